What follows belongs to an exercise in optimizing a design on an open flow for small area; a production flow would make more cautious choices. At most, simulation tests tie the RTL to the original design; equivalence was not proved. Order is by start time. A run may have started before the one above it ended, and the first run may already hold edits. Not every run is shown, and edits may drop behaviour that the tests do not exercise. Only the layout flow was run in run 1; the RTL was not checked for function there. Power is estimated from default activity; no workload was simulated.

[flow/config.mk]
export PLATFORM = sky130hd
export DESIGN_NAME = axi_rd_tracker
export DESIGN_NICKNAME = axi_rd_tracker
export VERILOG_FILES = /design/flow/design.v
export SDC_FILE = /design/flow/constraint.sdc
export NUM_CORES = 4
export LEC_CHECK = 0
export CAP_MARGIN = 20
export CORE_MARGIN = 2
export CORE_UTILIZATION = 40
export PLACE_DENSITY = 0.6
export SLEW_MARGIN = 20
[flow/constraint.sdc]
create_clock -name core_clock -period 12.0 [get_ports {clk}]
set_input_delay 2.4000 -clock core_clock [delete_from_list [all_inputs] [get_ports {clk}]]
set_output_delay 2.4000 -clock core_clock [all_outputs]
set_load 0.01 [all_outputs]
[flow/design.v]
module axi_rd_tracker (
    input  wire        clk,
    input  wire        rst_n,
    input  wire        arvalid,
    output reg         arready,
    input  wire [7:0]  arid,
    input  wire [31:0] araddr,
    input  wire [3:0]  arlen,
    output wire        rvalid,
    input  wire        rready,
    output wire [7:0]  rid,
    output wire [31:0] rdata,
    output wire        rlast,
    output reg         be_req_valid,
    output reg  [31:0] be_req_addr,
    output reg  [3:0]  be_req_len,
    input  wire        cpl_valid,
    input  wire [31:0] cpl_addr,
    input  wire [31:0] cpl_data,
    output wire [4:0]  inflight,
    output reg         fault
);
    localparam N       = 32;     
    localparam PQD     = 8;      
    localparam R_LAT   = 2;      
    localparam W_EFF   = 16;     
    localparam BW      = 42;     
    localparam [BW-1:0] FILL_BEAT = {1'b0, 1'b0, 8'd0, 32'hAAAAAAAA};
    localparam [BW-1:0] GAP_BEAT  = {1'b0, 1'b0, 8'd0, 32'h55555555};
    reg [29:0]  t_addr [0:N-1];
    reg [7:0]   t_id   [0:N-1];
    reg [31:0]  t_data [0:N-1];
    reg [N-1:0] t_last;
    reg [N-1:0] t_fill;
    reg [4:0]   t_head;
    reg [4:0]   t_tail;
    reg [5:0]   t_count;
    reg [BW-1:0] pq [0:PQD-1];
    reg [2:0]    pq_rd;
    reg [2:0]    pq_wr;
    reg [3:0]    pq_count;
    reg [BW-1:0] lq [0:R_LAT-1];
    reg [BW-1:0] rout;
    assign rvalid   = rout[41];
    assign rlast    = rout[40];
    assign rid      = rout[39:32];
    assign rdata    = rout[31:0];
    assign inflight = t_count[4:0];
    wire       ar_hs    = arvalid & arready & ~fault;
    wire [5:0] ar_beats = {2'b00, arlen} + 6'd1;
    wire          head_ok = (t_count != 6'd0) && t_fill[t_head];
    wire          pq_room = (pq_count <= PQD - 2);
    wire          drain   = ~fault & head_ok & pq_room;
    wire [BW-1:0] d_beat  = {1'b1, t_last[t_head], t_id[t_head], t_data[t_head]};
    wire          d_last  = t_last[t_head];
    wire [1:0]    n_push  = drain ? (d_last ? 2'd2 : 2'd1) : 2'd0;
    wire          advance = ~fault & ~(rvalid & ~rready);
    wire          pq_any  = (pq_count != 4'd0) || (n_push != 2'd0);
    wire          pq_pop  = advance & pq_any;
    wire [BW-1:0] next_in = (pq_count != 4'd0) ? pq[pq_rd] :
                            (n_push != 2'd0)   ? d_beat    : FILL_BEAT;
    reg [N-1:0]   occupied;
    reg [N-1:0]   match;
    reg [4:0]     off;
    integer       j;
    always @(*) begin
        for (j = 0; j < N; j = j + 1) begin
            off         = j[4:0] - t_head;
            occupied[j] = ({1'b0, off} < t_count);
            match[j]    = occupied[j] && !t_fill[j] &&
                          (t_addr[j] == cpl_addr[31:2]) && (cpl_addr[1:0] == 2'b00);
        end
    end
    wire [2*N-1:0] match_dbl = {match, match} >> t_head;
    wire [N-1:0]   match_rot = match_dbl[N-1:0];
    wire [N-1:0]   first_rot = match_rot & (~match_rot + 1'b1);
    wire [2*N-1:0] first_dbl = {first_rot, first_rot} << t_head;
    wire [N-1:0]   cpl_onehot = first_dbl[2*N-1:N];
    wire           cpl_found  = |match;
    wire cpl_fill = ~fault & cpl_valid & cpl_found;
    wire cpl_bad  = ~fault & cpl_valid & ~cpl_found;
    reg [N-1:0] alloc;
    reg [N-1:0] alloc_last;
    reg [4:0]   aoff [0:N-1];
    integer     m;
    always @(*) begin
        for (m = 0; m < N; m = m + 1) begin
            aoff[m]       = m[4:0] - t_tail;
            alloc[m]      = ar_hs && (aoff[m] <= {1'b0, arlen});
            alloc_last[m] = (aoff[m] == {1'b0, arlen});
        end
    end
    wire [5:0] count_next = t_count + (ar_hs ? ar_beats : 6'd0) - (drain ? 6'd1 : 6'd0);
    integer i;
    always @(posedge clk) begin
        if (!rst_n) begin
            t_head       <= 5'd0;
            t_tail       <= 5'd0;
            t_count      <= 6'd0;
            t_fill       <= {N{1'b0}};
            pq_rd        <= 3'd0;
            pq_wr        <= 3'd0;
            pq_count     <= 4'd0;
            for (i = 0; i < R_LAT; i = i + 1)
                lq[i] <= FILL_BEAT;
            rout         <= FILL_BEAT;
            arready      <= (W_EFF >= 1);
            be_req_valid <= 1'b0;
            fault        <= 1'b0;
        end else begin
            be_req_valid <= ar_hs;
            if (ar_hs) begin
                be_req_addr <= {araddr[31:2], 2'b00};
                be_req_len  <= arlen;
            end
            if (!fault) begin
                for (i = 0; i < N; i = i + 1) begin
                    if (alloc[i]) begin
                        t_addr[i] <= araddr[31:2] + {25'd0, aoff[i]};
                        t_id[i]   <= arid;
                        t_last[i] <= alloc_last[i];
                        t_fill[i] <= 1'b0;
                    end
                end
                if (ar_hs)
                    t_tail <= t_tail + ar_beats[4:0];
                for (i = 0; i < N; i = i + 1) begin
                    if (cpl_fill && cpl_onehot[i]) begin
                        t_fill[i] <= 1'b1;
                        t_data[i] <= cpl_data;
                    end
                end
                if (drain)
                    t_head <= t_head + 5'd1;
                t_count <= count_next;
                if (drain) begin
                    pq[pq_wr] <= d_beat;
                    if (d_last)
                        pq[pq_wr + 3'd1] <= GAP_BEAT;
                end
                pq_wr    <= pq_wr + {1'b0, n_push};
                pq_rd    <= pq_rd + {2'b00, pq_pop};
                pq_count <= pq_count + {2'b00, n_push} - {3'b000, pq_pop};
                if (advance) begin
                    rout <= lq[0];
                    for (i = 0; i < R_LAT - 1; i = i + 1)
                        lq[i] <= lq[i + 1];
                    lq[R_LAT - 1] <= next_in;
                end
                arready <= drain ? 1'b0 : (count_next < W_EFF);
                if (cpl_bad)
                    fault <= 1'b1;
            end
        end
    end
endmodule
[flow/run.sh]
#!/bin/bash
# synth_recipe.tcl (not shown) runs the flow's synth.tcl, then flattens the netlist and writes it again
# the make line also repeats each setting of config.mk as NAME=value (left out here)
make -C /OpenROAD-flow-scripts/flow DESIGN_CONFIG=/design/flow/config.mk WORK_HOME=/design/flow/orfs CLKGATE_MAP_FILE= SYNTH_SCRIPT=/design/flow/synth_recipe.tcl finish
==> impl_results.md, run 1 <==
- Slowest cell delay on critical path: about 0.99 ns
- GRT Overall Usage: 0.329
- Final hold vios: 0
- Worst vdd ir: around 150 µV
- Row cnt: 213
- GPL Wtd Cong: 1.03
- Post-Route WL: between 500 and 600 mm
- Tmin final: between 9 and 10 ns
- Critical path class: input port to flip-flop
- Ports: 199
- Footprint of the multi-input gates: 52800 µm²
- Num CTS Buffers: 313
- Die area: 344000 µm²
- Fillers: 30.2k
- Cell variety after synth: 106
- Synth area leaders: edfxtp_1 (51%), dfxtp_1 (7.8%), xor2_1 (7.7%)
- Setup ws final: 2.27 ns
- Bufs and invs on worst path: 2
- Area leader, netlist: edfxtp_1
- FF+latch area: 79800 µm²
- CP Data Arrival Time: 10.38 ns
- Synthesis-to-layout area growth: 14.0%
- Post-route ant nets: 0
- Avg Synthesized Cell Area: 12.1 µm²
- Clock buffer depth: 4
- Post-Route Skew: a little under 0.1 ns
- Largest delay share family, worst path: compound AO/OA/AOI/OAI gates
- Placement Setup Slack: 1.62 ns
- Post-route cell area: between 150000 and 200000 µm²
- Crit end category: flip-flop
- Max cap viols: 0
- Post-synth ARST share: 0
- Port Buffer Count: 194
- Number of global-route vias before repair: about 100k
- RSZ-0062 raised after global routing: no
- Placed instance area: 145000 µm²
- CTS-repair resized insts: 0
- Status: no timing/DRC/antenna violations
- FF+latch count, synth: 2832
- PwrDens: 157 nW/µm²
- Largest net degree at the start of global routing: 100
- Postcts setup bufs: 0
- Top cells by count, synth: edfxtp_1 (2306), xor2_1 (1200), nand2_1 (1185)
- Worst Hold Class: flip-flop to flip-flop
- H-tree depth: 5
- CTS hold repair buffers: 0
- Avg Vias per Cell: 6.36
- Critical Path RT: 12.64 ns
- FMAX: 103 MHz
- Least-Margin Pin Slew: 1.35 ns
- Initial core utilization: 0.403
- Clock sink total: 2832
- Post-route DRC: 0
- Detail Placement HPWL: around 380 mm
- DRT Pass-1 Iters: 9
- Initial antenna violation count: 40
- Top FF cell, synth: edfxtp_1
- Most common cell in the netlist: edfxtp_1
- Max-slew violation count: 0
- Worst-Skew Late Latency: slightly below 1 ns
- Reg clk slew, reported paths: 0.06 ns
- First-pass GRT wire length: 797 mm
- Most used cell along the critical path: mux2i_1
- Initial DRC Count: 16.2k
- Routed WL per cell: 36.2 µm
- Post-synthesis cell count: 11.3k
- Leak pwr: 0.0520 µW
- Slowest-stage cell, CP: or4_1
- Chip width: ~600 µm
- Final worst-path cycle share: 0.811
- CTS tree: done
- Relative slew slack: 0.0932
- Post-Syn Area: 136000 µm²
- Routed via count: slightly above 100k
- YS warnings: 6
- Final number of setup-violating endpoints: 0
- Fin Setup TNS: 0 ns
- Critical path cell sequence: clkdlybuf4s50_1 > or2_1 > a211oi_1 > nand4_1 > or4_1 > o2bb2ai_1 > o22ai_1 > o21ai_0 > a22oi_1 > or3_1 > a2111o_1 > mux2i_1 > nand2_1 > o21ai_1 > mux2i_1 > a211oi_4 > buf_12
- Startpoint Class: input port
- Gr ovfl total: 0
- Number of flops mapped to enable cells by yosys: 2306
- DIE HEIGHT: 587 µm
- CTS root buffer: clkbuf_16
- Share of layout cells above drive strength 1: 0.120
- Core ar.: 337000 µm²
- Sequential area share after synthesis: 0.588
- Layout Nets: 11.8k
- Top cell type's share of synthesized area: 0.510
- Max Fanout on Critical Path: 27
[where the power goes]
part | switching [µW] | internal, µW | total (µW)
clock network | 4120 | 5460 | 9580
logic | 2420 | 1040 | 3460
registers | 163 | 11100 | 11200
total | 6710 | 17600 | 24300
[through the flow]
stage	hold WS, ns	utilization	cells	power [µW]
3_3_place_gp	0.438	0.429	15700	14700
3_5_place_dp	0.443	0.429	15700	14800
6_report	0.453	0.459	16200	24300
4_1_cts	0.452	0.459	16200	24200
5_1_grt	0.468	0.459	16200	24800
2_1_floorplan	0.429	-	11300	13400
[worst min-delay path: stages, from the launching register on]
cell and delay [ns]:
dfxtp_1 0.31, nand2_1 0.05, a21oi_1 0.05
[final timing paths]
path	slack (ns)	from	end	cells past startpoint
max	2.27	cpl_addr[1]	t_data[12][10]	17
min	0.45	pq[3][11]	pq[3][11]	2
max reg2reg	2.38	t_head[2]	t_data[26][2]	22
min reg2reg	0.45	pq[3][11]	pq[3][11]	2
[kinds of logic after synthesis]
logic type	count (synthesis)	synth area share
and+or+nand+nor	3255	0.111
muxes	227	0.0271
DFF	2832	0.588
other	1	0.0000276
xor gates and xnor gates	1866	0.120
AOI/OAI and AO/OA	1917	0.102
buffers and inverters	940	0.0316
adders and majority gates	218	0.0205
[layer usage]
| layer | global-route usage | vias up | part of all wire |
|---|---|---|---|
| li1 | - | 42100 | - |
| met1 | 0.418 | 52000 | 0.36 |
| met2 | 0.503 | 7582 | 0.44 |
| met3 | 0.0813 | 1708 | 0.12 |
| met4 | 0.207 | 34 | 0.075 |
| met5 | 0 | - | 0.00039 |
[cell type report]
cell class              instances  area share
repair buffers                690      0.0381
multi-input cells            7485       0.341
diodes                         21    0.000340
clock inverters               153     0.00936
clock buffers                 408      0.0551
flip-flops and latches       2832       0.516
inverters                     145     0.00353
well taps                    4515      0.0365
[flip-flops by register name (all words and copies together), names as in the netlist, 5 cells and up, named ones only]
| signal | count |
|---|---|
| be_req_addr | 30 |
| lq | 84 |
| pq | 336 |
| rout | 42 |
| t_addr | 960 |
| t_count | 6 |
| t_data | 1024 |
| t_fill | 32 |
| t_head | 5 |
| t_id | 256 |
| t_last | 32 |
| t_tail | 5 |
[placed cells by master, fill, tap and decap left out, drive strengths merged, types with 110 or more instances in the layout]
cell type      netlist  final
buf                231    562
o211ai             180    180
edfxtp            2306   2306
mux4               110    110
clkdlybuf4s50        0    128
nor3               148    148
clkinv               3    111
a221oi             118    118
a21oi              413    413
dfxtp              526    526
ha                 210    210
nand2             1185   1185
nand3              243    243
inv                142    155
nor4               266    266
clkbuf             564    408
a22oi              258    258
xnor2              665    665
xor2              1201   1201
o21ai              203    203
a222oi             119    119
nand4              224    224
nor2               837    837
==> run 2, diff against run 1 <==
==> flow/design.v (replaced) <==
module axi_rd_tracker (
    input  wire        clk,
    input  wire        rst_n,
    input  wire        arvalid,
    output reg         arready,
    input  wire [7:0]  arid,
    input  wire [31:0] araddr,
    input  wire [3:0]  arlen,
    output wire        rvalid,
    input  wire        rready,
    output wire [7:0]  rid,
    output wire [31:0] rdata,
    output wire        rlast,
    output reg         be_req_valid,
    output wire [31:0] be_req_addr,
    output reg  [3:0]  be_req_len,
    input  wire        cpl_valid,
    input  wire [31:0] cpl_addr,
    input  wire [31:0] cpl_data,
    output wire [4:0]  inflight,
    output reg         fault
);
    localparam NS  = 41;     
    localparam NU  = 16;     
    localparam NI  = 21;     
    reg [31:0]   dbuf  [0:NS-1];
    reg [NS-1:0] s_fill;             
    reg [NS-1:0] s_last;             
    reg [25:0]   u_hi   [0:NU-1];    
    reg [3:0]    u_lo   [0:NU-1];    
    reg [5:0]    u_slot [0:NU-1];    
    reg [15:0]   u_mask [0:NU-1];    
    reg [3:0]    uh, ut;             
    reg [5:0]    tail;               
    reg [5:0]    hs;                 
    reg [5:0]    pf;                 
    reg [5:0]    op;                 
    reg [4:0]    t_count;
    reg [3:0]    pq_count;
    reg          gap_front;          
    reg [7:0]    idf [0:NI-1];
    reg [4:0]    iw, ir;
    reg [1:0]    lq1, lq0, ro;
    reg          pv;
    reg [NU-1:0] psel;
    reg [3:0]    plo;
    reg [31:0]   pdata;
    reg [29:0]   be_addr_q;
    function [5:0] inc_s(input [5:0] p);
        inc_s = (p == NS - 1) ? 6'd0 : p + 6'd1;
    endfunction
    function [4:0] inc_i(input [4:0] p);
        inc_i = (p == NI - 1) ? 5'd0 : p + 5'd1;
    endfunction
    integer u, b, i;
    assign rvalid      = ro[1];
    assign rlast       = ro[1] & ro[0];
    assign rid         = ro[1] ? idf[ir] : 8'd0;
    assign rdata       = ro[1] ? dbuf[op] : (ro[0] ? 32'h55555555 : 32'hAAAAAAAA);
    assign inflight    = t_count;
    assign be_req_addr = {be_addr_q, 2'b00};
    wire ar_hs = arvalid & arready & ~fault;
    reg [5:0] p_base;
    reg [3:0] p_lo0;
    always @(*) begin
        p_base = 6'd0;
        p_lo0  = 4'd0;
        for (u = 0; u < NU; u = u + 1) begin
            p_base = p_base | (psel[u] ? u_slot[u] : 6'd0);
            p_lo0  = p_lo0  | (psel[u] ? u_lo[u]   : 4'd0);
        end
    end
    wire [3:0] p_k    = plo - p_lo0;
    wire [6:0] p_sum  = {1'b0, p_base} + {3'b000, p_k};
    wire [5:0] p_slot = (p_sum >= NS) ? p_sum - NS : p_sum[5:0];
    wire head_ok = s_fill[hs] | (pv & (p_slot == hs));
    wire d_last  = s_last[hs];
    wire pq_room = (pq_count <= 4'd6);
    wire drain   = ~fault & head_ok & pq_room;
    wire [1:0] n_push = drain ? (d_last ? 2'd2 : 2'd1) : 2'd0;
    wire advance = ~fault & ~(ro[1] & ~rready);
    wire pq_any  = (pq_count != 4'd0);
    wire pop     = advance & (pq_any | drain);
    wire f_last  = s_last[pf];
    wire [1:0] next_in = pq_any ? (gap_front ? 2'b01 : {1'b1, f_last}) :
                         drain  ? {1'b1, d_last} : 2'b00;
    wire deliver = advance & ro[1];
    wire [25:0] a_hi  = cpl_addr[31:6];
    wire [25:0] a_hm1 = cpl_addr[31:6] - 26'd1;
    wire [3:0]  a_lo  = cpl_addr[5:2];
    wire        a_ok  = cpl_valid & (cpl_addr[1:0] == 2'b00);
    reg [15:0]   lo_dec;
    reg [NU-1:0] e0, e1, bw, cand;
    always @(*) begin
        for (u = 0; u < 16; u = u + 1)
            lo_dec[u] = (a_lo == u);
        for (u = 0; u < NU; u = u + 1) begin
            e0[u]   = (u_hi[u] == a_hi);
            e1[u]   = (u_hi[u] == a_hm1);
            bw[u]   = (a_lo < u_lo[u]);
            cand[u] = a_ok & u_mask[u][a_lo] & ((e0[u] & ~bw[u]) | (e1[u] & bw[u]));
        end
    end
    reg [NU-1:0] c_hi, sel;
    reg          any_hi, seen;
    always @(*) begin
        for (u = 0; u < NU; u = u + 1)
            c_hi[u] = cand[u] & (u >= uh);
        any_hi = |c_hi;
        seen   = 1'b0;
        for (u = 0; u < NU; u = u + 1) begin
            sel[u] = (any_hi ? c_hi[u] : cand[u]) & ~seen;
            seen   = seen | (any_hi ? c_hi[u] : cand[u]);
        end
    end
    wire found    = |cand;
    wire cpl_fill = ~fault & found;
    wire cpl_bad  = ~fault & cpl_valid & ~found;
    wire [6:0] e_sum  = {1'b0, tail} + {3'b000, arlen};
    wire [5:0] e_slot = (e_sum >= NS) ? e_sum - NS : e_sum[5:0];
    reg [15:0] a_mask;
    reg [3:0]  a_off;
    always @(*)
        for (u = 0; u < 16; u = u + 1) begin
            a_off     = u[3:0] - araddr[5:2];
            a_mask[u] = (a_off <= arlen);
        end
    reg [NU-1:0] u_alloc;
    always @(*)
        for (u = 0; u < NU; u = u + 1)
            u_alloc[u] = ar_hs && (ut == u);
    reg [NU-1:0] m_load;
    reg [15:0]   m_val;
    always @(*) begin
        for (u = 0; u < NU; u = u + 1)
            m_load[u] = u_alloc[u] | ~rst_n;
        m_val = a_mask & {16{rst_n}};
    end
    wire [4:0] count_next = t_count + (ar_hs ? {1'b0, arlen} + 5'd1 : 5'd0) - {4'd0, drain};
    always @(posedge clk) begin
        be_addr_q  <= araddr[31:2];
        be_req_len <= arlen;
        psel       <= sel;
        plo        <= a_lo;
        pdata      <= cpl_data;
    end
    always @(posedge clk)
        for (i = 0; i < NS; i = i + 1)
            if (pv && p_slot == i)
                dbuf[i] <= pdata;
    always @(posedge clk)
        for (i = 0; i < NU; i = i + 1)
            if (u_alloc[i]) begin
                u_hi[i]   <= araddr[31:6];
                u_lo[i]   <= araddr[5:2];
                u_slot[i] <= tail;
            end
    always @(posedge clk)
        if (ar_hs)
            idf[iw] <= arid;
    always @(posedge clk)
        for (i = 0; i < NU; i = i + 1)
            for (b = 0; b < 16; b = b + 1)
                u_mask[i][b] <= (m_load[i] & m_val[b]) |
                                (u_mask[i][b] & ~m_load[i] & ~(cpl_fill & sel[i] & lo_dec[b]));
    always @(posedge clk) begin
        if (!rst_n) begin
            s_fill       <= {NS{1'b0}};
            s_last       <= {NS{1'b0}};
            uh           <= 4'd0;
            ut           <= 4'd0;
            tail         <= 6'd0;
            hs           <= 6'd0;
            pf           <= 6'd0;
            op           <= 6'd0;
            t_count      <= 5'd0;
            pq_count     <= 4'd0;
            gap_front    <= 1'b0;
            iw           <= 5'd0;
            ir           <= 5'd0;
            lq1          <= 2'b00;
            lq0          <= 2'b00;
            ro           <= 2'b00;
            pv           <= 1'b0;
            arready      <= 1'b1;
            be_req_valid <= 1'b0;
            fault        <= 1'b0;
        end else begin
            be_req_valid <= ar_hs;
            pv           <= cpl_fill;
            if (pv)
                s_fill[p_slot] <= 1'b1;
            if (!fault) begin
                if (ar_hs) begin
                    ut             <= ut + 4'd1;
                    iw             <= inc_i(iw);
                    tail           <= inc_s(e_slot);
                    s_last[e_slot] <= 1'b1;
                end
                if (drain) begin
                    hs <= inc_s(hs);
                    if (d_last)
                        uh <= uh + 4'd1;
                end
                t_count <= count_next;
                if (pop) begin
                    if (pq_any) begin
                        if (gap_front)
                            gap_front <= 1'b0;
                        else begin
                            gap_front <= f_last;
                            pf        <= inc_s(pf);
                        end
                    end else begin
                        gap_front <= d_last;
                        pf        <= inc_s(pf);
                    end
                end
                pq_count <= pq_count + {2'b00, n_push} - {3'b000, pop};
                if (advance) begin
                    ro  <= lq0;
                    lq0 <= lq1;
                    lq1 <= next_in;
                end
                if (deliver) begin
                    op         <= inc_s(op);
                    s_fill[op] <= 1'b0;
                    s_last[op] <= 1'b0;
                    if (ro[0])
                        ir <= inc_i(ir);
                end
                arready <= drain ? 1'b0 : (count_next < 5'd16);
                if (cpl_bad)
                    fault <= 1'b1;
            end
        end
    end
endmodule
--- a/flow/config.mk
+++ b/flow/config.mk
@@ -6,7 +6,11 @@
 export NUM_CORES = 4
 export LEC_CHECK = 0
+export ABC_AREA = 1
 export CAP_MARGIN = 20
 export CORE_MARGIN = 2
 export CORE_UTILIZATION = 40
+export CTS_BUF_LIST = sky130_fd_sc_hd__clkbuf_16
+export CTS_CLUSTER_DIAMETER = 100
+export CTS_CLUSTER_SIZE = 22
 export PLACE_DENSITY = 0.6
 export SLEW_MARGIN = 20
==> impl_results.md, run 2 <==
- Port Buffer Count: 194 (unchanged)
- Register bank with the most flops: dbuf (was t_data)
- Most common cell in the netlist: nand2_1 (was edfxtp_1)
- CP Data Arrival Time: 9.94 ns (was 10.38 ns)
- Fin Setup TNS: 0 ns (unchanged)
- FF+latch count, synth: 2547 (was 2832)
- Post-Syn Area: 112000 µm² (was 136000 µm²)
- FF+latch area: 71600 µm² (was 79800 µm²)
- Final worst-path cycle share: 0.765 (was 0.811)
- Least-Margin Pin Slew: 1.19 ns (was 1.35 ns)
- CTS root buffer: clkbuf_16 (unchanged)
- Post-Route WL: 408 mm (was 588 mm)
- Avg Synthesized Cell Area: 10.8 µm² (was 12.1 µm²)
- CTS hold repair buffers: 0 (unchanged)
- Worst vdd ir: 153 µV (was 148 µV)
- Commonest non-fill, non-tap cell in the layout: nand2_1 (was edfxtp_1)
- Post-route DRC: 0 (unchanged)
- Crit end category: flip-flop (unchanged)
- Cell variety after synth: 73 (was 106)
- Final hold vios: 0 (unchanged)
- Routed via count: 82.6k (was 103k)
- Top FF cell, synth: edfxtp_1 (unchanged)
- Slowest-stage cell, CP: clkinv_1 (was or4_1)
- Post-synthesis cell count: 10.4k (was 11.3k)
- GPL Wtd Cong: 1.02 (was 1.03)
- Relative slew slack: 0.202 (was 0.0932)
- Tmin final: 9.18 ns (was 9.73 ns)
- Startpoint Class: flip-flop (was input port)
- GRT Overall Usage: 0.277 (was 0.329)
- Core ar.: 279000 µm² (was 337000 µm²)
- Critical Path RT: 12.76 ns (was 12.64 ns)
- Critical path class: flip-flop to flip-flop (was input port to flip-flop)
- Largest net degree at the start of global routing: 82 (was 100)
- DRT Pass-1 Iters: 6 (was 9)
- Met2 WL: 184 mm (was 259 mm)
- Sequential area share after synthesis: 0.638 (was 0.588)
- Post-route cell area: 124000 µm² (was 155000 µm²)
- Synthesis-to-layout area growth: 10.5% (was 14.0%)
- CTS-repair resized insts: 0 (unchanged)
- Row cnt: 194 (was 213)
- Status: no timing/DRC/antenna violations (unchanged)
- Post-Route Skew: 0.106 ns (was 0.0962 ns)
- Slowest cell delay on critical path: 0.71 ns (was 0.99 ns)
- Synth area leaders: edfxtp_1 (55%), dfxtp_1 (8.8%), nand2_1 (7.2%) (was edfxtp_1 (51%), dfxtp_1 (7.8%), xor2_1 (7.7%))
- Gr ovfl total: 0 (unchanged)
- Max FFs per register: 1312 (was 1024)
- Placement Setup Slack: 2.24 ns (was 1.62 ns)
- Max cap viols: 0 (unchanged)
- Max Used Layer: met5 (unchanged)
- Overall power: 17600 µW (was 24300 µW)
- Ports: 199 (unchanged)
- Top cells by count, synth: nand2_1 (2149), edfxtp_1 (2056), inv_1 (896) (was edfxtp_1 (2306), xor2_1 (1200), nand2_1 (1185))
- Fillers: 25.7k (was 30.2k)
- Post-route ant nets: 0 (unchanged)
- Routed WL per cell: 28.5 µm (was 36.2 µm)
- Initial core utilization: 0.402 (was 0.403)
- FMAX: 109 MHz (was 103 MHz)
- DIE HEIGHT: 534 µm (was 587 µm)
- Num CTS Buffers: 152 (was 313)
- Max Fanout on Critical Path: 9 (was 27)
- Most frequent cells in the layout: nand2_1 (2149), edfxtp_1 (2056), inv_1 (957) (was edfxtp_1 (2306), xor2_1 (1199), nand2_1 (1177))
- Finished Layout Cells: 14.3k (was 16.2k)
- Avg Vias per Cell: 5.78 (was 6.36)
- First-pass GRT wire length: 570 mm (was 797 mm)
- Worst-Skew Late Latency: 0.90 ns (was 0.98 ns)
- Final number of setup-violating endpoints: 0 (unchanged)
- YS warnings: 6 (unchanged)
- Reg clk slew, reported paths: 0.09 ns (was 0.06 ns)
- Top cell type's share of synthesized area: 0.550 (was 0.510)
- Post-synth ARST share: 0 (unchanged)
- Largest delay share family, worst path: compound AO/OA/AOI/OAI gates (unchanged)
- WL met1: 164 mm (was 213 mm)
- Share of layout cells above drive strength 1: 0.0686 (was 0.120)
- Placed instance area: 119000 µm² (was 145000 µm²)
- Layout Nets: 10.7k (was 11.8k)
- CTS tree: done (unchanged)
- Dpl cells: 14.0k (was 15.7k)
- Chip width: 534 µm (was 587 µm)
- PwrDens: 142 nW/µm² (was 157 nW/µm²)
- Area leader, netlist: edfxtp_1 (unchanged)
- RSZ-0062 raised after global routing: no (unchanged)
- Setup ws final: 2.82 ns (was 2.27 ns)
- Detail Placement HPWL: 255 mm (was 377 mm)
- Postcts setup bufs: 0 (unchanged)
- Clock sink total: 2547 (was 2832)
- Initial DRC Count: 11.0k (was 16.2k)
- Bufs and invs on worst path: 7 (was 2)
- Footprint of the multi-input gates: 35800 µm² (was 52800 µm²)
- Metal3 WL: 37.7 mm (was 71.4 mm)
- H-tree depth: 4 (was 5)
- Number of flops mapped to enable cells by yosys: 2056 (was 2306)
- Initial antenna violation count: 24 (was 40)
- Leak pwr: 0.0452 µW (was 0.0520 µW)
- Clock buffer depth: 4 (unchanged)
- Die area: 285000 µm² (was 344000 µm²)
- Max-slew violation count: 0 (unchanged)
- Worst Hold Class: flip-flop to flip-flop (unchanged)
- Number of global-route vias before repair: 76.9k (was 98.1k)
- Biggest regs: dbuf (1312), u_hi (416), u_mask (256) (was t_data (1024), t_addr (960), pq (336))
-- run 2: changes by cell type in the layout (fill, tap and decap cells not counted), sizes merged, moves of 182 or more --
cell    change
buf       -285
clkbuf    -251
edfxtp    -250
inv       +829
nand2     +985
nor4      -182
o21ai     +345
xnor2     -513
xor2      -854
-- run 2: layout make-up --
class	instances	area share
clock inverters	97	0.00535
flip-flops and latches	2547	0.577
diodes	5	0.000101
multi-input cells	6380	0.288
clock buffers	157	0.0317
repair buffers	462	0.0318
inverters	928	0.0281
well taps	3724	0.0376
-- run 2: path summary, 6_finish.rpt --
check / from / cells past startpoint / slack, ns / end
hold reg to reg: lq1[1] / 2 / 0.47 / lq1[1]
hold / removal: lq1[1] / 2 / 0.47 / lq1[1]
setup / recovery: psel[1] / 41 / 2.82 / t_count[4]
setup reg to reg: psel[1] / 41 / 2.82 / t_count[4]
-- run 2: tightest hold or removal path, delay by kind of cell (launching register included) --
family             cells  cell delay [ns]
DFF                    1             0.31
and+or+nand+nor        1             0.06
AOI/OAI and AO/OA      1             0.06
-- run 2: through the flow --
stage	hold slack [ns]	utilization
2_1_floorplan	0.431	-
3_5_place_dp	0.450	0.428
6_report	0.465	0.444
4_1_cts	0.464	0.444
5_1_grt	0.484	0.444
3_3_place_gp	0.446	0.427
-- run 2: routing by layer --
layer,global-route usage,vias up
met3,0.0462,816
met4,0.123,20
met5,0,-
li1,-,36500
met2,0.438,4318
met1,0.375,40900
-- run 2: report_power, final --
group | leakage, µW | internal, µW | switching, µW | total, µW
logic | 0.0201 | 622 | 1510 | 2130
clock network | 0.00247 | 2490 | 3050 | 5540
registers | 0.0226 | 9770 | 146 | 9920
total | 0.0452 | 12900 | 4700 | 17600
-- run 2: cells by family (layout without fill, tap and decap cells) --
kind of cell / after synthesis / count (layout) / share of synthesized area
AOI/OAI and AO/OA: 1826 / 1826 / 0.107
buffers and inverters: 1426 / 1644 / 0.0510
xor gates and xnor gates: 499 / 499 / 0.0389
DFF: 2547 / 2547 / 0.638
adders and majority gates: 149 / 149 / 0.0169
other: 1 / 7 / 0.0000334
and+or+nand+nor: 3904 / 3904 / 0.148
==> run 3, diff against run 2 <==
--- a/flow/config.mk
+++ b/flow/config.mk
@@ -7,10 +7,10 @@
 export LEC_CHECK = 0
 export ABC_AREA = 1
-export CAP_MARGIN = 20
+export CAP_MARGIN = 10
 export CORE_MARGIN = 2
 export CORE_UTILIZATION = 40
 export CTS_BUF_LIST = sky130_fd_sc_hd__clkbuf_16
-export CTS_CLUSTER_DIAMETER = 100
-export CTS_CLUSTER_SIZE = 22
+export CTS_CLUSTER_DIAMETER = 80
+export CTS_CLUSTER_SIZE = 18
 export PLACE_DENSITY = 0.6
-export SLEW_MARGIN = 20
+export SLEW_MARGIN = 10
==> impl_results.md, run 3 <==
- Row cnt: 194 (unchanged)
- Slowest-stage cell, CP: clkinv_1 (unchanged)
- Worst Reg-to-Reg Cells: 38 (was 41)
- Synth area leaders: edfxtp_1 (55%), dfxtp_1 (8.8%), nand2_1 (7.2%) (unchanged)
- Critical Path Stages: 38 (was 41)
- Area leader, netlist: edfxtp_1 (unchanged)
- Slowest cell delay on critical path: 0.74 ns (was 0.71 ns)
- Sequential area share after synthesis: 0.638 (unchanged)
- Detail Placement HPWL: 255 mm (about the same)
- Core ar.: 279000 µm² (unchanged)
- Synthesis-to-layout area growth: 11.4% (was 10.5%)
- Ports: 199 (unchanged)
- Number of global-route vias before repair: 77.6k (was 76.9k)
- Initial DRC Count: 10.9k (was 11.0k)
- PwrDens: 146 nW/µm² (was 142 nW/µm²)
- Gr ovfl total: 0 (unchanged)
- Num CTS Buffers: 182 (was 152)
- Worst Hold Class: flip-flop to flip-flop (unchanged)
- Final hold vios: 0 (unchanged)
- Worst vdd ir: 120 µV (was 153 µV)
- Chip width: 534 µm (unchanged)
- Die area: 285000 µm² (unchanged)
- Post-Route Skew: 0.120 ns (was 0.106 ns)
- DIE HEIGHT: 534 µm (unchanged)
- Placement Setup Slack: 2.26 ns (was 2.24 ns)
- FF-to-FF setup slack: 2.69 ns (was 2.82 ns)
- Most common cell in the netlist: nand2_1 (unchanged)
- Post-route ant nets: 0 (unchanged)
- Clock sink total: 2547 (unchanged)
- Share of layout cells above drive strength 1: 0.0717 (was 0.0686)
- Reg clk slew, reported paths: 0.08 ns (was 0.09 ns)
- Post-route DRC: 0 (unchanged)
- Most used cell along the critical path: nand2_1
- Hold Crit Start: lq1[1] (unchanged)
- H-tree depth: 4 (unchanged)
- Initial antenna violation count: 16 (was 24)
- Critical Path RT: 12.79 ns (was 12.76 ns)
- Fin Setup TNS: 0 ns (unchanged)
- Setup ws final: 2.69 ns (was 2.82 ns)
- Reg2reg end: pq_count[3] (was t_count[4])
- Cell Int Power: 13400 µW (was 12900 µW)
- Postcts setup bufs: 0 (unchanged)
- Max FFs per register: 1312 (unchanged)
- Routed via count: 82.8k (was 82.6k)
- Critical path class: flip-flop to flip-flop (unchanged)
- Final worst-path cycle share: 0.776 (was 0.765)
- Max Fanout on Critical Path: 9 (unchanged)
- GPL Wtd Cong: 1.02 (unchanged)
- Final number of setup-violating endpoints: 0 (unchanged)
- Post-Syn Area: 112000 µm² (unchanged)
- Top cells by count, synth: nand2_1 (2149), edfxtp_1 (2056), inv_1 (896) (unchanged)
- CTS-repair resized insts: 0 (unchanged)
- Post-Route WL: 409 mm (was 408 mm)
- Largest net degree at the start of global routing: 82 (unchanged)
- Leak pwr: 0.0457 µW (was 0.0452 µW)
- Avg Vias per Cell: 5.77 (was 5.78)
- CP Data Arrival Time: 10.10 ns (was 9.94 ns)
- Register bank with the most flops: dbuf (unchanged)
- Commonest non-fill, non-tap cell in the layout: nand2_1 (unchanged)
- Crit end category: flip-flop (unchanged)
- Tmin final: 9.31 ns (was 9.18 ns)
- CTS hold repair buffers: 0 (unchanged)
- Comb pwr share: 0.117 (was 0.121)
- RSZ-0062 raised after global routing: no (unchanged)
- Least-Margin Pin Slew: 1.32 ns (was 1.19 ns)
- Hold Path Stages: 2 (unchanged)
- Routed WL per cell: 28.5 µm (about the same)
- Sequential power share: 0.543 (was 0.564)
- Initial core utilization: 0.402 (unchanged)
- Largest delay share family, worst path: compound AO/OA/AOI/OAI gates (unchanged)
- Layout Nets: 10.8k (was 10.7k)
- CTS root buffer: clkbuf_16 (unchanged)
- First-pass GRT wire length: 573 mm (was 570 mm)
- Top FF cell, synth: edfxtp_1 (unchanged)
- Top cell type's share of synthesized area: 0.550 (unchanged)
- Status: no timing/DRC/antenna violations (unchanged)
- Avg Synthesized Cell Area: 10.8 µm² (unchanged)
- Biggest regs: dbuf (1312), u_hi (416), u_mask (256) (unchanged)
- Number of flops mapped to enable cells by yosys: 2056 (unchanged)
- Clk pwr share: 0.341 (was 0.315)
- Hold EP: lq1[1] (unchanged)
- Port Buffer Count: 194 (unchanged)
- FF+latch count, synth: 2547 (unchanged)
- Max-slew violation count: 0 (unchanged)
- Post-synthesis cell count: 10.4k (unchanged)
- Relative slew slack: 0.111 (was 0.202)
- Net Sw Frac: 0.269 (was 0.267)
- GRT Overall Usage: 0.278 (was 0.277)
- Max cap viols: 0 (unchanged)
- Post-synth ARST share: 0 (unchanged)
- Overall power: 18300 µW (was 17600 µW)
- Most frequent cells in the layout: nand2_1 (2149), edfxtp_1 (2056), inv_1 (976) (was nand2_1 (2149), edfxtp_1 (2056), inv_1 (957))
- CTS tree: done (unchanged)
- Worst-Skew Late Latency: 0.94 ns (was 0.90 ns)
- Startpoint Class: flip-flop (unchanged)
- Bufs and invs on worst path: 5 (was 7)
- Sw Pwr: 4920 µW (was 4700 µW)
- Cell variety after synth: 73 (unchanged)
- DRT Pass-1 Iters: 6 (unchanged)
- Clock buffer depth: 4 (unchanged)
- Reg2reg start: psel[1] (unchanged)
- YS warnings: 6 (unchanged)
- FMAX: 107 MHz (was 109 MHz)
run 3: power groups by stage:
stage	Sequential (µW)	Clock [µW]	Combinational, µW
3_3_place_gp	10100	0	2040
4_1_cts	9910	6300	2090
3_5_place_dp	10100	0	2080
5_1_grt	9940	6580	2300
2_1_floorplan	10100	0	1230
6_report	9920	6230	2130
run 3: tightest hold or removal path, stage by stage, from the launching register on:
cell and delay [ns]:
dfxtp_1 0.31, nand2_1 0.06, a21oi_1 0.05
run 3: cell families (layout without fill, tap and decap cells):
family,Yosys count,count (layout),share of synthesized area
fa+ha+maj,149,149,0.0169
flops,2547,2547,0.638
other cells,1,6,0.0000334
buf+inv,1426,1708,0.0510
compound gates,1826,1826,0.107
simple gates,3904,3904,0.148
xor+xnor,499,499,0.0389
run 3: area by class of cell:
class | count | area [µm²]
Inverter | 928 | 3480
Multi-Input combinational cell | 6380 | 35800
Timing Repair Buffer | 460 | 3910
Sequential cell | 2547 | 71600
Antenna cell | 4 | 10.0
Clock inverter | 135 | 983
Clock buffer | 185 | 4630
Tap cell | 3724 | 4660
Fill cell | 25700 | 154000
run 3: worst max path at each step:
stage	start	slack (ns)	to
6_report	psel[1]	2.69	pq_count[3]
5_1_grt	psel[1]	2.41	t_count[4]
4_1_cts	psel[1]	2.86	pq_count[3]
3_5_place_dp	cpl_addr[7]	2.26	u_mask[15][5]
3_3_place_gp	cpl_addr[7]	2.26	u_mask[15][9]
2_1_floorplan	psel[0]	5.59	arready
run 3: per-layer routing:
metal	wire length (µm)	GRT usage	vias up
li1	-	-	36600
met1	164000	0.377	41000
met2	185000	0.439	4395
met3	39200	0.0483	832
met4	21000	0.123	8
met5	54	0	-
run 3: through the flow:
stage / cells / hold WS, ns / instance area, µm² / util
after floorplan: 10400 / 0.431 / 112000 / -
after global placement: 14000 / 0.446 / 119000 / 0.427
after detailed placement: 14000 / 0.447 / 119000 / 0.427
after CTS: 14400 / 0.463 / 125000 / 0.448
after global routing: 14400 / 0.482 / 125000 / 0.448
final: 14400 / 0.464 / 125000 / 0.448
==> run 4, diff against run 3 <==
==> flow/flow/run.sh (new file) <==
#!/bin/bash
set -euo pipefail
export BUFFER_PORTS_ARGS="-buffer_cell sky130_fd_sc_hd__buf_1"
export CTS_ARGS="-sink_clustering_enable -repair_clock_nets -sink_clustering_size 25 -sink_clustering_max_diameter 100 -buf_list sky130_fd_sc_hd__clkbuf_16 -dont_use_dummy_load"
export RECOVER_POWER=100
bash standard.sh > make.log 2>&1
==> flow/standard.sh (new file) <==
#!/bin/bash
# synth_recipe.tcl (not shown) runs the flow's synth.tcl, then flattens the netlist and writes it again
# the make line also repeats each setting of config.mk as NAME=value (left out here)
make -C /OpenROAD-flow-scripts/flow DESIGN_CONFIG=/design/flow/config.mk WORK_HOME=/design/flow/orfs CLKGATE_MAP_FILE= SYNTH_SCRIPT=/design/flow/synth_recipe.tcl "${@:-finish}"
==> flow/config.mk (replaced) <==
export PLATFORM = sky130hd
export DESIGN_NAME = axi_rd_tracker
export DESIGN_NICKNAME = axi_rd_tracker
export VERILOG_FILES = /design/flow/design.v
export SDC_FILE = /design/flow/constraint.sdc
export NUM_CORES = 4
export LEC_CHECK = 0
export ABC_AREA = 1
export CAP_MARGIN = 20
export CORE_MARGIN = 2
export CORE_UTILIZATION = 40
export PLACE_DENSITY = 0.6
export SLEW_MARGIN = 20
removed: flow/run.sh
==> impl_results.md, run 4 <==
- Least-Margin Pin Slew: 4.11 ns (was 1.32 ns)
- Slowest-stage cell, CP: clkbuf_1 (was clkinv_1)
- Top FF cell, synth: edfxtp_1 (unchanged)
- Fin util: 0.434 (was 0.448)
- Final worst-path cycle share: 0.879 (was 0.776)
- Top cells by count, synth: nand2_1 (2149), edfxtp_1 (2056), inv_1 (896) (unchanged)
- Post-synthesis cell count: 10.4k (unchanged)
- Die area: 285000 µm² (unchanged)
- Worst Hold Class: flip-flop to flip-flop (unchanged)
- Number of flops mapped to enable cells by yosys: 2056 (unchanged)
- Hold Crit Start: s_fill[40] (was lq1[1])
- Worst-Skew Late Latency: 0.89 ns (was 0.94 ns)
- Layout Nets: 10.7k (was 10.8k)
- PwrDens: 140 nW/µm² (was 146 nW/µm²)
- Row cnt: 194 (unchanged)
- Initial DRC Count: 10.6k (was 10.9k)
- Routed WL per cell: 29.1 µm (was 28.5 µm)
- Initial core utilization: 0.402 (unchanged)
- Number of global-route vias before repair: 77.8k (was 77.6k)
- Max Fanout on Critical Path: 61 (was 9)
- FF-to-FF setup slack: 2.25 ns (was 2.69 ns)
- Logic power comb: 2050 µW (was 2130 µW)
- Post-synth ARST share: 0 (unchanged)
- Post-Route Skew: 0.0967 ns (was 0.120 ns)
- Bufs and invs on worst path: 5 (unchanged)
- Max cap viols: 121 (was 0)
- Biggest consumer: sequential cells (unchanged)
- Post-route cell area: 121000 µm² (was 125000 µm²)
- Startpoint Class: flip-flop (unchanged)
- Comb pwr share: 0.121 (was 0.117)
- Seq group: 9930 µW (was 9920 µW)
- Worst vdd ir: 127 µV (was 120 µV)
- Synth area leaders: edfxtp_1 (55%), dfxtp_1 (8.8%), nand2_1 (7.2%) (unchanged)
- Routed via count: 82.6k (was 82.8k)
- Largest net degree at the start of global routing: 82 (unchanged)
- Cell variety after synth: 73 (unchanged)
- Max-slew violation count: 3955 (was 0)
- First-pass GRT wire length: 575 mm (was 573 mm)
- YS warnings: 6 (unchanged)
- Sequential area share after synthesis: 0.638 (unchanged)
- Max FFs per register: 1312 (unchanged)
- Crit end category: primary output (was flip-flop)
- GPL Wtd Cong: 1.02 (about the same)
- Initial antenna violation count: 28 (was 16)
- Worst hold slack: 0.468 ns (was 0.464 ns)
- Post-Syn Area: 112000 µm² (unchanged)
- Area leader, netlist: edfxtp_1 (unchanged)
- CTS root buffer: clkbuf_16 (unchanged)
- SO Viols: capacitance limit, slew limit
- Reg2reg start: psel[1] (unchanged)
- Leak pwr: 0.0434 µW (was 0.0457 µW)
- Critical path cell sequence: nor2_4 > inv_1 > nor2_4 > buf_4 > inv_1 > nand3_1 > nor3_1 > nand4_1 > clkbuf_1 > nand2_1 > o211ai_1 > nand2_1 > buf_1
- CP Data Arrival Time: 8.15 ns (was 10.10 ns)
- Worst Reg-to-Reg Cells: 28 (was 38)
- Detail Placement HPWL: 254 mm (was 255 mm)
- H-tree depth: 4 (unchanged)
- Avg Synthesized Cell Area: 10.8 µm² (unchanged)
- Synthesis-to-layout area growth: 8.04% (was 11.4%)
- RSZ-0062 raised after global routing: no (unchanged)
- Status: failed layout checks (was no timing/DRC/antenna violations)
- Critical path class: flip-flop to primary output (was flip-flop to flip-flop)
- Top cell type's share of synthesized area: 0.550 (unchanged)
- Cell Int Power: 12500 µW (was 13400 µW)
- Placed instance area: 118000 µm² (was 119000 µm²)
- Final number of setup-violating endpoints: 0 (unchanged)
- DRT Pass-1 Iters: 8 (was 6)
- CTS tree: done (unchanged)
- Largest delay share family, worst path: buffers and inverters (was compound AO/OA/AOI/OAI gates)
- Tmin final: 10.55 ns (was 9.31 ns)
- FMAX: 94.8 MHz (was 107 MHz)
- Avg Vias per Cell: 5.82 (was 5.77)
- Ports: 199 (unchanged)
- Hold EP: s_fill[40] (was lq1[1])
- Post-route ant nets: 0 (unchanged)
- Dpl cells: 14.0k (about the same)
- CTS hold repair buffers: 0 (unchanged)
- Share of layout cells above drive strength 1: 0.0494 (was 0.0717)
- Post-route DRC: 0 (unchanged)
- CTS-repair resized insts: 0 (unchanged)
- Final hold vios: 0 (unchanged)
- Clock buffer depth: 4 (unchanged)
- Postcts setup bufs: 0 (unchanged)
- Sequential power share: 0.586 (was 0.543)
- Critical Path Stages: 13 (was 38)
- Reg clk slew, reported paths: 0.09 ns (was 0.08 ns)
- Core ar.: 279000 µm² (unchanged)
- Finished Layout Cells: 14.2k (was 14.4k)
- Net Sw Frac: 0.265 (was 0.269)
- Post-Route WL: 412 mm (was 409 mm)
- Slowest cell delay on critical path: 2.70 ns (was 0.74 ns)
- Sw Pwr: 4490 µW (was 4920 µW)
- GRT Overall Usage: 0.281 (was 0.278)
- Port Buffer Count: 194 (unchanged)
- Most common cell in the netlist: nand2_1 (unchanged)
- Commonest non-fill, non-tap cell in the layout: nand2_1 (unchanged)
- FF+latch count, synth: 2547 (unchanged)
- Biggest regs: dbuf (1312), u_hi (416), u_mask (256) (unchanged)
- Clock sink total: 2547 (unchanged)
- Critical Path RT: 9.60 ns (was 12.79 ns)
- Hold Path Stages: 2 (unchanged)
- Register bank with the most flops: dbuf (unchanged)
- Reg2reg end: dbuf[27][25] (was pq_count[3])
- P_clk: 4970 µW (was 6230 µW)
- Chip width: 534 µm (unchanged)
- Setup crit end: rdata[1] (was pq_count[3])
- Fin Setup TNS: 0 ns (unchanged)
- Gr ovfl total: 0 (unchanged)
- DIE HEIGHT: 534 µm (unchanged)
- Most frequent cells in the layout: nand2_1 (2151), edfxtp_1 (2056), inv_1 (900) (was nand2_1 (2149), edfxtp_1 (2056), inv_1 (976))
- Num CTS Buffers: 143 (was 182)
- Clk pwr share: 0.293 (was 0.341)
- CP Launch Point: op[4] (was psel[1])
- Relative slew slack: -1.74 (was 0.111)
==> run 4: cell types whose count changed in the layout (fill, tap and decap cells not counted), sizes merged <==
cell | before | now
clkdlybuf4s50 | 186 | 0
bufinv | 5 | 0
buf | 274 | 303
inv | 1014 | 912
diode | 4 | 9
clkinv | 39 | 16
clkbuf | 185 | 298
clkinvlp | 5 | 0
==> run 4: worst max path at each step <==
| stage | endpoint | slack (ns) | depth (start not counted) |
|---|---|---|---|
| after detailed placement | u_mask[8][11] | 2.80 | 30 |
| after CTS | arready | 3.21 | 38 |
| after global placement | u_mask[15][3] | 2.91 | 33 |
| after floorplan | arready | 5.59 | 42 |
==> run 4: cells by family (layout without fill, tap and decap cells) <==
logic type / Yosys count / after routing / synth area share
AO/OA/AOI/OAI: 1826 / 1826 / 0.107
XOR/XNOR: 499 / 499 / 0.0389
adder cells (fa/ha/maj): 149 / 149 / 0.0169
buffers and inverters: 1426 / 1529 / 0.0510
flip-flops: 2547 / 2547 / 0.638
other: 1 / 11 / 0.0000334
AND/OR/NAND/NOR: 3904 / 3904 / 0.148
==> run 4: final cells by class <==
class	count	area, µm²
antenna	9	22.5
clock buffer	143	3580
tap	3724	4660
timing repair buffer	458	2270
sequential	2547	71600
fill	26200	158000
multi-input combinational	6380	35700
inverter	928	3480
==> run 4: routing by layer <==
| metal | global-route usage | part of all wire |
|---|---|---|
| met3 | 0.0473 | 0.095 |
| met5 | 0 | 0.00025 |
| met1 | 0.377 | 0.40 |
| met4 | 0.126 | 0.055 |
| met2 | 0.446 | 0.45 |
==> run 4: per-stage QoR <==
step           worst slack, ns  total power [µW]
2_1_floorplan             5.59             11300
3_3_place_gp              2.91             12100
3_5_place_dp              2.80             12100
4_1_cts                   3.21             17000
5_1_grt                   1.15             17500
6_report                  1.45             16900
==> run 4: power by group through the flow <==
| stage | combinational (µW) | clock, µW | sequential (µW) |
|---|---|---|---|
| 3_5_place_dp | 2010 | 0 | 10100 |
| 3_3_place_gp | 1970 | 0 | 10100 |
| 4_1_cts | 2020 | 5040 | 9910 |
| 2_1_floorplan | 1230 | 0 | 10100 |
==> run 5, diff against run 4 <==
==> flow/run.sh (new file) <==
#!/bin/bash
# synth_recipe.tcl (not shown) runs the flow's synth.tcl, then flattens the netlist and writes it again
# the make line also repeats each setting of config.mk as NAME=value (left out here)
make -C /OpenROAD-flow-scripts/flow DESIGN_CONFIG=/design/flow/config.mk WORK_HOME=/design/flow/orfs CLKGATE_MAP_FILE= SYNTH_SCRIPT=/design/flow/synth_recipe.tcl finish
--- a/flow/config.mk
+++ b/flow/config.mk
@@ -10,4 +10,7 @@
 export CORE_MARGIN = 2
 export CORE_UTILIZATION = 40
+export CTS_BUF_LIST = sky130_fd_sc_hd__clkbuf_16
+export CTS_CLUSTER_DIAMETER = 100
+export CTS_CLUSTER_SIZE = 26
 export PLACE_DENSITY = 0.6
 export SLEW_MARGIN = 20
removed: flow/flow/run.sh
removed: flow/standard.sh
==> impl_results.md, run 5 <==
- Status: no timing/DRC/antenna violations (was failed layout checks)
- Clock buffer depth: 4 (unchanged)
- Port Buffer Count: 194 (unchanged)
- Largest net degree at the start of global routing: 82 (unchanged)
- Biggest regs: dbuf (1312), u_hi (416), u_mask (256) (unchanged)
- Core ar.: 279000 µm² (unchanged)
- Top FF cell, synth: edfxtp_1 (unchanged)
- CP Launch Point: psel[1] (was op[4])
- Placed instance area: 119000 µm² (was 118000 µm²)
- Post-synthesis cell count: 10.4k (unchanged)
- Post-route cell area: 124000 µm² (was 121000 µm²)
- FMAX: 109 MHz (was 94.8 MHz)
- CTS root buffer: clkbuf_16 (unchanged)
- Max FFs per register: 1312 (unchanged)
- Worst vdd ir: 165 µV (was 127 µV)
- Max cap viols: 0 (was 121)
- Reg2reg start: psel[1] (unchanged)
- Most common cell in the netlist: nand2_1 (unchanged)
- Post-Route WL: 408 mm (was 412 mm)
- Commonest non-fill, non-tap cell in the layout: nand2_1 (unchanged)
- Max Fanout on Critical Path: 9 (was 61)
- Fin Setup TNS: 0 ns (unchanged)
- Post-Route Skew: 0.0759 ns (was 0.0967 ns)
- PwrDens: 141 nW/µm² (was 140 nW/µm²)
- DRT Pass-1 Iters: 8 (unchanged)
- Most frequent cells in the layout: nand2_1 (2149), edfxtp_1 (2056), inv_1 (935) (was nand2_1 (2151), edfxtp_1 (2056), inv_1 (900))
- Sequential area share after synthesis: 0.638 (unchanged)
- YS warnings: 6 (unchanged)
- Initial DRC Count: 11.1k (was 10.6k)
- Number of global-route vias before repair: 76.8k (was 77.8k)
- Critical Path RT: 12.79 ns (was 9.60 ns)
- DIE HEIGHT: 534 µm (unchanged)
- Chip width: 534 µm (unchanged)
- CP Data Arrival Time: 9.98 ns (was 8.15 ns)
- Max-slew violation count: 0 (was 3955)
- Register bank with the most flops: dbuf (unchanged)
- Row cnt: 194 (unchanged)
- Initial core utilization: 0.402 (unchanged)
- RSZ-0062 raised after global routing: no (unchanged)
- Worst-Skew Late Latency: 0.90 ns (was 0.89 ns)
- Final number of setup-violating endpoints: 0 (unchanged)
- Clock sink total: 2547 (unchanged)
- Leak pwr: 0.0450 µW (was 0.0434 µW)
- Synthesis-to-layout area growth: 10.4% (was 8.04%)
- Startpoint Class: flip-flop (unchanged)
- Critical path class: flip-flop to flip-flop (was flip-flop to primary output)
- Post-route DRC: 0 (unchanged)
- Relative slew slack: 0.175 (was -1.74)
- CTS hold repair buffers: 0 (unchanged)
- Post-Syn Area: 112000 µm² (unchanged)
- Initial antenna violation count: 19 (was 28)
- Reg2reg end: t_count[4] (was dbuf[27][25])
- FF-to-FF setup slack: 2.81 ns (was 2.25 ns)
- GRT Overall Usage: 0.277 (was 0.281)
- Final worst-path cycle share: 0.766 (was 0.879)
- GPL Wtd Cong: 1.02 (about the same)
- Layout Nets: 10.7k (about the same)
- H-tree depth: 4 (unchanged)
- Final hold vios: 0 (unchanged)
- Top cells by count, synth: nand2_1 (2149), edfxtp_1 (2056), inv_1 (896) (unchanged)
- CTS-repair resized insts: 0 (unchanged)
- Setup crit end: t_count[4] (was rdata[1])
- Num CTS Buffers: 136 (was 143)
- Slowest-stage cell, CP: clkinv_1 (was clkbuf_1)
- Worst Hold Class: flip-flop to flip-flop (unchanged)
- Largest delay share family, worst path: compound AO/OA/AOI/OAI gates (was buffers and inverters)
- Least-Margin Pin Slew: 1.23 ns (was 4.11 ns)
- Synth area leaders: edfxtp_1 (55%), dfxtp_1 (8.8%), nand2_1 (7.2%) (unchanged)
- FF+latch count, synth: 2547 (unchanged)
- Post-route ant nets: 0 (unchanged)
- Top cell type's share of synthesized area: 0.550 (unchanged)
- Postcts setup bufs: 0 (unchanged)
- Die area: 285000 µm² (unchanged)
- CTS tree: done (unchanged)
- Cell variety after synth: 73 (unchanged)
- Post-synth ARST share: 0 (unchanged)
- Routed via count: 82.7k (was 82.6k)
- Routed WL per cell: 28.5 µm (was 29.1 µm)
- Bufs and invs on worst path: 7 (was 5)
- Crit end category: flip-flop (was primary output)
- Detail Placement HPWL: 255 mm (was 254 mm)
- Avg Vias per Cell: 5.79 (was 5.82)
- Critical Path Stages: 41 (was 13)
- Ports: 199 (unchanged)
- Area leader, netlist: edfxtp_1 (unchanged)
- Reg clk slew, reported paths: 0.11 ns (was 0.09 ns)
- Avg Synthesized Cell Area: 10.8 µm² (unchanged)
- Share of layout cells above drive strength 1: 0.0694 (was 0.0494)
- Worst Reg-to-Reg Cells: 41 (was 28)
- Tmin final: 9.19 ns (was 10.55 ns)
- Gr ovfl total: 0 (unchanged)
- Slowest cell delay on critical path: 0.72 ns (was 2.70 ns)
- Number of flops mapped to enable cells by yosys: 2056 (unchanged)
- First-pass GRT wire length: 569 mm (was 575 mm)
-- run 5: cell counts after synthesis --
Identical to the previous run, type by type.
-- run 5: cell families after synthesis --
kind of cell,count (synthesis),synth area share
and+or+nand+nor,3904,0.148
DFF,2547,0.638
AOI/OAI and AO/OA,1826,0.107
buffers and inverters,1426,0.0510
xor gates and xnor gates,499,0.0389
adders and majority gates,149,0.0169
other,1,0.0000334
-- run 5: metrics by stage --
stage | hold slack [ns] | std cells | worst slack (ns) | total power, µW | util
floorplan | 0.431 | 10400 | 5.59 | 11300 | -
global placement | 0.446 | 14000 | 2.26 | 12100 | 0.427
detailed placement | 0.450 | 14000 | 2.24 | 12200 | 0.428
CTS | 0.464 | 14300 | 2.90 | 17500 | 0.443
global route | 0.485 | 14300 | 2.22 | 18000 | 0.444
finish | 0.468 | 14300 | 2.81 | 17500 | 0.444
-- run 5: final cells by class --
cell class                      count  area (µm²)
Fill cell                       25700      155000
Sequential cell                  2547       71600
Multi-Input combinational cell   6380       35800
Tap cell                         3724        4660
Timing Repair Buffer              463        3950
Clock buffer                      144        3600
Inverter                          928        3480
Clock inverter                     92         806
Antenna cell                        6        15.0
-- run 5: worst min path at each step --
stage	start	end	cells past startpoint
floorplan	s_fill[40]	s_fill[40]	2
CTS	s_fill[40]	s_fill[40]	2
detailed placement	s_fill[40]	s_fill[40]	2
global placement	s_fill[40]	s_fill[40]	2
finish	lq1[1]	lq1[1]	2
global route	s_fill[40]	s_fill[40]	2
-- run 5: worst reg2reg max path: cells and delay by family, from the launching register on --
| kind | cells | cell delay, ns |
|---|---|---|
| simple gates | 10 | 1.55 |
| buf+inv | 7 | 1.41 |
| xor+xnor | 4 | 1.14 |
| flops | 1 | 0.53 |
| fa+ha+maj | 5 | 1.60 |
| compound gates | 15 | 2.91 |
-- run 5: per-layer routing --
metal	part of all wire	GRT usage	vias to the layer above
met5	0.00065	0	-
met4	0.051	0.123	12
met3	0.094	0.0482	814
met2	0.45	0.437	4426
met1	0.40	0.374	40900
li1	-	-	36500
-- run 5: power breakdown --
part / total, µW / leakage (µW) / internal [µW] / switching [µW]
clock network: 5460 / 0.00228 / 2350 / 3110
logic: 2130 / 0.0201 / 622 / 1510
registers: 9920 / 0.0226 / 9770 / 146
total: 17500 / 0.0450 / 12700 / 4760
==> run 6, diff against run 5 <==
==> flow/flow/run.sh (new file) <==
#!/bin/bash
set -euo pipefail
export BUFFER_PORTS_ARGS="-buffer_cell sky130_fd_sc_hd__buf_1"
export CTS_ARGS="-sink_clustering_enable -repair_clock_nets -sink_clustering_size 25 -sink_clustering_max_diameter 100 -buf_list sky130_fd_sc_hd__clkbuf_16 -dont_use_dummy_load"
bash standard.sh > make.log 2>&1
==> flow/standard.sh (new file) <==
#!/bin/bash
# synth_recipe.tcl (not shown) runs the flow's synth.tcl, then flattens the netlist and writes it again
# the make line also repeats each setting of config.mk as NAME=value (left out here)
make -C /OpenROAD-flow-scripts/flow DESIGN_CONFIG=/design/flow/config.mk WORK_HOME=/design/flow/orfs CLKGATE_MAP_FILE= SYNTH_SCRIPT=/design/flow/synth_recipe.tcl "${@:-finish}"
--- a/flow/config.mk
+++ b/flow/config.mk
@@ -10,7 +10,4 @@
 export CORE_MARGIN = 2
 export CORE_UTILIZATION = 40
-export CTS_BUF_LIST = sky130_fd_sc_hd__clkbuf_16
-export CTS_CLUSTER_DIAMETER = 100
-export CTS_CLUSTER_SIZE = 26
 export PLACE_DENSITY = 0.6
 export SLEW_MARGIN = 20
removed: flow/run.sh
==> impl_results.md, run 6 <==
- Worst Hold Class: flip-flop to flip-flop (unchanged)
- Synth area leaders: edfxtp_1 (55%), dfxtp_1 (8.8%), nand2_1 (7.2%) (unchanged)
- YS warnings: 6 (unchanged)
- Initial DRC Count: 10.6k (was 11.1k)
- DIE HEIGHT: 534 µm (unchanged)
- Leak pwr: 0.0440 µW (was 0.0450 µW)
- CP Data Arrival Time: 9.60 ns (was 9.98 ns)
- Avg Vias per Cell: 5.82 (was 5.79)
- Post-route cell area: 122000 µm² (was 124000 µm²)
- FF+latch count, synth: 2547 (unchanged)
- Post-Route WL: 412 mm (was 408 mm)
- Port Buffer Count: 194 (unchanged)
- Num CTS Buffers: 143 (was 136)
- Number of global-route vias before repair: 77.8k (was 76.8k)
- Post-synthesis cell count: 10.4k (unchanged)
- Least-Margin Pin Slew: 1.32 ns (was 1.23 ns)
- Synthesis-to-layout area growth: 8.57% (was 10.4%)
- Top FF cell, synth: edfxtp_1 (unchanged)
- Relative slew slack: 0.115 (was 0.175)
- Critical Path RT: 12.71 ns (was 12.79 ns)
- Row cnt: 194 (unchanged)
- Post-Route Skew: 0.0933 ns (was 0.0759 ns)
- Worst-Skew Late Latency: 0.89 ns (was 0.90 ns)
- CTS root buffer: clkbuf_16 (unchanged)
- First-pass GRT wire length: 575 mm (was 569 mm)
- DRT Pass-1 Iters: 8 (unchanged)
- Fin Setup TNS: 0 ns (unchanged)
- Tmin final: 8.90 ns (was 9.19 ns)
- Layout Nets: 10.7k (about the same)
- FMAX: 112 MHz (was 109 MHz)
- Top cells by count, synth: nand2_1 (2149), edfxtp_1 (2056), inv_1 (896) (unchanged)
- Post-synth ARST share: 0 (unchanged)
- Placed instance area: 118000 µm² (was 119000 µm²)
- Max-slew violation count: 0 (unchanged)
- Post-route ant nets: 0 (unchanged)
- Post-Syn Area: 112000 µm² (unchanged)
- Footprint of the multi-input gates: 35800 µm² (about the same)
- Most common cell in the netlist: nand2_1 (unchanged)
- Most frequent cells in the layout: nand2_1 (2149), edfxtp_1 (2056), inv_1 (896) (was nand2_1 (2149), edfxtp_1 (2056), inv_1 (935))
- Slowest-stage cell, CP: clkinv_1 (unchanged)
- Crit end category: flip-flop (unchanged)
- Initial core utilization: 0.402 (unchanged)
- Initial antenna violation count: 24 (was 19)
- RSZ-0062 raised after global routing: no (unchanged)
- Overall power: 16900 µW (was 17500 µW)
- Area leader, netlist: edfxtp_1 (unchanged)
- Commonest non-fill, non-tap cell in the layout: nand2_1 (unchanged)
- Register bank with the most flops: dbuf (unchanged)
- Chip width: 534 µm (unchanged)
- Startpoint Class: flip-flop (unchanged)
- Placement Setup Slack: 2.80 ns (was 2.24 ns)
- Die area: 285000 µm² (unchanged)
- Sequential area share after synthesis: 0.638 (unchanged)
- Slowest cell delay on critical path: 0.70 ns (was 0.72 ns)
- Avg Synthesized Cell Area: 10.8 µm² (unchanged)
- Fin util: 0.436 (was 0.444)
- H-tree depth: 4 (unchanged)
- Postcts setup bufs: 0 (unchanged)
- Max Fanout on Critical Path: 9 (unchanged)
- GRT Overall Usage: 0.281 (was 0.277)
- Final number of setup-violating endpoints: 0 (unchanged)
- GPL Wtd Cong: 1.02 (about the same)
- CTS hold repair buffers: 0 (unchanged)
- Fillers: 26.1k (was 25.7k)
- Routed WL per cell: 29.1 µm (was 28.5 µm)
- Max cap viols: 0 (unchanged)
- Reg clk slew, reported paths: 0.10 ns (was 0.11 ns)
- CTS-repair resized insts: 0 (unchanged)
- Post-route DRC: 0 (unchanged)
- Routed via count: 82.6k (was 82.7k)
- Cell variety after synth: 73 (unchanged)
- Core ar.: 279000 µm² (unchanged)
- Number of flops mapped to enable cells by yosys: 2056 (unchanged)
- Critical path class: flip-flop to flip-flop (unchanged)
- Share of layout cells above drive strength 1: 0.0652 (was 0.0694)
- Detail Placement HPWL: 254 mm (was 255 mm)
- CTS tree: done (unchanged)
- Setup ws final: 3.10 ns (was 2.81 ns)
- Most used cell along the critical path: nand2_1
- Max FFs per register: 1312 (unchanged)
- Biggest regs: dbuf (1312), u_hi (416), u_mask (256) (unchanged)
- Gr ovfl total: 0 (unchanged)
- Ports: 199 (unchanged)
- Clock buffer depth: 4 (unchanged)
- FF+latch area: 71600 µm² (about the same)
- Clock sink total: 2547 (unchanged)
- Top cell type's share of synthesized area: 0.550 (unchanged)
- Largest net degree at the start of global routing: 82 (unchanged)
- PwrDens: 139 nW/µm² (was 141 nW/µm²)
- Final worst-path cycle share: 0.742 (was 0.766)
- Worst vdd ir: 127 µV (was 165 µV)
- Status: no timing/DRC/antenna violations (unchanged)
- Final hold vios: 0 (unchanged)
==> run 6: worst max-delay path, delay by kind of cell (launching register included) <==
family / cells / cell delay (ns)
buffers and inverters: 5 / 1.17
adder cells (fa/ha/maj): 5 / 1.55
AND/OR/NAND/NOR: 9 / 1.42
AO/OA/AOI/OAI: 15 / 3.28
XOR/XNOR: 4 / 0.85
flip-flops: 1 / 0.49
==> run 6: report_power, final <==
group / total [µW] / internal, µW / switching (µW)
clock network: 4970 / 2140 / 2840
registers: 9910 / 9770 / 142
logic: 2060 / 549 / 1510
total: 16900 / 12500 / 4490
==> run 6: cell type report <==
cell class,count,area share
clock buffer,143,0.0294
multi-input combinational,6380,0.294
tap,3724,0.0382
sequential,2547,0.588
antenna,4,0.0000822
inverter,928,0.0286
timing repair buffer,458,0.0226
==> run 6: cell families (layout without fill, tap and decap cells) <==
logic type / Yosys count / count (layout) / share of synthesized area
compound gates: 1826 / 1826 / 0.107
fa+ha+maj: 149 / 149 / 0.0169
simple gates: 3904 / 3904 / 0.148
other cells: 1 / 6 / 0.0000334
xor+xnor: 499 / 499 / 0.0389
buf+inv: 1426 / 1529 / 0.0510
flops: 2547 / 2547 / 0.638
==> run 6: routing by layer <==
metal  share of wire  GRT usage  vias up
met2            0.45      0.446     4396
met4           0.052      0.126       20
met1            0.40      0.377    41000
met3           0.095     0.0473      789
li1                -          -    36400
met5         0.00028          0        -
==> run 6: final timing paths <==
check	start	endpoint	slack (ns)	cells after the start
worst max-delay path	psel[1]	arready	3.10	38
worst min-delay path	s_fill[40]	s_fill[40]	0.47	2
worst max register to register	psel[1]	arready	3.10	38
worst min register to register	s_fill[40]	s_fill[40]	0.47	2
==> run 6: metrics by stage <==
step / hold slack [ns] / std cells
2_1_floorplan: 0.431 / 10400
6_report: 0.469 / 14200
3_3_place_gp: 0.444 / 14000
3_5_place_dp: 0.449 / 14000
4_1_cts: 0.464 / 14200
5_1_grt: 0.491 / 14200
==> run 7, diff against run 6 <==
--- a/flow/design.v
+++ b/flow/design.v
@@ -90,14 +90,16 @@
     wire [3:0]  a_lo  = cpl_addr[5:2];
     wire        a_ok  = cpl_valid & (cpl_addr[1:0] == 2'b00);
+    wire         p_same = pv & (plo == a_lo);    
     reg [15:0]   lo_dec;
     reg [NU-1:0] e0, e1, bw, cand;
     always @(*) begin
         for (u = 0; u < 16; u = u + 1)
-            lo_dec[u] = (a_lo == u);
+            lo_dec[u] = (plo == u);
         for (u = 0; u < NU; u = u + 1) begin
             e0[u]   = (u_hi[u] == a_hi);
             e1[u]   = (u_hi[u] == a_hm1);
             bw[u]   = (a_lo < u_lo[u]);
-            cand[u] = a_ok & u_mask[u][a_lo] & ((e0[u] & ~bw[u]) | (e1[u] & bw[u]));
+            cand[u] = a_ok & u_mask[u][a_lo] & ~(p_same & psel[u]) &
+                      ((e0[u] & ~bw[u]) | (e1[u] & bw[u]));
         end
     end
@@ -163,5 +165,5 @@
             for (b = 0; b < 16; b = b + 1)
                 u_mask[i][b] <= (m_load[i] & m_val[b]) |
-                                (u_mask[i][b] & ~m_load[i] & ~(cpl_fill & sel[i] & lo_dec[b]));
+                                (u_mask[i][b] & ~m_load[i] & ~(pv & psel[i] & lo_dec[b]));
     always @(posedge clk) begin
         if (!rst_n) begin
==> flow/run.sh (new file) <==
#!/bin/bash
# synth_recipe.tcl (not shown) runs the flow's synth.tcl, then flattens the netlist and writes it again
# the make line also repeats each setting of config.mk as NAME=value (left out here)
make -C /OpenROAD-flow-scripts/flow DESIGN_CONFIG=/design/flow/config.mk WORK_HOME=/design/flow/orfs CLKGATE_MAP_FILE= SYNTH_SCRIPT=/design/flow/synth_recipe.tcl finish
--- a/flow/config.mk
+++ b/flow/config.mk
@@ -6,8 +6,10 @@
 export NUM_CORES = 4
 export LEC_CHECK = 0
-export ABC_AREA = 1
 export CAP_MARGIN = 20
 export CORE_MARGIN = 2
 export CORE_UTILIZATION = 40
+export CTS_BUF_LIST = sky130_fd_sc_hd__clkbuf_16
+export CTS_CLUSTER_DIAMETER = 100
+export CTS_CLUSTER_SIZE = 25
 export PLACE_DENSITY = 0.6
 export SLEW_MARGIN = 20
removed: flow/flow/run.sh
removed: flow/standard.sh
==> impl_results.md, run 7 <==
- Status: no timing/DRC/antenna violations (unchanged)
- Post-synthesis cell count: 7842 (was 10.4k)
- Cell Int Power: 12400 µW (was 12500 µW)
- DIE HEIGHT: 526 µm (was 534 µm)
- Cell variety after synth: 105 (was 73)
- Chip width: 526 µm (was 534 µm)
- PwrDens: 137 nW/µm² (was 139 nW/µm²)
- Post-Route WL: 416 mm (was 412 mm)
- CTS hold repair buffers: 0 (unchanged)
- Initial core utilization: 0.402 (about the same)
- Routed WL per cell: 35.9 µm (was 29.1 µm)
- Initial antenna violation count: 18 (was 24)
- Startpoint Class: flip-flop (unchanged)
- Avg Vias per Cell: 6.54 (was 5.82)
- Avg Synthesized Cell Area: 13.9 µm² (was 10.8 µm²)
- Top cells by count, synth: edfxtp_1 (2056), dfxtp_1 (491), xnor2_1 (412) (was nand2_1 (2149), edfxtp_1 (2056), inv_1 (896))
- Top cell type's share of synthesized area: 0.566 (was 0.550)
- Area leader, netlist: edfxtp_1 (unchanged)
- Net Sw Frac: 0.249 (was 0.265)
- Detail Placement HPWL: 231 mm (was 254 mm)
- Max FFs per register: 1312 (unchanged)
- FF+latch count, synth: 2547 (unchanged)
- H-tree depth: 4 (unchanged)
- Max-slew violation count: 0 (unchanged)
- CTS tree: done (unchanged)
- Post-Route Skew: 0.0798 ns (was 0.0933 ns)
- FMAX: 120 MHz (was 112 MHz)
- Most common cell in the netlist: edfxtp_1 (was nand2_1)
- CTS-repair resized insts: 0 (unchanged)
- First-pass GRT wire length: 569 mm (was 575 mm)
- Clock sink total: 2547 (unchanged)
- Initial DRC Count: 12.2k (was 10.6k)
- Sequential area share after synthesis: 0.656 (was 0.638)
- Comb pwr share: 0.084 (was 0.121)
- Synthesis-to-layout area growth: 10.3% (was 8.57%)
- Port Buffer Count: 194 (unchanged)
- CP Data Arrival Time: 5.90 ns (was 9.60 ns)
- DRT Pass-1 Iters: 8 (unchanged)
- CP Launch Point: op[2] (was psel[1])
- Final number of setup-violating endpoints: 0 (unchanged)
- GPL Wtd Cong: 0.983 (was 1.02)
- Post-Syn Area: 109000 µm² (was 112000 µm²)
- GRT Overall Usage: 0.291 (was 0.281)
- Biggest regs: dbuf (1312), u_hi (416), u_mask (256) (unchanged)
- Clk pwr share: 0.325 (was 0.293)
- Final hold vios: 0 (unchanged)
- Sequential power share: 0.591 (was 0.585)
- Dpl cells: 11.3k (was 14.0k)
- CTS root buffer: clkbuf_16 (unchanged)
- Hold Crit Start: lq0[1] (was s_fill[40])
- Core ar.: 271000 µm² (was 279000 µm²)
- Crit end category: primary output (was flip-flop)
- Sw Pwr: 4120 µW (was 4490 µW)
- Worst-Skew Late Latency: 0.90 ns (was 0.89 ns)
- Num CTS Buffers: 141 (was 143)
- Tmin final: 8.30 ns (was 8.90 ns)
- Reg clk slew, reported paths: 0.10 ns (about the same)
- Die area: 277000 µm² (was 285000 µm²)
- Max cap viols: 0 (unchanged)
- Layout Nets: 8181 (was 10.7k)
- Post-route ant nets: 0 (unchanged)
- Register bank with the most flops: dbuf (unchanged)
- Least-Margin Pin Slew: 1.27 ns (was 1.32 ns)
- Final worst-path cycle share: 0.692 (was 0.742)
- Routed via count: 75.8k (was 82.6k)
- YS warnings: 6 (unchanged)
- Top FF cell, synth: edfxtp_1 (unchanged)
- Max Fanout on Critical Path: 33 (was 9)
- Share of layout cells above drive strength 1: 0.104 (was 0.0652)
- Post-synth ARST share: 0 (unchanged)
- Worst Hold Class: flip-flop to flip-flop (unchanged)
- Leak pwr: 0.0382 µW (was 0.0440 µW)
- Placement Setup Slack: 3.17 ns (was 2.80 ns)
- Fin Setup TNS: 0 ns (unchanged)
- Gr ovfl total: 0 (unchanged)
- Postcts setup bufs: 0 (unchanged)
- Finished Layout Cells: 11.6k (was 14.2k)
- Ports: 199 (unchanged)
- Relative slew slack: 0.147 (was 0.115)
- Row cnt: 191 (was 194)
- Critical path class: flip-flop to primary output (was flip-flop to flip-flop)
- Worst vdd ir: 140 µV (was 127 µV)
- Number of global-route vias before repair: 70.9k (was 77.8k)
- Critical Path RT: 9.60 ns (was 12.71 ns)
- Commonest non-fill, non-tap cell in the layout: edfxtp_1 (was nand2_1)
- Setup ws final: 3.70 ns (was 3.10 ns)
- Post-route DRC: 0 (unchanged)
- Synth area leaders: edfxtp_1 (57%), dfxtp_1 (9.0%), xnor2_1 (3.3%) (was edfxtp_1 (55%), dfxtp_1 (8.8%), nand2_1 (7.2%))
- Reg2reg start: psel[4] (was psel[1])
- Most frequent cells in the layout: edfxtp_1 (2056), dfxtp_1 (460), xnor2_1 (412) (was nand2_1 (2149), edfxtp_1 (2056), inv_1 (896))
- RSZ-0062 raised after global routing: no (unchanged)
- Clock buffer depth: 4 (unchanged)
- Number of flops mapped to enable cells by yosys: 2056 (unchanged)
- Largest net degree at the start of global routing: 137 (was 82)
run 7: changes by cell type in the layout (fill, tap and decap cells not counted), moves of 170 or more:
cell / before / now
a22oi_1: 81 / 285
buf_1: 173 / 0
clkdlybuf4s50_1: 0 / 170
inv_1: 896 / 209
nand2_1: 2149 / 305
nand3_1: 366 / 152
nor2_1: 778 / 279
o2111ai_1: 13 / 267
o211ai_1: 224 / 20
xnor2_1: 152 / 412
run 7: cells by family (layout without fill, tap and decap cells):
| group | after synthesis | after routing | synth area share |
|---|---|---|---|
| other | 1 | 9 | 0.0000344 |
| adder cells (fa/ha/maj) | 149 | 149 | 0.0174 |
| multiplexers | 190 | 190 | 0.0343 |
| AO/OA/AOI/OAI | 1936 | 1936 | 0.131 |
| buffers and inverters | 702 | 870 | 0.0252 |
| XOR/XNOR | 762 | 762 | 0.0614 |
| AND/OR/NAND/NOR | 1555 | 1555 | 0.0748 |
| flip-flops | 2547 | 2547 | 0.656 |
run 7: path summary, 6_finish.rpt:
check | slack, ns | endpoint | cells after the start
setup / recovery | 3.70 | rdata[27] | 13
setup reg to reg | 3.88 | pq_count[3] | 24
hold / removal | 0.46 | ro[1] | 2
hold reg to reg | 0.46 | ro[1] | 2
run 7: worst max-delay path, stage by stage (launching register included):
cell and delay, ns:
dfxtp_1 0.53, nand2_1 0.49, inv_1 0.14, nand2_1 0.26
nor2_4 0.04, buf_4 0.42, nor4_1 0.42, nand4_1 0.17
nor3_2 0.19, buf_4 0.67, a2111oi_0 0.28, buf_4 0.20
nor2_1 0.54, clkdlybuf4s50_1 0.67
run 7: power by group through the flow:
| stage | clock network (µW) | registers (µW) | logic, µW |
|---|---|---|---|
| 3_3_place_gp | 0 | 9950 | 1350 |
| 6_report | 5380 | 9760 | 1390 |
| 3_5_place_dp | 0 | 9960 | 1360 |
| 2_1_floorplan | 0 | 9900 | 790 |
| 5_1_grt | 5710 | 9780 | 1480 |
| 4_1_cts | 5420 | 9760 | 1370 |
run 7: through the flow:
step / util / cell area, µm² / total power (µW) / hold slack, ns
floorplan: - / 109000 / 10700 / 0.429
global placement: 0.427 / 116000 / 11300 / 0.441
detailed placement: 0.428 / 116000 / 11300 / 0.452
CTS: 0.443 / 120000 / 16600 / 0.466
global route: 0.444 / 120000 / 17000 / 0.495
finish: 0.444 / 120000 / 16500 / 0.464
run 7: cell type report:
class	instances	area [µm²]
diodes	7	17.5
clock buffers	146	3650
clock inverters	89	654
fillers	24300	151000
inverters	178	674
multi-input cells	4594	35400
flip-flops and latches	2547	71600
well taps	3570	4470
repair buffers	457	3880
run 7: per-layer routing:
metal  global-route usage  share of wire  vias up
met2                0.458           0.45     5231
met5                    0       0.000067        -
met4                0.139          0.059        4
met1                0.390           0.38    38500
li1                     -              -    31000
met3               0.0515           0.11     1104
==> run 8, diff against run 7 <==
--- a/flow/design.v
+++ b/flow/design.v
@@ -43,5 +43,6 @@
     reg [1:0]    lq1, lq0, ro;
     reg          pv;
-    reg [NU-1:0] psel;
+    reg [NU-1:0] pcand;              
+    reg [NU-1:0] psel;               
     reg [3:0]    plo;
     reg [31:0]   pdata;
@@ -61,4 +62,16 @@
     assign be_req_addr = {be_addr_q, 2'b00};
     wire ar_hs = arvalid & arready & ~fault;
+    reg [NU-1:0] c_hi;
+    reg          any_hi, seen;
+    always @(*) begin
+        for (u = 0; u < NU; u = u + 1)
+            c_hi[u] = pcand[u] & (u >= uh);
+        any_hi = |c_hi;
+        seen   = 1'b0;
+        for (u = 0; u < NU; u = u + 1) begin
+            psel[u] = (any_hi ? c_hi[u] : pcand[u]) & ~seen;
+            seen    = seen | (any_hi ? c_hi[u] : pcand[u]);
+        end
+    end
     reg [5:0] p_base;
     reg [3:0] p_lo0;
@@ -104,16 +117,4 @@
         end
     end
-    reg [NU-1:0] c_hi, sel;
-    reg          any_hi, seen;
-    always @(*) begin
-        for (u = 0; u < NU; u = u + 1)
-            c_hi[u] = cand[u] & (u >= uh);
-        any_hi = |c_hi;
-        seen   = 1'b0;
-        for (u = 0; u < NU; u = u + 1) begin
-            sel[u] = (any_hi ? c_hi[u] : cand[u]) & ~seen;
-            seen   = seen | (any_hi ? c_hi[u] : cand[u]);
-        end
-    end
     wire found    = |cand;
     wire cpl_fill = ~fault & found;
@@ -143,5 +144,5 @@
         be_addr_q  <= araddr[31:2];
         be_req_len <= arlen;
-        psel       <= sel;
+        pcand      <= cand;
         plo        <= a_lo;
         pdata      <= cpl_data;
==> flow/flow/run.sh (new file) <==
#!/bin/bash
set -euo pipefail
export BUFFER_PORTS_ARGS="-buffer_cell sky130_fd_sc_hd__buf_1"
export CTS_ARGS="-sink_clustering_enable -repair_clock_nets -sink_clustering_size 25 -sink_clustering_max_diameter 100 -buf_list sky130_fd_sc_hd__clkbuf_16 -dont_use_dummy_load"
bash standard.sh > make.log 2>&1
==> flow/standard.sh (new file) <==
#!/bin/bash
# synth_recipe.tcl (not shown) runs the flow's synth.tcl, then flattens the netlist and writes it again
# the make line also repeats each setting of config.mk as NAME=value (left out here)
make -C /OpenROAD-flow-scripts/flow DESIGN_CONFIG=/design/flow/config.mk WORK_HOME=/design/flow/orfs CLKGATE_MAP_FILE= SYNTH_SCRIPT=/design/flow/synth_recipe.tcl "${@:-finish}"
--- a/flow/config.mk
+++ b/flow/config.mk
@@ -9,7 +9,4 @@
 export CORE_MARGIN = 2
 export CORE_UTILIZATION = 40
-export CTS_BUF_LIST = sky130_fd_sc_hd__clkbuf_16
-export CTS_CLUSTER_DIAMETER = 100
-export CTS_CLUSTER_SIZE = 25
 export PLACE_DENSITY = 0.6
 export SLEW_MARGIN = 20
removed: flow/run.sh
==> impl_results.md, run 8 <==
- Status: no timing/DRC/antenna violations (unchanged)
- Avg Synthesized Cell Area: 14.1 µm² (was 13.9 µm²)
- Fillers: 24.1k (was 24.3k)
- FF+latch count, synth: 2547 (unchanged)
- WL met1: 145 mm (was 157 mm)
- FMAX: 88.9 MHz (was 120 MHz)
- Max Fanout on Critical Path: 19 (was 33)
- Avg Vias per Cell: 6.37 (was 6.54)
- Sw Pwr: 3810 µW (was 4120 µW)
- Num CTS Buffers: 141 (unchanged)
- Dpl cells: 11.2k (was 11.3k)
- Top FF cell, synth: edfxtp_1 (unchanged)
- Critical path class: flip-flop to flip-flop (was flip-flop to primary output)
- Placed instance area: 115000 µm² (was 116000 µm²)
- Placement Setup Slack: 0.880 ns (was 3.17 ns)
- Slowest-stage cell, CP: a2111oi_0 (was buf_4)
- Cell Int Power: 12100 µW (was 12400 µW)
- Comb pwr share: 0.079 (was 0.084)
- Post-route cell area: 118000 µm² (was 120000 µm²)
- Top cell type's share of synthesized area: 0.569 (was 0.566)
- Final worst-path cycle share: 0.938 (was 0.692)
- PwrDens: 135 nW/µm² (was 137 nW/µm²)
- CTS tree: done (unchanged)
- Crit end category: flip-flop (was primary output)
- Clk pwr share: 0.308 (was 0.325)
- Metal3 WL: 35.6 mm (was 46.2 mm)
- CTS root buffer: clkbuf_16 (unchanged)
- Synthesized-area fraction occupied by adder cells: 0.0177 (was 0.0174)
- Simple-Gate Fraction of Synth Area: 0.0694 (was 0.0748)
- Fin util: 0.437 (was 0.444)
- Max Used Layer: met5 (unchanged)
- Row cnt: 191 (unchanged)
- Number of global-route vias before repair: 69.2k (was 70.9k)
- Largest family of logic cells by synthesized area: compound AO/OA/AOI/OAI gates (unchanged)
- DIE HEIGHT: 525 µm (was 526 µm)
- Startpoint Class: flip-flop (unchanged)
- Post-synthesis cell count: 7693 (was 7842)
- Cell variety after synth: 103 (was 105)
- Number of flops mapped to enable cells by yosys: 2056 (unchanged)
- Post-synthesis xor/xnor area fraction: 0.0701 (was 0.0614)
- Leak pwr: 0.0369 µW (was 0.0382 µW)
- Setup ws final: 0.749 ns (was 3.70 ns)
- Post-route DRC: 0 (unchanged)
- Worst Hold Class: flip-flop to flip-flop (unchanged)
- Initial antenna violation count: 11 (was 18)
- Max cap viols: 0 (unchanged)
- H-tree depth: 4 (unchanged)
- Slowest cell delay on critical path: 0.76 ns (was 0.67 ns)
- YS warnings: 6 (unchanged)
- Worst-Skew Late Latency: 0.88 ns (was 0.90 ns)
- Least-Margin Pin Slew: 1.25 ns (was 1.27 ns)
- Share of layout cells above drive strength 1: 0.101 (was 0.104)
- Initial core utilization: 0.401 (was 0.402)
- Max FFs per register: 1312 (unchanged)
- Register bank with the most flops: dbuf (unchanged)
- Clock sink total: 2547 (unchanged)
- Tmin final: 11.25 ns (was 8.30 ns)
- RSZ-0062 raised after global routing: no (unchanged)
- CP Data Arrival Time: 11.94 ns (was 5.90 ns)
- Synthesis-to-layout area growth: 8.94% (was 10.3%)
- First-pass GRT wire length: 524 mm (was 569 mm)
- Fin Setup TNS: 0 ns (unchanged)
- Top cells by count, synth: edfxtp_1 (2056), dfxtp_1 (491), xnor2_1 (473) (was edfxtp_1 (2056), dfxtp_1 (491), xnor2_1 (412))
- Routed WL per cell: 33.0 µm (was 35.9 µm)
- Postcts setup bufs: 0 (unchanged)
- Gr ovfl total: 0 (unchanged)
- Post-Route Skew: 0.126 ns (was 0.0798 ns)
- Final hold vios: 0 (unchanged)
- Post-Syn Area: 108000 µm² (was 109000 µm²)
- Most used cell along the critical path: inv_1 (was buf_4)
- Ports: 199 (unchanged)
- Sequential area share after synthesis: 0.660 (was 0.656)
- DRT Pass-1 Iters: 9 (was 8)
- GPL Wtd Cong: 0.902 (was 0.983)
- Port Buffer Count: 194 (unchanged)
- Critical Path RT: 12.69 ns (was 9.60 ns)
- Net Sw Frac: 0.239 (was 0.249)
- Most common cell in the netlist: edfxtp_1 (unchanged)
- Post-route ant nets: 0 (unchanged)
- Met2 WL: 176 mm (was 189 mm)
- Routed via count: 72.4k (was 75.8k)
- Relative slew slack: 0.163 (was 0.147)
- Synth area leaders: edfxtp_1 (57%), dfxtp_1 (9.1%), xnor2_1 (3.8%) (was edfxtp_1 (57%), dfxtp_1 (9.0%), xnor2_1 (3.3%))
- Core ar.: 270000 µm² (was 271000 µm²)
- Reg clk slew, reported paths: 0.10 ns (about the same)
- Chip width: 525 µm (was 526 µm)
- Largest net degree at the start of global routing: 118 (was 137)
- Initial DRC Count: 11.0k (was 12.2k)
- Max-slew violation count: 0 (unchanged)
- Area leader, netlist: edfxtp_1 (unchanged)
- Final number of setup-violating endpoints: 0 (unchanged)
- Most frequent cells in the layout: edfxtp_1 (2056), xnor2_1 (470), dfxtp_1 (464) (was edfxtp_1 (2056), dfxtp_1 (460), xnor2_1 (412))
- Clock buffer depth: 4 (unchanged)
- Mux contribution to synthesized area: 0.0360 (was 0.0343)
- Post-Route WL: 375 mm (was 416 mm)
- Detail Placement HPWL: 217 mm (was 231 mm)
- Finished Layout Cells: 11.4k (was 11.6k)
- Biggest regs: dbuf (1312), u_hi (416), u_mask (256) (unchanged)
- Post-synth ARST share: 0 (unchanged)
- Post-synthesis compound-gate area fraction: 0.122 (was 0.131)
- GRT Overall Usage: 0.264 (was 0.291)
- Layout Nets: 8058 (was 8181)
- Die area: 275000 µm² (was 277000 µm²)
- Worst vdd ir: 149 µV (was 140 µV)
- Sequential power share: 0.612 (was 0.591)
- Commonest non-fill, non-tap cell in the layout: edfxtp_1 (unchanged)
[run 8: layout make-up]
cell class	instances	area, µm²	share of cell area
Sequential cell	2547	71600	0.606
Timing Repair Buffer	473	3060	0.0259
Antenna cell	2	5.00	0.0000424
Inverter	179	672	0.00569
Tap cell	3570	4470	0.0378
Multi-Input combinational cell	4453	34800	0.294
Clock buffer	141	3530	0.0299
[run 8: worst max-delay path: cells and delay by family, from the launching register on]
family | cells | cell delay, ns
AOI/OAI and AO/OA | 15 | 3.54
xor gates and xnor gates | 5 | 1.34
adders and majority gates | 6 | 1.72
buffers and inverters | 10 | 1.45
DFF | 1 | 0.66
and+or+nand+nor | 9 | 2.39
[run 8: stage by stage]
step / total power (µW) / hold slack, ns
floorplan: 10700 / 0.420
global placement: 11200 / 0.431
global route: 16400 / 0.454
CTS: 16000 / 0.432
detailed placement: 11200 / 0.442
finish: 15900 / 0.432
[run 8: worst paths after layout]
check	start	slack (ns)	end	cells after the start
max reg2reg	uh[1]	0.75	arready	45
min reg2reg	lq0[0]	0.43	ro[0]	2
max	uh[1]	0.75	arready	45
min	lq0[0]	0.43	ro[0]	2
[run 8: what timing repair did]
action	CTS	global route
endpoints found under the setup margin	0	1
hold buffers	0	0
gates resized for setup	0	1
[run 8: power by group through the flow]
stage	Combinational, µW	Clock (µW)	Sequential [µW]
3_5_place_dp	1240	0	9970
2_1_floorplan	757	0	9910
3_3_place_gp	1220	0	9960
6_report	1260	4920	9760
4_1_cts	1250	4970	9760
5_1_grt	1350	5240	9780
[run 8: per-layer routing]
layer,GRT usage,up-vias
met5,0,-
met4,0.113,6
li1,-,30200
met3,0.0361,802
met1,0.352,37000
met2,0.430,4369
[run 8: kinds of logic (layout without fill, tap and decap cells)]
| kind of cell | Yosys count | after routing |
|---|---|---|
| multiplexers | 191 | 191 |
| buffers and inverters | 694 | 793 |
| AND/OR/NAND/NOR | 1438 | 1438 |
| adder cells (fa/ha/maj) | 151 | 151 |
| other | 1 | 4 |
| flip-flops | 2547 | 2547 |
| AO/OA/AOI/OAI | 1806 | 1806 |
| XOR/XNOR | 865 | 865 |
==> run 9, diff against run 8 <==
==> flow/run.sh (new file) <==
#!/bin/bash
# synth_recipe.tcl (not shown) runs the flow's synth.tcl, then flattens the netlist and writes it again
# the make line also repeats each setting of config.mk as NAME=value (left out here)
make -C /OpenROAD-flow-scripts/flow DESIGN_CONFIG=/design/flow/config.mk WORK_HOME=/design/flow/orfs CLKGATE_MAP_FILE= SYNTH_SCRIPT=/design/flow/synth_recipe.tcl finish
--- a/flow/config.mk
+++ b/flow/config.mk
@@ -9,4 +9,7 @@
 export CORE_MARGIN = 2
 export CORE_UTILIZATION = 40
+export CTS_BUF_LIST = sky130_fd_sc_hd__clkbuf_16
+export CTS_CLUSTER_DIAMETER = 100
+export CTS_CLUSTER_SIZE = 25
 export PLACE_DENSITY = 0.6
 export SLEW_MARGIN = 20
removed: flow/flow/run.sh
removed: flow/standard.sh
==> impl_results.md, run 9 <==
- Final number of setup-violating endpoints: 0 (unchanged)
- Worst-Skew Late Latency: 0.88 ns (about the same)
- Startpoint Class: flip-flop (unchanged)
- PwrDens: 137 nW/µm² (was 135 nW/µm²)
- Post-route DRC: 0 (unchanged)
- Avg Vias per Cell: 6.31 (was 6.37)
- Register bank with the most flops: dbuf (unchanged)
- Setup ws final: 0.896 ns (was 0.749 ns)
- Hold Path Stages: 2 (unchanged)
- Sw Pwr: 4100 µW (was 3810 µW)
- Max cap viols: 0 (unchanged)
- Initial antenna violation count: 7 (was 11)
- CTS hold repair buffers: 0 (unchanged)
- Reg2reg end: arready (unchanged)
- Reg clk slew, reported paths: 0.10 ns (about the same)
- Detail Placement HPWL: 219 mm (was 217 mm)
- Worst Hold Class: flip-flop to flip-flop (unchanged)
- Layout Nets: 8023 (was 8058)
- Initial core utilization: 0.401 (unchanged)
- First-pass GRT wire length: 525 mm (was 524 mm)
- YS warnings: 6 (unchanged)
- FF+latch count, synth: 2547 (unchanged)
- Gr ovfl total: 0 (unchanged)
- Reg2reg start: uh[1] (unchanged)
- Avg Synthesized Cell Area: 14.1 µm² (unchanged)
- Placed instance area: 115000 µm² (about the same)
- Bufs and invs on worst path: 9 (was 10)
- Max-slew violation count: 0 (unchanged)
- Fin Setup TNS: 0 ns (unchanged)
- Biggest regs: dbuf (1312), u_hi (416), u_mask (256) (unchanged)
- Routed WL per cell: 32.9 µm (was 33.0 µm)
- Cell variety after synth: 103 (unchanged)
- GRT Overall Usage: 0.265 (was 0.264)
- Commonest non-fill, non-tap cell in the layout: edfxtp_1 (unchanged)
- Least-Margin Pin Slew: 1.24 ns (was 1.25 ns)
- Synthesized-area fraction occupied by adder cells: 0.0177 (unchanged)
- DRT Pass-1 Iters: 6 (was 9)
- Ports: 199 (unchanged)
- CTS tree: done (unchanged)
- Port Buffer Count: 194 (unchanged)
- H-tree depth: 4 (unchanged)
- CTS-repair resized insts: 0 (unchanged)
- Worst Reg-to-Reg Cells: 44 (was 45)
- Fillers: 24.0k (was 24.1k)
- Die area: 275000 µm² (unchanged)
- Number of flops mapped to enable cells by yosys: 2056 (unchanged)
- Max Fanout on Critical Path: 19 (unchanged)
- Chip width: 525 µm (unchanged)
- RSZ-0062 raised after global routing: no (unchanged)
- FF+latch area: 71600 µm² (about the same)
- Number of global-route vias before repair: 68.9k (was 69.2k)
- Placement Setup Slack: 0.724 ns (was 0.880 ns)
- Row cnt: 191 (unchanged)
- CTS root buffer: clkbuf_16 (unchanged)
- Post-synthesis compound-gate area fraction: 0.122 (unchanged)
- Clock buffer depth: 3 (was 4)
- Num CTS Buffers: 132 (was 141)
- Slowest-stage cell, CP: dfxtp_1 (was a2111oi_0)
- Post-synthesis cell count: 7693 (unchanged)
- Clock sink total: 2547 (unchanged)
- Leak pwr: 0.0378 µW (was 0.0369 µW)
- Hold Crit Start: lq0[0] (unchanged)
- DIE HEIGHT: 525 µm (unchanged)
- GPL Wtd Cong: 0.932 (was 0.902)
- Largest net degree at the start of global routing: 177 (was 118)
- Postcts setup bufs: 0 (unchanged)
- Comb pwr share: 0.079 (about the same)
- Critical Path Stages: 44 (was 45)
- Critical path class: flip-flop to flip-flop (unchanged)
- Synth area leaders: edfxtp_1 (57%), dfxtp_1 (9.1%), xnor2_1 (3.8%) (unchanged)
- Post-synth ARST share: 0 (unchanged)
- Most frequent cells in the layout: edfxtp_1 (2056), xnor2_1 (469), dfxtp_1 (462) (was edfxtp_1 (2056), xnor2_1 (470), dfxtp_1 (464))
- Post-synthesis xor/xnor area fraction: 0.0701 (unchanged)
- Hold EP: ro[0] (unchanged)
- Top cell type's share of synthesized area: 0.569 (unchanged)
- Tmin final: 11.10 ns (was 11.25 ns)
- Worst vdd ir: 162 µV (was 149 µV)
- Cell Int Power: 12300 µW (was 12100 µW)
- Largest delay share family, worst path: compound AO/OA/AOI/OAI gates (unchanged)
- Most common cell in the netlist: edfxtp_1 (unchanged)
- Sequential area share after synthesis: 0.660 (unchanged)
- Footprint of the multi-input gates: 34800 µm² (about the same)
- Critical Path RT: 12.75 ns (was 12.69 ns)
- Post-Route Skew: 0.0573 ns (was 0.126 ns)
- Synthesis-to-layout area growth: 10.5% (was 8.94%)
- Post-Route WL: 376 mm (was 375 mm)
- Sequential power share: 0.596 (was 0.612)
- Most used cell along the critical path: inv_1 (unchanged)
- Post-route ant nets: 0 (unchanged)
- Top FF cell, synth: edfxtp_1 (unchanged)
- Core ar.: 270000 µm² (unchanged)
- FF-to-FF setup slack: 0.90 ns (was 0.75 ns)
- Simple-Gate Fraction of Synth Area: 0.0694 (unchanged)
- Top cells by count, synth: edfxtp_1 (2056), dfxtp_1 (491), xnor2_1 (473) (unchanged)
- Final hold vios: 0 (unchanged)
- Area leader, netlist: edfxtp_1 (unchanged)
- Post-route cell area: 120000 µm² (was 118000 µm²)
- Post-Syn Area: 108000 µm² (unchanged)
- Initial DRC Count: 10.2k (was 11.0k)
- FMAX: 90.1 MHz (was 88.9 MHz)
- Share of layout cells above drive strength 1: 0.101 (about the same)
- Net Sw Frac: 0.250 (was 0.239)
- Fin util: 0.443 (was 0.437)
- Clk pwr share: 0.325 (was 0.308)
- Largest family of logic cells by synthesized area: compound AO/OA/AOI/OAI gates (unchanged)
- Final worst-path cycle share: 0.925 (was 0.938)
- Status: no timing/DRC/antenna violations (unchanged)
- Slowest cell delay on critical path: 0.65 ns (was 0.76 ns)
- Routed via count: 72.2k (was 72.4k)
- CP Data Arrival Time: 11.85 ns (was 11.94 ns)
- Mux contribution to synthesized area: 0.0360 (unchanged)
- Crit end category: flip-flop (unchanged)
- Max FFs per register: 1312 (unchanged)
- Worst hold slack: 0.440 ns (was 0.432 ns)
- Relative slew slack: 0.167 (was 0.163)
-- run 9: how the worst max path moves through the flow --
stage,startpoint,end,slack [ns]
final,uh[1],arready,0.90
after global routing,uh[1],arready,0.16
after CTS,uh[1],arready,0.70
after detailed placement,uh[1],arready,0.72
after global placement,uh[1],arready,0.57
after floorplan,uh[0],dbuf[32][0],2.47
-- run 9: cell families after synthesis --
kind of cell | after synthesis
flip-flops | 2547
AO/OA/AOI/OAI | 1806
AND/OR/NAND/NOR | 1438
XOR/XNOR | 865
buffers and inverters | 694
multiplexers | 191
adder cells (fa/ha/maj) | 151
other | 1
-- run 9: cell type report --
type,count,share of cell area
clock inverters,103,0.00822
clock buffers,135,0.0282
inverters,179,0.00561
flip-flops and latches,2547,0.598
well taps,3570,0.0373
diodes,4,0.0000835
multi-input cells,4453,0.291
repair buffers,447,0.0326
-- run 9: power by group through the flow --
stage                     sequential, µW  clock, µW  combinational, µW
after floorplan                     9910          0                757
after global placement              9960          0               1270
after detailed placement            9970          0               1280
after CTS                           9770       5380               1290
after global routing                9780       5680               1390
final                               9770       5320               1300
-- run 9: worst reg2reg max path, delay by kind of cell (launching register included) --
kind / cells / cell delay, ns
adder cells (fa/ha/maj): 6 / 1.73
XOR/XNOR: 5 / 1.43
AND/OR/NAND/NOR: 9 / 2.60
flip-flops: 1 / 0.65
AO/OA/AOI/OAI: 15 / 3.43
buffers and inverters: 9 / 1.18
-- run 9: routing by layer --
layer | vias to the layer above | part of all wire | GRT usage
met5 | - | 0.000037 | 0
met2 | 4200 | 0.47 | 0.435
met1 | 37000 | 0.39 | 0.351
met3 | 743 | 0.093 | 0.0415
li1 | 30300 | - | -
met4 | 2 | 0.045 | 0.104
-- run 9: stage by stage --
step / instances / total power [µW]
final: 11400 / 16400
after global routing: 11400 / 16800
after CTS: 11400 / 16400
after detailed placement: 11200 / 11200
after global placement: 11200 / 11200
after floorplan: 7694 / 10700
==> run 10, diff against run 9 <==
==> flow/flow/run.sh (new file) <==
#!/bin/bash
set -euo pipefail
export BUFFER_PORTS_ARGS="-buffer_cell sky130_fd_sc_hd__buf_1"
export CTS_ARGS="-sink_clustering_enable -repair_clock_nets -sink_clustering_size 26 -sink_clustering_max_diameter 100 -buf_list sky130_fd_sc_hd__clkbuf_16 -dont_use_dummy_load"
bash standard.sh > make.log 2>&1
==> flow/standard.sh (new file) <==
#!/bin/bash
# synth_recipe.tcl (not shown) runs the flow's synth.tcl, then flattens the netlist and writes it again
# the make line also repeats each setting of config.mk as NAME=value (left out here)
make -C /OpenROAD-flow-scripts/flow DESIGN_CONFIG=/design/flow/config.mk WORK_HOME=/design/flow/orfs CLKGATE_MAP_FILE= SYNTH_SCRIPT=/design/flow/synth_recipe.tcl "${@:-finish}"
==> flow/config.mk (replaced) <==
export PLATFORM = sky130hd
export DESIGN_NAME = axi_rd_tracker
export DESIGN_NICKNAME = axi_rd_tracker
export VERILOG_FILES = /design/flow/design.v
export SDC_FILE = /design/flow/constraint.sdc
export NUM_CORES = 4
export LEC_CHECK = 0
export CAP_MARGIN = 20
export CORE_MARGIN = 2
export CORE_UTILIZATION = 50
export PLACE_DENSITY = 0.65
export SLEW_MARGIN = 20
removed: flow/run.sh
==> impl_results.md, run 10 <==
- Status: no timing/DRC/antenna violations (unchanged)
- Post-Route WL: 365 mm (was 376 mm)
- Post-Syn Area: 108000 µm² (unchanged)
- Most common cell in the netlist: edfxtp_1 (unchanged)
- Chip width: 470 µm (was 525 µm)
- Biggest regs: dbuf (1312), u_hi (416), u_mask (256) (unchanged)
- Max-slew violation count: 0 (unchanged)
- Clock buffer depth: 3 (unchanged)
- FF+latch count, synth: 2547 (unchanged)
- Row cnt: 170 (was 191)
- Commonest non-fill, non-tap cell in the layout: edfxtp_1 (unchanged)
- Synthesis-to-layout area growth: 7.35% (was 10.5%)
- Worst hold slack: 0.373 ns (was 0.440 ns)
- Post-route ant nets: 0 (unchanged)
- DIE HEIGHT: 470 µm (was 525 µm)
- Layout Nets: 8017 (was 8023)
- Final worst-path cycle share: 0.927 (was 0.925)
- YS warnings: 6 (unchanged)
- Post-synth ARST share: 0 (unchanged)
- Setup ws final: 0.876 ns (was 0.896 ns)
- Post-route DRC: 0 (unchanged)
- CTS hold repair buffers: 0 (unchanged)
- Post-synthesis cell count: 7693 (unchanged)
- Avg Synthesized Cell Area: 14.1 µm² (unchanged)
- Fin Setup TNS: 0 ns (unchanged)
- Placement Setup Slack: 1.08 ns (was 0.724 ns)
- Synth area leaders: edfxtp_1 (57%), dfxtp_1 (9.1%), xnor2_1 (3.8%) (unchanged)
- Most frequent cells in the layout: edfxtp_1 (2056), xnor2_1 (471), dfxtp_1 (457) (was edfxtp_1 (2056), xnor2_1 (469), dfxtp_1 (462))
- Area leader, netlist: edfxtp_1 (unchanged)
- Final hold vios: 0 (unchanged)
- Number of flops mapped to enable cells by yosys: 2056 (unchanged)
- Max Fanout on Critical Path: 19 (unchanged)
- Relative slew slack: 0.187 (was 0.167)
- CTS-repair resized insts: 0 (unchanged)
- Initial DRC Count: 10.8k (was 10.2k)
- Bufs and invs on worst path: 10 (was 9)
- Worst Reg-to-Reg Cells: 43 (was 44)
- Largest delay share family, worst path: compound AO/OA/AOI/OAI gates (unchanged)
- CTS tree: done (unchanged)
- Gr ovfl total: 0 (unchanged)
- Critical Path Stages: 43 (was 44)
- Tmin final: 11.12 ns (was 11.10 ns)
- Worst-Skew Late Latency: 0.89 ns (was 0.88 ns)
- Crit end category: flip-flop (unchanged)
- Detail Placement HPWL: 211 mm (was 219 mm)
- Share of layout cells above drive strength 1: 0.0974 (was 0.101)
- FMAX: 89.9 MHz (was 90.1 MHz)
- Least-Margin Pin Slew: 1.22 ns (was 1.24 ns)
- Max cap viols: 0 (unchanged)
- Initial antenna violation count: 4 (was 7)
- Port Buffer Count: 194 (unchanged)
- PwrDens: 132 nW/µm² (was 137 nW/µm²)
- Postcts setup bufs: 0 (unchanged)
- Critical path class: flip-flop to flip-flop (unchanged)
- Worst Hold Class: flip-flop to flip-flop (unchanged)
- Clock sink total: 2547 (unchanged)
- Register bank with the most flops: dbuf (unchanged)
- Num CTS Buffers: 116 (was 132)
- GRT Overall Usage: 0.323 (was 0.265)
- Cell variety after synth: 103 (unchanged)
- First-pass GRT wire length: 511 mm (was 525 mm)
- Hold Path Stages: 2 (unchanged)
- Sequential area share after synthesis: 0.660 (unchanged)
- CP Data Arrival Time: 11.76 ns (was 11.85 ns)
- Leak pwr: 0.0365 µW (was 0.0378 µW)
- Core ar.: 215000 µm² (was 270000 µm²)
- Max FFs per register: 1312 (unchanged)
- Largest net degree at the start of global routing: 98 (was 177)
- Startpoint Class: flip-flop (unchanged)
- Ports: 199 (unchanged)
- Fin util: 0.541 (was 0.443)
- DRT Pass-1 Iters: 6 (unchanged)
- Post-Route Skew: 0.152 ns (was 0.0573 ns)
- Reg clk slew, reported paths: 0.11 ns (was 0.10 ns)
- Final number of setup-violating endpoints: 0 (unchanged)
- Avg Vias per Cell: 6.81 (was 6.31)
- Critical Path RT: 12.64 ns (was 12.75 ns)
- Most used cell along the critical path: inv_1 (unchanged)
- Slowest-stage cell, CP: a2111oi_0 (was dfxtp_1)
- Top cells by count, synth: edfxtp_1 (2056), dfxtp_1 (491), xnor2_1 (473) (unchanged)
- Slowest cell delay on critical path: 0.70 ns (was 0.65 ns)
- CTS root buffer: clkbuf_16 (unchanged)
- H-tree depth: 3 (was 4)
- Top FF cell, synth: edfxtp_1 (unchanged)
- Top cell type's share of synthesized area: 0.569 (unchanged)
- Number of global-route vias before repair: 68.4k (was 68.9k)
- RSZ-0062 raised after global routing: no (unchanged)
- Worst vdd ir: 171 µV (was 162 µV)
- Initial core utilization: 0.504 (was 0.401)
- Routed via count: 72.1k (was 72.2k)
- Die area: 221000 µm² (was 275000 µm²)
- Routed WL per cell: 34.5 µm (was 32.9 µm)
- GPL Wtd Cong: 0.929 (was 0.932)
## run 10: cell counts after synthesis
Identical to the previous run, type by type.
## run 10: cell type report
cell class | count | area [µm²]
Fill cell | 17500 | 98700
Sequential cell | 2547 | 71600
Multi-Input combinational cell | 4453 | 34800
Tap cell | 2838 | 3550
Clock buffer | 116 | 2900
Timing Repair Buffer | 457 | 2860
Inverter | 179 | 672
Antenna cell | 4 | 10.0
## run 10: final timing paths
kind	startpoint	to	slack, ns
min reg2reg	lq0[0]	ro[0]	0.37
max	uh[1]	arready	0.88
min	lq0[0]	ro[0]	0.37
max reg2reg	uh[1]	arready	0.88
## run 10: metal layers
| layer | global-route usage | wire, µm | up-vias | share of wire |
|---|---|---|---|---|
| met1 | 0.428 | 136000 | 36300 | 0.37 |
| li1 | - | - | 30100 | - |
| met2 | 0.514 | 169000 | 4787 | 0.46 |
| met3 | 0.0549 | 38800 | 912 | 0.11 |
| met4 | 0.163 | 22100 | 2 | 0.061 |
| met5 | 0.00173 | 39 | - | 0.00011 |
## run 10: worst min-delay path: stages (launching register included)
cell     delay, ns
dfxtp_1       0.30
nand2_1       0.05
a21oi_1       0.05
## run 10: logic make-up (layout without fill, tap and decap cells)
group,Yosys count,count (layout),share of synthesized area
buffers and inverters,694,752,0.0244
other,1,6,0.0000346
AND/OR/NAND/NOR,1438,1438,0.0694
AO/OA/AOI/OAI,1806,1806,0.122
flip-flops,2547,2547,0.660
XOR/XNOR,865,865,0.0701
multiplexers,191,191,0.0360
adder cells (fa/ha/maj),151,151,0.0177
## run 10: power breakdown
group	switching (µW)	internal [µW]	leakage (µW)
Combinational	843	395	0.0126
Sequential	147	9630	0.0225
Clock	2670	1720	0.00143
## run 10: through the flow
step,instance area (µm²),instances,power [µW]
finish,116000,10600,15400
global route,116000,10600,15800
CTS,116000,10600,15400
detailed placement,113000,10500,11200
global placement,113000,10500,11200
floorplan,108000,7694,10700
==> run 11, diff against run 10 <==
==> flow/flow/run.sh (replaced) <==
#!/bin/bash
set -euo pipefail
export BUFFER_PORTS_ARGS="-buffer_cell sky130_fd_sc_hd__buf_1"
export CTS_ARGS="-sink_clustering_enable -repair_clock_nets -sink_clustering_size 14 -sink_clustering_max_diameter 80 -distance_between_buffers 1000 -buf_list sky130_fd_sc_hd__clkbuf_8 -dont_use_dummy_load"
bash standard.sh > make.log 2>&1
--- a/flow/config.mk
+++ b/flow/config.mk
@@ -8,5 +8,5 @@
 export CAP_MARGIN = 20
 export CORE_MARGIN = 2
-export CORE_UTILIZATION = 50
-export PLACE_DENSITY = 0.65
+export CORE_UTILIZATION = 40
+export PLACE_DENSITY = 0.6
 export SLEW_MARGIN = 20
==> impl_results.md, run 11 <==
- Status: no timing/DRC/antenna violations (unchanged)
- Worst vdd ir: 166 µV (was 171 µV)
- Startpoint Class: flip-flop (unchanged)
- Dpl cells: 11.2k (was 10.5k)
- Fillers: 24.2k (was 17.5k)
- Post-route DRC: 0 (unchanged)
- Top cell type's share of synthesized area: 0.569 (unchanged)
- Clk pwr share: 0.283 (was 0.285)
- CP Data Arrival Time: 12.22 ns (was 11.76 ns)
- PwrDens: 131 nW/µm² (was 132 nW/µm²)
- GR Layer Usage met1: 0.354 (was 0.428)
- Synthesis-to-layout area growth: 8.35% (was 7.35%)
- Comb pwr share: 0.082 (was 0.080)
- Top cells by count, synth: edfxtp_1 (2056), dfxtp_1 (491), xnor2_1 (473) (unchanged)
- Tmin final: 11.24 ns (was 11.12 ns)
- CTS tree: done (unchanged)
- Crit end category: flip-flop (unchanged)
- CTS-repair resized insts: 0 (unchanged)
- Number of global-route vias before repair: 69.8k (was 68.4k)
- Die area: 275000 µm² (was 221000 µm²)
- Least-Margin Pin Slew: 1.21 ns (was 1.22 ns)
- Critical Path RT: 12.98 ns (was 12.64 ns)
- Worst-Skew Late Latency: 1.21 ns (was 0.89 ns)
- Clock buffer depth: 3 (unchanged)
- Post-Route Skew: 0.141 ns (was 0.152 ns)
- Register bank with the most flops: dbuf (unchanged)
- Max Fanout on Critical Path: 19 (unchanged)
- Sequential area share after synthesis: 0.660 (unchanged)
- Biggest regs: dbuf (1312), u_hi (416), u_mask (256) (unchanged)
- Critical path class: flip-flop to flip-flop (unchanged)
- Met3 Usage GRT: 0.0387 (was 0.0549)
- Ports: 199 (unchanged)
- Most used cell along the critical path: inv_1 (unchanged)
- Footprint of the multi-input gates: 34800 µm² (about the same)
- Routed via count: 72.5k (was 72.1k)
- Commonest non-fill, non-tap cell in the layout: edfxtp_1 (unchanged)
- Area leader, netlist: edfxtp_1 (unchanged)
- Slowest cell delay on critical path: 0.75 ns (was 0.70 ns)
- Post-Syn Area: 108000 µm² (unchanged)
- Post-Route WL: 377 mm (was 365 mm)
- Row cnt: 191 (was 170)
- DRT Pass-1 Iters: 9 (was 6)
- Gr ovfl total: 0 (unchanged)
- Reg clk slew, reported paths: 0.09 ns (was 0.11 ns)
- Final number of setup-violating endpoints: 0 (unchanged)
- GRT Overall Usage: 0.266 (was 0.323)
- Final hold vios: 0 (unchanged)
- FF+latch count, synth: 2547 (unchanged)
- Finished Layout Cells: 11.4k (was 10.6k)
- Final worst-path cycle share: 0.936 (was 0.927)
- Share of layout cells above drive strength 1: 0.109 (was 0.0974)
- Synth area leaders: edfxtp_1 (57%), dfxtp_1 (9.1%), xnor2_1 (3.8%) (unchanged)
- Net Sw Frac: 0.249 (was 0.238)
- Layout Nets: 8125 (was 8017)
- Max FFs per register: 1312 (unchanged)
- Core ar.: 270000 µm² (was 215000 µm²)
- Fin Setup TNS: 0 ns (unchanged)
- CTS root buffer: clkbuf_8 (was clkbuf_16)
- Sw Pwr: 3820 µW (was 3660 µW)
- Max-slew violation count: 0 (unchanged)
- Initial antenna violation count: 12 (was 4)
- Most common cell in the netlist: edfxtp_1 (unchanged)
- Post-route ant nets: 0 (unchanged)
- First-pass GRT wire length: 527 mm (was 511 mm)
- Port Buffer Count: 194 (unchanged)
- Post-synth ARST share: 0 (unchanged)
- Number of flops mapped to enable cells by yosys: 2056 (unchanged)
- Largest net degree at the start of global routing: 118 (was 98)
- FMAX: 89.0 MHz (was 89.9 MHz)
- H-tree depth: 4 (was 3)
- Sequential power share: 0.635 (about the same)
- Top FF cell, synth: edfxtp_1 (unchanged)
- GPL Wtd Cong: 0.902 (was 0.929)
- Postcts setup bufs: 0 (unchanged)
- Chip width: 525 µm (was 470 µm)
- Post-synthesis cell count: 7693 (unchanged)
- YS warnings: 6 (unchanged)
- GRT met2 Usage: 0.429 (was 0.514)
- RSZ-0062 raised after global routing: no (unchanged)
- Cell Int Power: 11600 µW (was 11700 µW)
- Num CTS Buffers: 208 (was 116)
- Cell variety after synth: 103 (unchanged)
- Initial DRC Count: 11.1k (was 10.8k)
- Initial core utilization: 0.401 (was 0.504)
- CTS hold repair buffers: 0 (unchanged)
- GR peak layer: met2 (unchanged)
- DIE HEIGHT: 525 µm (was 470 µm)
- Detail Placement HPWL: 217 mm (was 211 mm)
- Leak pwr: 0.0366 µW (was 0.0365 µW)
- Clock sink total: 2547 (unchanged)
- Most frequent cells in the layout: edfxtp_1 (2056), xnor2_1 (470), dfxtp_1 (464) (was edfxtp_1 (2056), xnor2_1 (471), dfxtp_1 (457))
- Max cap viols: 0 (unchanged)
- Avg Vias per Cell: 6.34 (was 6.81)
- Avg Synthesized Cell Area: 14.1 µm² (unchanged)
- Relative slew slack: 0.188 (was 0.187)
- Routed WL per cell: 33.0 µm (was 34.5 µm)
- Slowest-stage cell, CP: a2111oi_0 (unchanged)
- FF+latch area: 71600 µm² (about the same)
- Worst Hold Class: flip-flop to flip-flop (unchanged)
[run 11: cell counts after synthesis]
No cell type changed its count.
[run 11: routing by layer]
layer	vias to the layer above	part of all wire
met3	809	0.099
met5	-	0.000045
met1	37000	0.39
met4	2	0.049
met2	4456	0.47
li1	30300	-
[run 11: stage by stage]
| step | worst slack (ns) | hold slack, ns | util | cell area, µm² | total power, µW |
|---|---|---|---|---|---|
| floorplan | 2.47 | 0.420 | - | 108000 | 10700 |
| global placement | 0.920 | 0.431 | 0.424 | 115000 | 11200 |
| detailed placement | 0.880 | 0.442 | 0.424 | 115000 | 11200 |
| CTS | 0.806 | 0.460 | 0.434 | 117000 | 15400 |
| global route | 0.0772 | 0.477 | 0.435 | 117000 | 15800 |
| finish | 0.764 | 0.457 | 0.435 | 117000 | 15400 |
[run 11: logic make-up after synthesis]
family / after synthesis / synth area share
DFF: 2547 / 0.660
buffers and inverters: 694 / 0.0244
muxes: 191 / 0.0360
other: 1 / 0.0000346
and+or+nand+nor: 1438 / 0.0694
xor gates and xnor gates: 865 / 0.0701
adders and majority gates: 151 / 0.0177
AOI/OAI and AO/OA: 1806 / 0.122
[run 11: power groups by stage]
| stage | clock network (µW) | logic, µW | registers [µW] |
|---|---|---|---|
| after global routing | 4700 | 1350 | 9780 |
| after floorplan | 0 | 757 | 9910 |
| after detailed placement | 0 | 1240 | 9970 |
| final | 4360 | 1260 | 9760 |
| after CTS | 4410 | 1250 | 9760 |
| after global placement | 0 | 1220 | 9960 |
[run 11: path summary, 6_finish.rpt]
kind         startpoint  cells after the start  slack (ns)       to
min              lq0[1]                      2        0.46   lq0[1]
max reg2reg       uh[1]                     45        0.76  arready
min reg2reg      lq0[1]                      2        0.46   lq0[1]
max               uh[1]                     45        0.76  arready
[run 11: final cells by class]
| cell class | count | share of cell area |
|---|---|---|
| multi-input combinational | 4453 | 0.296 |
| timing repair buffer | 473 | 0.0261 |
| sequential | 2547 | 0.610 |
| inverter | 179 | 0.00572 |
| antenna | 11 | 0.000234 |
| tap | 3570 | 0.0380 |
| clock buffer | 208 | 0.0244 |
[run 11: critical path, delay by kind of cell (launching register included)]
kind	cells	cell delay (ns)
adders and majority gates	6	1.71
xor gates and xnor gates	5	1.34
DFF	1	0.64
AOI/OAI and AO/OA	15	3.54
and+or+nand+nor	9	2.38
buffers and inverters	10	1.43
==> run 12, diff against run 11 <==
==> flow/flow/run.sh (replaced) <==
#!/bin/bash
set -euo pipefail
export BUFFER_PORTS_ARGS="-buffer_cell sky130_fd_sc_hd__buf_1"
export CTS_ARGS="-sink_clustering_enable -repair_clock_nets -sink_clustering_size 15 -sink_clustering_max_diameter 80 -distance_between_buffers 1000 -buf_list sky130_fd_sc_hd__clkbuf_8 -dont_use_dummy_load"
bash standard.sh > make.log 2>&1
--- a/flow/config.mk
+++ b/flow/config.mk
@@ -8,5 +8,5 @@
 export CAP_MARGIN = 20
 export CORE_MARGIN = 2
-export CORE_UTILIZATION = 40
-export PLACE_DENSITY = 0.6
+export CORE_UTILIZATION = 50
+export PLACE_DENSITY = 0.65
 export SLEW_MARGIN = 20
==> impl_results.md, run 12 <==
- Final hold vios: 0 (unchanged)
- DRT Pass-1 Iters: 7 (was 9)
- Post-synthesis cell count: 7693 (unchanged)
- Leak pwr: 0.0364 µW (was 0.0366 µW)
- Routed via count: 72.6k (was 72.5k)
- Cell variety after synth: 103 (unchanged)
- Post-route DRC: 0 (unchanged)
- Critical Path RT: 12.88 ns (was 12.98 ns)
- Commonest non-fill, non-tap cell in the layout: edfxtp_1 (unchanged)
- Number of flops mapped to enable cells by yosys: 2056 (unchanged)
- FF-to-FF setup slack: 0.76 ns (about the same)
- Hold Crit Start: lq0[0] (was lq0[1])
- DIE HEIGHT: 470 µm (was 525 µm)
- Row cnt: 170 (was 191)
- Fin util: 0.540 (was 0.435)
- Relative slew slack: 0.190 (was 0.188)
- FMAX: 89.0 MHz (about the same)
- Layout Nets: 8092 (was 8125)
- Critical path class: flip-flop to flip-flop (unchanged)
- CTS root buffer: clkbuf_8 (unchanged)
- Detail Placement HPWL: 211 mm (was 217 mm)
- Post-synth ARST share: 0 (unchanged)
- Avg Vias per Cell: 6.80 (was 6.34)
- Tmin final: 11.24 ns (about the same)
- GRT Overall Usage: 0.325 (was 0.266)
- Largest delay share family, worst path: compound AO/OA/AOI/OAI gates (unchanged)
- Avg Synthesized Cell Area: 14.1 µm² (unchanged)
- Postcts setup bufs: 0 (unchanged)
- Initial core utilization: 0.504 (was 0.401)
- Final number of setup-violating endpoints: 0 (unchanged)
- Sequential area share after synthesis: 0.660 (unchanged)
- CP Data Arrival Time: 12.13 ns (was 12.22 ns)
- Crit end category: flip-flop (unchanged)
- First-pass GRT wire length: 513 mm (was 527 mm)
- Fillers: 17.6k (was 24.2k)
- Worst vdd ir: 152 µV (was 166 µV)
- Worst Hold Class: flip-flop to flip-flop (unchanged)
- Chip width: 470 µm (was 525 µm)
- Max FFs per register: 1312 (unchanged)
- CTS tree: done (unchanged)
- Synth area leaders: edfxtp_1 (57%), dfxtp_1 (9.1%), xnor2_1 (3.8%) (unchanged)
- Least-Margin Pin Slew: 1.21 ns (about the same)
- Gr ovfl total: 0 (unchanged)
- Startpoint Class: flip-flop (unchanged)
- Post-Route Skew: 0.164 ns (was 0.141 ns)
- Area leader, netlist: edfxtp_1 (unchanged)
- Ports: 199 (unchanged)
- Register bank with the most flops: dbuf (unchanged)
- Post-Syn Area: 108000 µm² (unchanged)
- Placement Setup Slack: 1.08 ns (was 0.880 ns)
- Clock sink total: 2547 (unchanged)
- Fin Setup TNS: 0 ns (unchanged)
- GPL Wtd Cong: 0.929 (was 0.902)
- RSZ-0062 raised after global routing: no (unchanged)
- Number of global-route vias before repair: 69.0k (was 69.8k)
- Max-slew violation count: 0 (unchanged)
- Status: no timing/DRC/antenna violations (unchanged)
- Hold EP: ro[0] (was lq0[1])
- Bufs and invs on worst path: 6 (was 10)
- Die area: 221000 µm² (was 275000 µm²)
- Synthesis-to-layout area growth: 7.09% (was 8.35%)
- PwrDens: 130 nW/µm² (was 131 nW/µm²)
- FF+latch count, synth: 2547 (unchanged)
- Setup ws final: 0.758 ns (was 0.764 ns)
- YS warnings: 6 (unchanged)
- Top cells by count, synth: edfxtp_1 (2056), dfxtp_1 (491), xnor2_1 (473) (unchanged)
- Max Fanout on Critical Path: 19 (unchanged)
- H-tree depth: 4 (unchanged)
- Top FF cell, synth: edfxtp_1 (unchanged)
- Placed instance area: 113000 µm² (was 115000 µm²)
- Initial antenna violation count: 4 (was 12)
- Most frequent cells in the layout: edfxtp_1 (2056), xnor2_1 (471), dfxtp_1 (457) (was edfxtp_1 (2056), xnor2_1 (470), dfxtp_1 (464))
- Top cell type's share of synthesized area: 0.569 (unchanged)
- Clock buffer depth: 3 (unchanged)
- Post-route ant nets: 0 (unchanged)
- Initial DRC Count: 10.9k (was 11.1k)
- Routed WL per cell: 34.5 µm (was 33.0 µm)
- Post-Route WL: 368 mm (was 377 mm)
- Worst Reg-to-Reg Cells: 34 (was 45)
- Max cap viols: 0 (unchanged)
- Port Buffer Count: 194 (unchanged)
- Slowest cell delay on critical path: 0.76 ns (was 0.75 ns)
- Core ar.: 215000 µm² (was 270000 µm²)
- Share of layout cells above drive strength 1: 0.106 (was 0.109)
- Slowest-stage cell, CP: a2111oi_0 (unchanged)
- CTS hold repair buffers: 0 (unchanged)
- Biggest regs: dbuf (1312), u_hi (416), u_mask (256) (unchanged)
- Largest net degree at the start of global routing: 98 (was 118)
- Most common cell in the netlist: edfxtp_1 (unchanged)
- Hold Path Stages: 2 (unchanged)
- Num CTS Buffers: 191 (was 208)
- Worst-Skew Late Latency: 1.10 ns (was 1.21 ns)
- Post-route cell area: 116000 µm² (was 117000 µm²)
- Final worst-path cycle share: 0.937 (was 0.936)
- Reg clk slew, reported paths: 0.10 ns (was 0.09 ns)
- Reg2reg end: s_fill[22] (was arready)
- CTS-repair resized insts: 0 (unchanged)
- Reg2reg start: uh[1] (unchanged)
run 12: worst max path at each step:
stage                       end   from  depth (start not counted)
floorplan           dbuf[32][0]  uh[0]                         35
global placement        arready  uh[1]                         45
detailed placement      arready  uh[1]                         43
CTS                     arready  uh[1]                         43
global route         s_fill[22]  uh[1]                         33
finish               s_fill[22]  uh[1]                         34
run 12: cell families after synthesis:
family          share of synthesized area
mux                                0.0360
xor+xnor                           0.0701
simple gates                       0.0694
flops                               0.660
other cells                     0.0000346
buf+inv                            0.0244
compound gates                      0.122
fa+ha+maj                          0.0177
run 12: tightest hold or removal path, stage by stage (launching register included):
cell,delay [ns]
dfxtp_1,0.31
nand2_1,0.05
a21oi_1,0.05
run 12: stage by stage:
stage / total power (µW) / cells / hold slack, ns
after floorplan: 10700 / 7694 / 0.420
after global placement: 11200 / 10500 / 0.432
after detailed placement: 11200 / 10500 / 0.443
after CTS: 15200 / 10700 / 0.406
after global routing: 15600 / 10700 / 0.446
final: 15100 / 10700 / 0.404
run 12: where the power goes:
group	switching, µW	total (µW)	internal [µW]
logic	843	1240	395
registers	147	9770	9620
clock network	2710	4130	1420
total	3700	15100	11400
run 12: final cells by class:
cell class	count	area, µm²	share of cell area
clock buffer	191	2630	0.0226
multi-input combinational	4453	34800	0.300
sequential	2547	71600	0.617
timing repair buffer	457	2860	0.0246
inverter	179	672	0.00579
tap	2838	3550	0.0306
antenna	2	5.00	0.0000431
run 12: routing by layer:
| layer | track usage | vias to the layer above | part of all wire |
|---|---|---|---|
| met5 | 0.00173 | - | 0.00022 |
| met2 | 0.515 | 4875 | 0.46 |
| met3 | 0.0618 | 967 | 0.11 |
| met1 | 0.429 | 36500 | 0.37 |
| met4 | 0.167 | 7 | 0.060 |
| li1 | - | 30200 | - |
==> run 13, diff against run 12 <==
--- a/flow/config.mk
+++ b/flow/config.mk
@@ -8,5 +8,5 @@
 export CAP_MARGIN = 20
 export CORE_MARGIN = 2
-export CORE_UTILIZATION = 50
-export PLACE_DENSITY = 0.65
+export CORE_UTILIZATION = 55
+export PLACE_DENSITY = 0.68
 export SLEW_MARGIN = 20
==> impl_results.md, run 13 <==
- Overall power: 15200 µW (was 15100 µW)
- Gr ovfl total: 0 (unchanged)
- Largest net degree at the start of global routing: 113 (was 98)
- Initial DRC Count: 11.3k (was 10.9k)
- FMAX: 90.6 MHz (was 89.0 MHz)
- CTS tree: done (unchanged)
- Footprint of the multi-input gates: 34800 µm² (about the same)
- Avg Synthesized Cell Area: 14.1 µm² (unchanged)
- CTS root buffer: clkbuf_8 (unchanged)
- Max-slew violation count: 0 (unchanged)
- Worst Reg-to-Reg Cells: 46 (was 34)
- Synthesis-to-layout area growth: 6.86% (was 7.09%)
- Status: no timing/DRC/antenna violations (unchanged)
- YS warnings: 6 (unchanged)
- Comb pwr share: 0.081 (was 0.082)
- Cell Int Power: 11400 µW (about the same)
- Setup ws final: 0.964 ns (was 0.758 ns)
- Initial core utilization: 0.555 (was 0.504)
- Leak pwr: 0.0364 µW (about the same)
- Critical Path RT: 12.93 ns (was 12.88 ns)
- Row cnt: 162 (was 170)
- Biggest regs: dbuf (1312), u_hi (416), u_mask (256) (unchanged)
- Post-route DRC: 0 (unchanged)
- Slowest cell delay on critical path: 0.62 ns (was 0.76 ns)
- Worst vdd ir: 125 µV (was 152 µV)
- Max cap viols: 0 (unchanged)
- Top FF cell, synth: edfxtp_1 (unchanged)
- Most frequent cells in the layout: edfxtp_1 (2056), xnor2_1 (470), dfxtp_1 (455) (was edfxtp_1 (2056), xnor2_1 (471), dfxtp_1 (457))
- Num CTS Buffers: 191 (unchanged)
- Number of flops mapped to enable cells by yosys: 2056 (unchanged)
- Post-route ant nets: 0 (unchanged)
- Post-synthesis cell count: 7693 (unchanged)
- DIE HEIGHT: 448 µm (was 470 µm)
- Sequential power share: 0.645 (about the same)
- Slowest-stage cell, CP: dfxtp_1 (was a2111oi_0)
- GPL Wtd Cong: 0.978 (was 0.929)
- Initial antenna violation count: 10 (was 4)
- Share of layout cells above drive strength 1: 0.105 (was 0.106)
- Most used cell along the critical path: inv_1
- Crit end category: flip-flop (unchanged)
- FF-to-FF setup slack: 0.96 ns (was 0.76 ns)
- First-pass GRT wire length: 509 mm (was 513 mm)
- Worst Hold Class: flip-flop to flip-flop (unchanged)
- Post-synth ARST share: 0 (unchanged)
- Least-Margin Pin Slew: 1.32 ns (was 1.21 ns)
- Final hold vios: 0 (unchanged)
- Cell variety after synth: 103 (unchanged)
- Tmin final: 11.04 ns (was 11.24 ns)
- DRT Pass-1 Iters: 7 (unchanged)
- Post-Route Skew: 0.154 ns (was 0.164 ns)
- Fin Setup TNS: 0 ns (unchanged)
- Routed via count: 72.9k (was 72.6k)
- Postcts setup bufs: 0 (unchanged)
- Post-Syn Area: 108000 µm² (unchanged)
- Detail Placement HPWL: 206 mm (was 211 mm)
- CP Launch Point: uh[1] (unchanged)
- Net Sw Frac: 0.245 (about the same)
- FF+latch count, synth: 2547 (unchanged)
- Reg2reg start: uh[1] (unchanged)
- Core ar.: 195000 µm² (was 215000 µm²)
- Startpoint Class: flip-flop (unchanged)
- CP Data Arrival Time: 11.97 ns (was 12.13 ns)
- Top cell type's share of synthesized area: 0.569 (unchanged)
- Post-Route WL: 367 mm (was 368 mm)
- Sequential area share after synthesis: 0.660 (unchanged)
- Final worst-path cycle share: 0.920 (was 0.937)
- Most common cell in the netlist: edfxtp_1 (unchanged)
- Ports: 199 (unchanged)
- Fillers: 15.2k (was 17.6k)
- Commonest non-fill, non-tap cell in the layout: edfxtp_1 (unchanged)
- Clk pwr share: 0.274 (was 0.273)
- PwrDens: 131 nW/µm² (was 130 nW/µm²)
- CTS hold repair buffers: 0 (unchanged)
- Layout Nets: 8092 (unchanged)
- Chip width: 448 µm (was 470 µm)
- Clock buffer depth: 3 (unchanged)
- Routed WL per cell: 35.1 µm (was 34.5 µm)
- RSZ-0062 raised after global routing: no (unchanged)
- Max Fanout on Critical Path: 19 (unchanged)
- Synth area leaders: edfxtp_1 (57%), dfxtp_1 (9.1%), xnor2_1 (3.8%) (unchanged)
- Final number of setup-violating endpoints: 0 (unchanged)
- Relative slew slack: 0.110 (was 0.190)
- CTS-repair resized insts: 0 (unchanged)
- H-tree depth: 4 (unchanged)
- Register bank with the most flops: dbuf (unchanged)
- Avg Vias per Cell: 6.97 (was 6.80)
- Worst-Skew Late Latency: 1.15 ns (was 1.10 ns)
- GRT Overall Usage: 0.359 (was 0.325)
- Port Buffer Count: 194 (unchanged)
- Reg2reg end: arready (was s_fill[22])
- Reg clk slew, reported paths: 0.10 ns (about the same)
- Placement Setup Slack: 1.05 ns (was 1.08 ns)
- Top cells by count, synth: edfxtp_1 (2056), dfxtp_1 (491), xnor2_1 (473) (unchanged)
- FF+latch area: 71600 µm² (about the same)
- Area leader, netlist: edfxtp_1 (unchanged)
- Critical path class: flip-flop to flip-flop (unchanged)
- Setup crit end: arready (was s_fill[22])
- Die area: 201000 µm² (was 221000 µm²)
- Max FFs per register: 1312 (unchanged)
- Number of global-route vias before repair: 69.2k (was 69.0k)
- Clock sink total: 2547 (unchanged)
- Sw Pwr: 3720 µW (was 3700 µW)
-- run 13: cell counts after synthesis --
No cell type changed its count.
-- run 13: layer usage --
layer | vias up | global-route usage | routed length (µm)
li1 | 30200 | - | -
met1 | 36300 | 0.477 | 132000
met2 | 5212 | 0.554 | 166000
met5 | - | 0 | 38
met4 | 6 | 0.213 | 24900
met3 | 1125 | 0.0688 | 43900
-- run 13: power groups by stage --
stage                     logic [µW]  registers [µW]  clock network (µW)
after detailed placement        1190            9970                   0
final                           1230            9770                4150
after global routing            1310            9790                4440
after floorplan                  757            9910                   0
after CTS                       1200            9770                4160
after global placement          1170            9960                   0
-- run 13: worst max-delay path: cells and delay by family (launching register included) --
family / cells / cell delay [ns]
adder cells (fa/ha/maj): 7 / 2.25
buffers and inverters: 10 / 1.42
XOR/XNOR: 3 / 0.63
AND/OR/NAND/NOR: 8 / 1.72
flip-flops: 1 / 0.62
AO/OA/AOI/OAI: 18 / 4.23
-- run 13: how the worst min path moves through the flow --
stage	startpoint	cells past startpoint	slack, ns	to
6_report	lq1[1]	2	0.43	lq0[1]
2_1_floorplan	s_fill[18]	2	0.42	s_fill[18]
3_5_place_dp	s_fill[0]	2	0.44	s_fill[0]
4_1_cts	lq1[1]	2	0.43	lq0[1]
3_3_place_gp	s_fill[17]	2	0.43	s_fill[17]
5_1_grt	lq1[1]	2	0.44	lq0[1]
-- run 13: cell families after synthesis --
logic type	count (synthesis)	share of synthesized area
AO/OA/AOI/OAI	1806	0.122
XOR/XNOR	865	0.0701
adder cells (fa/ha/maj)	151	0.0177
buffers and inverters	694	0.0244
flip-flops	2547	0.660
multiplexers	191	0.0360
other	1	0.0000346
AND/OR/NAND/NOR	1438	0.0694
-- run 13: through the flow --
stage / area [µm²] / utilization / hold slack (ns) / cells
after detailed placement: 113000 / 0.579 / 0.440 / 10300
after floorplan: 108000 / - / 0.420 / 7694
after global placement: 113000 / 0.579 / 0.432 / 10300
after CTS: 116000 / 0.592 / 0.427 / 10400
final: 116000 / 0.593 / 0.433 / 10500
after global routing: 116000 / 0.593 / 0.440 / 10500
-- run 13: area by class of cell --
class,count,area share
well taps,2624,0.0283
clock buffers,191,0.0227
multi-input cells,4453,0.300
repair buffers,457,0.0247
inverters,179,0.00580
flip-flops and latches,2547,0.618
diodes,5,0.000108

## static timing again, ports no longer ideal
In the flow no input, the clock included, has a driving cell. The finished layouts below were timed again as built, in two steps. Step 1 assumes that a clkbuf_16 drives the clock port and a buf_2 every other input. Step 2 also shifts input and output timing later by t, the mid clock arrival at the registers, as if the neighbouring blocks saw the same clock. Three values: ideal ports, drivers, drivers and shift; two values: the first two.
run | t, ns | setup slack, ns | slew at the worst register clock pin (ns) | pins driven straight from the clock port
run 1 | 1.033 | 2.267 / 2.338 / 1.305 | 0.08 / 0.08 | 1
run 2 | 0.950 | 2.825 / 2.825 / 1.996 | 0.10 / 0.10 | 1
run 3 | 0.981 | 2.692 / 2.692 / 1.883 | 0.09 / 0.09 | 1
run 4 | 0.951 | 1.447 / 1.340 / 0.681 | 0.10 / 0.10 | 1
run 5 | 0.967 | 2.807 / 2.807 / 1.947 | 0.12 / 0.12 | 1
run 6 | 0.950 | 3.101 / 3.101 / 2.472 | 0.11 / 0.11 | 1
run 7 | 0.958 | 3.697 / 3.597 / 2.829 | 0.11 / 0.11 | 1
run 8 | 0.926 | 0.749 / 0.749 / 0.749 | 0.12 / 0.12 | 1
run 9 | 0.945 | 0.896 / 0.896 / 0.896 | 0.11 / 0.11 | 1
run 10 | 0.913 | 0.876 / 0.876 / 0.876 | 0.11 / 0.11 | 1
run 11 | 1.222 | 0.764 / 0.764 / 0.764 | 0.11 / 0.11 | 1
run 12 | 1.138 | 0.758 / 0.758 / 0.758 | 0.11 / 0.11 | 1
run 13 | 1.165 | 0.964 / 0.964 / 0.964 | 0.11 / 0.11 | 1
The setup slack of run 1, which loses most, moves by +0.071 ns with the drivers and by -0.962 ns with both steps.
